From an optimization exercise on the open Yosys and OpenROAD flow, aimed at small area, a short achievable clock period and few clock cycles; shortcuts taken in it are not production practice. Where RTL was checked, it was by simulation tests only, not by an equivalence proof against the original. Order is by start time. A run may have started before the one above it ended, and the first run may already hold edits. Some runs may be left out. An edit can pass the tests and still lose a function that they never use. Only the layout flow was run in run 5; the RTL was not checked for function there.

<file path="design/flow/run.sh">
#!/bin/bash
# synth_recipe.tcl (not shown) runs the flow's synth.tcl, then flattens the netlist and writes it again
# the make line also repeats each setting of config.mk as NAME=value (left out here)
make -C /OpenROAD-flow-scripts/flow DESIGN_CONFIG=/design/flow/config.mk WORK_HOME=/design/flow/orfs CLKGATE_MAP_FILE= SYNTH_SCRIPT=/design/flow/synth_recipe.tcl finish
</file>
<file path="design/flow/design.v">
module sig_engine (
    input  wire         clk,
    input  wire         rst,        
    input  wire         start,
    input  wire [511:0] key,        
    input  wire [6:0]   keylen,     
    input  wire [15:0]  len,        
    input  wire         in_valid,
    input  wire [7:0]   in_data,
    output wire         in_ready,
    output wire         done,
    output wire         err,
    output wire [255:0] mac,
    output wire [15:0]  crc
);
    localparam [2:0] S_IDLE  = 3'd0,
                     S_FEED  = 3'd1,
                     S_ROUND = 3'd2,
                     S_FINAL = 3'd3,
                     S_DONE  = 3'd4;
    reg  [2:0]   state;
    reg          err_q;
    reg  [31:0]  h0, h1, h2, h3, h4, h5, h6, h7;
    reg  [31:0]  a, b, c, d, e, f, g, h;
    reg  [511:0] w;           
    reg  [255:0] ihash;       
    reg  [15:0]  crc_q;
    reg          outer;       
    reg  [16:0]  pos;         
    reg  [5:0]   bcnt;        
    reg          padded;      
    reg          lenok;       
    reg          last_blk;    
    reg  [5:0]   rnd;
    function [31:0] rotr(input [31:0] x, input integer n);
        rotr = (x >> n) | (x << (32 - n));
    endfunction
    localparam [2047:0] K_TABLE = {
        32'hc67178f2, 32'hbef9a3f7, 32'ha4506ceb, 32'h90befffa,
        32'h8cc70208, 32'h84c87814, 32'h78a5636f, 32'h748f82ee,
        32'h682e6ff3, 32'h5b9cca4f, 32'h4ed8aa4a, 32'h391c0cb3,
        32'h34b0bcb5, 32'h2748774c, 32'h1e376c08, 32'h19a4c116,
        32'h106aa070, 32'hf40e3585, 32'hd6990624, 32'hd192e819,
        32'hc76c51a3, 32'hc24b8b70, 32'ha81a664b, 32'ha2bfe8a1,
        32'h92722c85, 32'h81c2c92e, 32'h766a0abb, 32'h650a7354,
        32'h53380d13, 32'h4d2c6dfc, 32'h2e1b2138, 32'h27b70a85,
        32'h14292967, 32'h06ca6351, 32'hd5a79147, 32'hc6e00bf3,
        32'hbf597fc7, 32'hb00327c8, 32'ha831c66d, 32'h983e5152,
        32'h76f988da, 32'h5cb0a9dc, 32'h4a7484aa, 32'h2de92c6f,
        32'h240ca1cc, 32'h0fc19dc6, 32'hefbe4786, 32'he49b69c1,
        32'hc19bf174, 32'h9bdc06a7, 32'h80deb1fe, 32'h72be5d74,
        32'h550c7dc3, 32'h243185be, 32'h12835b01, 32'hd807aa98,
        32'hab1c5ed5, 32'h923f82a4, 32'h59f111f1, 32'h3956c25b,
        32'he9b5dba5, 32'hb5c0fbcf, 32'h71374491, 32'h428a2f98
    };
    wire [16:0] tot    = outer ? 17'd96 : (17'd64 + {1'b0, len});
    wire [19:0] bitlen = {tot, 3'b000};
    wire        in_msg = !outer && (pos >= 17'd64) && (pos < tot);
    wire        feeding = (state == S_FEED);
    wire [7:0]  key_byte = (pos[6:0] < keylen) ? key[pos[5:0]*8 +: 8] : 8'h00;
    wire [7:0]  pad_byte = outer ? 8'h5c : 8'h36;
    reg  [7:0]  src_byte;
    reg         src_ok;       
    always @(*) begin
        src_ok   = 1'b1;
        src_byte = 8'h00;
        if (pos < tot) begin
            if (pos < 17'd64) begin
                src_byte = key_byte ^ pad_byte;
            end else if (outer) begin
                src_byte = ihash[255:248];
            end else begin
                src_byte = in_data;
                src_ok   = in_valid;
            end
        end else if (!padded) begin
            src_byte = 8'h80;
        end else if (lenok && bcnt >= 6'd56) begin
            case (bcnt[2:0])
                3'd5:    src_byte = {4'h0, bitlen[19:16]};
                3'd6:    src_byte = bitlen[15:8];
                3'd7:    src_byte = bitlen[7:0];
                default: src_byte = 8'h00;
            endcase
        end
    end
    wire take = feeding && src_ok;
    assign in_ready = feeding && in_msg;
    wire [31:0] w0  = w[511:480];
    wire [31:0] w1  = w[479:448];
    wire [31:0] w9  = w[223:192];
    wire [31:0] w14 = w[63:32];
    wire [31:0] s0_w = rotr(w1, 7) ^ rotr(w1, 18) ^ (w1 >> 3);
    wire [31:0] s1_w = rotr(w14, 17) ^ rotr(w14, 19) ^ (w14 >> 10);
    wire [31:0] w_new = s1_w + w9 + s0_w + w0;
    wire [31:0] sum1 = rotr(e, 6) ^ rotr(e, 11) ^ rotr(e, 25);
    wire [31:0] ch   = (e & f) ^ (~e & g);
    wire [31:0] sum0 = rotr(a, 2) ^ rotr(a, 13) ^ rotr(a, 22);
    wire [31:0] maj  = (a & b) ^ (a & c) ^ (b & c);
    wire [31:0] t1   = h + sum1 + ch + K_TABLE[rnd*32 +: 32] + w0;
    wire [31:0] t2   = sum0 + maj;
    reg  [15:0] crc_next;
    integer ci;
    always @(*) begin
        crc_next = crc_q ^ {src_byte, 8'h00};
        for (ci = 0; ci < 8; ci = ci + 1)
            crc_next = crc_next[15] ? ((crc_next << 1) ^ 16'h1021) : (crc_next << 1);
    end
    wire start_ok = start && (state == S_IDLE || state == S_DONE);
    always @(posedge clk) begin
        if (rst) begin
            state <= S_IDLE;
            err_q <= 1'b0;
        end else begin
            case (state)
                S_IDLE, S_DONE: begin
                    state <= S_IDLE;
                    if (start_ok) begin
                        if (keylen > 7'd64) begin
                            err_q <= 1'b1;
                            state <= S_DONE;
                        end else begin
                            err_q    <= 1'b0;
                            state    <= S_FEED;
                            outer    <= 1'b0;
                            pos      <= 17'd0;
                            bcnt     <= 6'd0;
                            padded   <= 1'b0;
                            lenok    <= 1'b0;
                            crc_q    <= 16'hffff;
                            {h0, h1, h2, h3} <= {32'h6a09e667, 32'hbb67ae85, 32'h3c6ef372, 32'ha54ff53a};
                            {h4, h5, h6, h7} <= {32'h510e527f, 32'h9b05688c, 32'h1f83d9ab, 32'h5be0cd19};
                        end
                    end
                end
                S_FEED: begin
                    if (take) begin
                        w    <= {w[503:0], src_byte};
                        bcnt <= bcnt + 6'd1;
                        if (pos < tot) begin
                            pos <= pos + 17'd1;
                            if (in_msg)
                                crc_q <= crc_next;
                            if (outer && pos >= 17'd64)
                                ihash <= {ihash[247:0], 8'h00};
                        end else if (!padded) begin
                            padded <= 1'b1;
                            lenok  <= (bcnt <= 6'd55);
                        end
                        if (bcnt == 6'd63) begin
                            last_blk <= padded && lenok;
                            if (padded || pos >= tot)
                                lenok <= 1'b1;
                            {a, b, c, d, e, f, g, h} <= {h0, h1, h2, h3, h4, h5, h6, h7};
                            rnd   <= 6'd0;
                            state <= S_ROUND;
                        end
                    end
                end
                S_ROUND: begin
                    h <= g;
                    g <= f;
                    f <= e;
                    e <= d + t1;
                    d <= c;
                    c <= b;
                    b <= a;
                    a <= t1 + t2;
                    w <= {w[479:0], w_new};
                    rnd <= rnd + 6'd1;
                    if (rnd == 6'd63)
                        state <= S_FINAL;
                end
                S_FINAL: begin
                    h0 <= h0 + a; h1 <= h1 + b; h2 <= h2 + c; h3 <= h3 + d;
                    h4 <= h4 + e; h5 <= h5 + f; h6 <= h6 + g; h7 <= h7 + h;
                    if (!last_blk) begin
                        state <= S_FEED;
                    end else if (!outer) begin
                        ihash  <= {h0 + a, h1 + b, h2 + c, h3 + d,
                                   h4 + e, h5 + f, h6 + g, h7 + h};
                        {h0, h1, h2, h3} <= {32'h6a09e667, 32'hbb67ae85, 32'h3c6ef372, 32'ha54ff53a};
                        {h4, h5, h6, h7} <= {32'h510e527f, 32'h9b05688c, 32'h1f83d9ab, 32'h5be0cd19};
                        outer  <= 1'b1;
                        pos    <= 17'd0;
                        bcnt   <= 6'd0;
                        padded <= 1'b0;
                        lenok  <= 1'b0;
                        state  <= S_FEED;
                    end else begin
                        state <= S_DONE;
                    end
                end
                default: state <= S_IDLE;
            endcase
        end
    end
    assign done = (state == S_DONE);
    assign err  = err_q;
    assign mac  = {h0, h1, h2, h3, h4, h5, h6, h7};
    assign crc  = crc_q;
endmodule
</file>
<file path="design/flow/config.mk">
export PLATFORM = sky130hd
export DESIGN_NAME = sig_engine
export DESIGN_NICKNAME = sig_engine
export VERILOG_FILES = /design/flow/design.v
export SDC_FILE = /design/flow/constraint.sdc
export NUM_CORES = 4
export LEC_CHECK = 0
export CAP_MARGIN = 20
export CORE_MARGIN = 2
export CORE_UTILIZATION = 40
export PLACE_DENSITY = 0.6
export SLEW_MARGIN = 20
</file>
<file path="design/flow/constraint.sdc">
create_clock -name core_clock -period 10.0 [get_ports {clk}]
set_input_delay 2.0000 -clock core_clock [delete_from_list [all_inputs] [get_ports {clk}]]
set_output_delay 2.0000 -clock core_clock [all_outputs]
set_load 0.01 [all_outputs]
</file>
==> results.sh, run 1 <==
export IMPL_yosys_mux_area_fraction_pct=5.03
export IMPL_h_tree_depth=4
export IMPL_port_buffer_count=821
export IMPL_timing_worst_slew_pin_value_ns=1.05
export IMPL_ys_ff_latch=1333
export IMPL_ys_types=82
export IMPL_floorplan_initialDensity_pct=40.1
export IMPL_synth_area_top_cells="sky130_fd_sc_hd__edfxtp_1 (46%), sky130_fd_sc_hd__nand2_1 (11%), sky130_fd_sc_hd__ha_1 (6.2%), sky130_fd_sc_hd__fa_1 (4.5%), sky130_fd_sc_hd__mux4_2 (4.3%)"
export IMPL_synthXorXnorAreaFrac_pct=6.42
export IMPL_clock_slew_at_reported_path_ffs_ns=0.06
export IMPL_worstPathRequired_ns=10.53
export IMPL_die_width_um=470
export IMPL_cts_setup_buffers=0
export IMPL_synth_comb_area_leader="simple AND/OR/NAND/NOR gates"
export IMPL_outcome="finished clean"
export IMPL_ctsResizeCount=0
export IMPL_cp_arrival_ns=9.66
export IMPL_hold_buffers=0
export IMPL_layout_cells_most_common_list="sky130_fd_sc_hd__nand2_1 (2,584), sky130_fd_sc_hd__edfxtp_1 (1,329), sky130_fd_sc_hd__clkdlybuf4s50_1 (821)"
export IMPL_synth_edf_count=1329
export IMPL_cpMaxStageDelayCell="sky130_fd_sc_hd__ha_1"
export IMPL_ctsRootBufferMaster="sky130_fd_sc_hd__clkbuf_16"
export IMPL_postSynthCellCount=8836
export IMPL_fmax_ghz=0.110
export IMPL_drcViolationCount=0
export IMPL_synth_compound_area_share_pct=11.4
export IMPL_drt_total_wl_mm=355
export IMPL_syn_num_nets=10000
export IMPL_setup_violations_final=0
export IMPL_detail_placement_hpwl_mm=277
export IMPL_placeableCoreArea_um2=217000
export IMPL_cap_violations=0
export IMPL_final_layout_size_suffix_gt1_share_pct=6.04
export IMPL_startpoint_type="flop"
export IMPL_detailedRoute_firstIterationViolations=7415
export IMPL_area_of_the_die_um2=221000
export IMPL_synth_ff_type="sky130_fd_sc_hd__edfxtp_1"
export IMPL_post_synth_fa_ha_maj_area_fraction_pct=10.9
export IMPL_synth_area_per_cell_um2=9.83
export IMPL_timing_critical_path_slowest_cell_delay_ns=0.68
export IMPL_boundaryPins=822
export IMPL_antenna_found_initial=36
export IMPL_grt_ovfl_total=0
export IMPL_post_synth_top_area_cell="sky130_fd_sc_hd__edfxtp_1"
export IMPL_netlist_area_um2=86900
export IMPL_synth_top_area_share_pct=45.9
export IMPL_dr_pass1_iters=7
export IMPL_final_setup_worst_slack_ns=0.868
export IMPL_rsz0062_at_grt="no"
export IMPL_tritoncts="built"
export IMPL_detailedPlace_worstSlack_ns=0.873
export IMPL_hold_violations=0
export IMPL_grt_max_degree=183
export IMPL_grt_util_all_layers_pct=31.3
export IMPL_row_count=171
export IMPL_detailroute_via_count=70100
export IMPL_async_reset_ff_share_pct=0
export IMPL_layout_worst_path_cycle_share_pct=91.3
export IMPL_final_max_slew_violation_count=0
export IMPL_layout_commonest_cell="sky130_fd_sc_hd__nand2_1"
export IMPL_cts_made_buffers=155
export IMPL_yosys_area_share_simple_pct=16.0
export IMPL_synth_sequential_area_ratio_pct=46.0
export IMPL_hold_class="flop to flop"
export IMPL_final_ant_viol_nets=0
export IMPL_area_growth_synth_to_final_pct=18.4
export IMPL_endpoint_class_of_the_critical_path="flop"
export IMPL_max_slew_margin_rel_pct=29.7
export IMPL_cts_sinks=1333
export IMPL_routed_via_density=5.63
export IMPL_period_needed_ns=9.13
export IMPL_fin_skew_ns=0.0438
export IMPL_global_route_wire_length_before_repair_mm=499
export IMPL_final_nets=10600
export IMPL_timing_critical_path_fanout_max=10
export IMPL_clock_latency_ns=0.84
export IMPL_die_y_um=470
export IMPL_max_clock_path_buffers=3
export IMPL_drt_wirelength_per_cell_um=28.5
export IMPL_crit_type="flop to flop"
export IMPL_grt_pass1_vias=67800
export IMPL_yosysWarningCount=1
export IMPL_globalplace_congestion=1.03
==> cell usage after synthesis, types with 46 or more instances <==
| cell type | count |
|---|---|
| sky130_fd_sc_hd__nand2_1 | 2586 |
| sky130_fd_sc_hd__edfxtp_1 | 1329 |
| sky130_fd_sc_hd__o21ai_0 | 617 |
| sky130_fd_sc_hd__inv_1 | 449 |
| sky130_fd_sc_hd__clkbuf_1 | 435 |
| sky130_fd_sc_hd__ha_1 | 429 |
| sky130_fd_sc_hd__xnor2_1 | 378 |
| sky130_fd_sc_hd__a21oi_1 | 367 |
| sky130_fd_sc_hd__nor2_1 | 364 |
| sky130_fd_sc_hd__xor2_1 | 252 |
| sky130_fd_sc_hd__a21o_1 | 203 |
| sky130_fd_sc_hd__fa_1 | 195 |
| sky130_fd_sc_hd__mux4_2 | 167 |
| sky130_fd_sc_hd__nor3_1 | 98 |
| sky130_fd_sc_hd__nand3_1 | 88 |
| sky130_fd_sc_hd__nand2b_1 | 62 |
| sky130_fd_sc_hd__o21a_1 | 62 |
| sky130_fd_sc_hd__and3_1 | 53 |
| sky130_fd_sc_hd__o21bai_1 | 50 |
| sky130_fd_sc_hd__a211oi_1 | 46 |
==> worst max-delay path: cells and delay by family (launching register included) <==
family          cells  cell delay, ns
fa+ha+maj           6            2.86
simple gates        2            0.25
compound gates     19            4.05
flops               1            0.52
buf+inv             3            0.53
xor+xnor            3            0.62
==> per-stage QoR <==
stage / cell area (µm²) / utilization, % / hold slack [ns] / TNS [ns] / cells
3_3_place_gp: 97900 / 45.2 / 0.445 / 0 / 12100
3_5_place_dp: 97900 / 45.2 / 0.450 / 0 / 12100
5_1_grt: 103000 / 47.5 / 0.510 / 0 / 12500
6_report: 103000 / 47.5 / 0.464 / 0 / 12500
2_1_floorplan: 87000 / - / 0.474 / -2223.86 / 8836
4_1_cts: 103000 / 47.5 / 0.463 / 0 / 12400
==> per-layer routing <==
metal | GRT usage, % | wire [µm] | up-vias
met3 | 5.14 | 25700 | 575
li1 | - | - | 31900
met4 | 16.1 | 21100 | 16
met5 | 0 | 108 | -
met2 | 48.6 | 159000 | 2997
met1 | 42.3 | 149000 | 34600
==> flip-flops by register name (all words and copies together), names as in the netlist, 32 cells and up <==
| signal | count |
|---|---|
| a | 32 |
| ihash | 256 |
| h1 | 32 |
| h7 | 32 |
| b | 32 |
| w | 512 |
| h4 | 32 |
| h5 | 32 |
| f | 32 |
| c | 32 |
| d | 32 |
| g | 32 |
| h2 | 32 |
| h0 | 32 |
| h6 | 32 |
| e | 32 |
| h3 | 32 |
| h | 32 |
==> path summary, 6_finish.rpt <==
check | end | cells past startpoint | slack (ns) | start
hold / removal | err_q | 2 | 0.46 | err_q
hold reg to reg | err_q | 2 | 0.46 | err_q
setup / recovery | a[31] | 33 | 0.87 | rnd[1]
setup reg to reg | a[31] | 33 | 0.87 | rnd[1]
==> layout make-up <==
class	instances	area, µm²
multi-input combinational	6565	43400
inverter	453	1700
antenna	38	95.1
clock buffer	202	4120
tap	2854	3570
fill	20400	114000
sequential	1333	40000
clock inverter	78	712
timing repair buffer	932	9250
==> cell families (layout without fill, tap and decap cells) <==
logic type,count (synthesis),after routing
mux,224,224
xor+xnor,633,633
compound gates,1628,1628
fa+ha+maj,646,646
buf+inv,938,1665
simple gates,3434,3434
flops,1333,1333
other cells,0,38
Testbench counts, summed over its fixed seeds: cycles 92,500.
Power of run 1 is not shown: the default activity estimate is doubtful for this run.
==> run 2: changes to the inputs <==
==> design/flow/design.v (replaced) <==
module sig_engine (
    input  wire         clk,
    input  wire         rst,        
    input  wire         start,
    input  wire [511:0] key,        
    input  wire [6:0]   keylen,     
    input  wire [15:0]  len,        
    input  wire         in_valid,
    input  wire [7:0]   in_data,
    output wire         in_ready,
    output wire         done,
    output wire         err,
    output wire [255:0] mac,
    output wire [15:0]  crc
);
    localparam integer FW = 3;             
    localparam integer NF = 1 << FW;
    localparam [1:0] B_KI = 2'd0,          
                     B_M  = 2'd1,          
                     B_KO = 2'd2,          
                     B_OU = 2'd3;          
    localparam [255:0] IV = {32'h6a09e667, 32'hbb67ae85, 32'h3c6ef372, 32'ha54ff53a,
                             32'h510e527f, 32'h9b05688c, 32'h1f83d9ab, 32'h5be0cd19};
    function [31:0] rotr(input [31:0] x, input integer n);
        rotr = (x >> n) | (x << (32 - n));
    endfunction
    function [31:0] kconst(input [5:0] i);
        case (i)
            6'd0:  kconst = 32'h428a2f98; 6'd1:  kconst = 32'h71374491;
            6'd2:  kconst = 32'hb5c0fbcf; 6'd3:  kconst = 32'he9b5dba5;
            6'd4:  kconst = 32'h3956c25b; 6'd5:  kconst = 32'h59f111f1;
            6'd6:  kconst = 32'h923f82a4; 6'd7:  kconst = 32'hab1c5ed5;
            6'd8:  kconst = 32'hd807aa98; 6'd9:  kconst = 32'h12835b01;
            6'd10: kconst = 32'h243185be; 6'd11: kconst = 32'h550c7dc3;
            6'd12: kconst = 32'h72be5d74; 6'd13: kconst = 32'h80deb1fe;
            6'd14: kconst = 32'h9bdc06a7; 6'd15: kconst = 32'hc19bf174;
            6'd16: kconst = 32'he49b69c1; 6'd17: kconst = 32'hefbe4786;
            6'd18: kconst = 32'h0fc19dc6; 6'd19: kconst = 32'h240ca1cc;
            6'd20: kconst = 32'h2de92c6f; 6'd21: kconst = 32'h4a7484aa;
            6'd22: kconst = 32'h5cb0a9dc; 6'd23: kconst = 32'h76f988da;
            6'd24: kconst = 32'h983e5152; 6'd25: kconst = 32'ha831c66d;
            6'd26: kconst = 32'hb00327c8; 6'd27: kconst = 32'hbf597fc7;
            6'd28: kconst = 32'hc6e00bf3; 6'd29: kconst = 32'hd5a79147;
            6'd30: kconst = 32'h06ca6351; 6'd31: kconst = 32'h14292967;
            6'd32: kconst = 32'h27b70a85; 6'd33: kconst = 32'h2e1b2138;
            6'd34: kconst = 32'h4d2c6dfc; 6'd35: kconst = 32'h53380d13;
            6'd36: kconst = 32'h650a7354; 6'd37: kconst = 32'h766a0abb;
            6'd38: kconst = 32'h81c2c92e; 6'd39: kconst = 32'h92722c85;
            6'd40: kconst = 32'ha2bfe8a1; 6'd41: kconst = 32'ha81a664b;
            6'd42: kconst = 32'hc24b8b70; 6'd43: kconst = 32'hc76c51a3;
            6'd44: kconst = 32'hd192e819; 6'd45: kconst = 32'hd6990624;
            6'd46: kconst = 32'hf40e3585; 6'd47: kconst = 32'h106aa070;
            6'd48: kconst = 32'h19a4c116; 6'd49: kconst = 32'h1e376c08;
            6'd50: kconst = 32'h2748774c; 6'd51: kconst = 32'h34b0bcb5;
            6'd52: kconst = 32'h391c0cb3; 6'd53: kconst = 32'h4ed8aa4a;
            6'd54: kconst = 32'h5b9cca4f; 6'd55: kconst = 32'h682e6ff3;
            6'd56: kconst = 32'h748f82ee; 6'd57: kconst = 32'h78a5636f;
            6'd58: kconst = 32'h84c87814; 6'd59: kconst = 32'h8cc70208;
            6'd60: kconst = 32'h90befffa; 6'd61: kconst = 32'ha4506ceb;
            6'd62: kconst = 32'hbef9a3f7; default: kconst = 32'hc67178f2;
        endcase
    endfunction
    reg          busy;        
    reg          done_q, err_q;
    reg  [31:0]  H [0:7];
    reg  [31:0]  a, b, c, d, e, f, g, h;
    reg  [31:0]  win [0:15];  
    reg  [31:0]  kw;
    reg          wv;          
    reg          kv;          
    reg  [15:0]  rem;         
    reg  [1:0]   bidx;        
    reg  [23:0]  acc;
    reg          padw;        
    reg  [15:0]  crc_q;
    reg  [3:0]   dwr;         
    reg  [32:0]  fifo [0:NF-1];   
    reg  [FW-1:0] wp, rp;
    reg  [FW:0]  fcnt;
    reg  [1:0]   pt;          
    reg  [5:0]   jp;          
    reg          padp;        
    reg          pfin;        
    reg          pend;        
    reg  [5:0]   jk;
    reg  [1:0]   rt;          
    reg  [5:0]   jr;
    reg          fa;          
    wire        ffull  = fcnt[FW];
    wire        fempty = (fcnt == 0);
    wire        in_on  = busy && (rem != 16'd0);
    assign in_ready = in_on && !(bidx == 2'd3 && ffull);
    wire        take   = in_valid && in_ready;
    wire        wr_word = take && (bidx == 2'd3);
    wire        flush  = busy && (rem == 16'd0) && !padw && !ffull;
    wire        wr_dig = (dwr != 4'd0);
    wire        fwr    = wr_word || flush || wr_dig;
    reg  [31:0] flush_word;
    always @(*) begin
        case (bidx)
            2'd0:    flush_word = 32'h80000000;
            2'd1:    flush_word = {acc[7:0], 24'h800000};
            2'd2:    flush_word = {acc[15:0], 16'h8000};
            default: flush_word = {acc[23:0], 8'h80};
        endcase
    end
    wire        dig_a  = (dwr > 4'd4);
    wire [32:0] fwdata = wr_word ? {1'b0, acc, in_data} :
                         flush   ? {1'b1, flush_word} :
                                   {1'b0, dig_a ? H[3] : H[7]};
    reg  [15:0] crc_next;
    integer ci;
    always @(*) begin
        crc_next = crc_q ^ {in_data, 8'h00};
        for (ci = 0; ci < 8; ci = ci + 1)
            crc_next = crc_next[15] ? ((crc_next << 1) ^ 16'h1021) : (crc_next << 1);
    end
    wire [31:0] w1  = win[1];
    wire [31:0] w14 = win[14];
    wire [31:0] s0_w = rotr(w1, 7) ^ rotr(w1, 18) ^ (w1 >> 3);
    wire [31:0] s1_w = rotr(w14, 17) ^ rotr(w14, 19) ^ (w14 >> 10);
    function [63:0] csa(input [31:0] x, input [31:0] y, input [31:0] z);
        csa = {((x & y) | (x & z) | (y & z)) << 1, x ^ y ^ z};
    endfunction
    wire [63:0] sw1 = csa(win[9], win[0], s0_w);
    wire [63:0] sw2 = csa(sw1[31:0], sw1[63:32], s1_w);
    wire [31:0] w_sched = sw2[31:0] + sw2[63:32];
    reg  [31:0] kword;
    integer kb;
    always @(*) begin
        for (kb = 0; kb < 4; kb = kb + 1)
            kword[31 - 8*kb -: 8] = (({jp[3:0], 2'b00} + kb) < keylen) ?
                                    key[{jp[3:0], 2'b00, 3'b000} + 8*kb +: 8] : 8'h00;
    end
    wire [31:0] kpad = (pt == B_KO) ? 32'h5c5c5c5c : 32'h36363636;
    wire [19:0] bitlen = {len + 17'd64, 3'b000};
    wire [FW-1:0] ra  = (pt == B_OU) ? {{(FW-3){1'b0}}, jp[2], ~jp[1:0]} : rp;
    wire [32:0]   fhd = fifo[ra];
    reg  [31:0] src;
    reg         src_ok;
    reg         src_fifo;
    always @(*) begin
        src      = 32'h0;
        src_ok   = 1'b1;
        src_fifo = 1'b0;
        if (jp[5:4] != 2'b00) begin
            src = w_sched;
        end else begin
            case (pt)
                B_KI, B_KO: src = kword ^ kpad;
                B_M: begin
                    if (!padp) begin
                        src      = fhd[31:0];
                        src_ok   = !fempty;
                        src_fifo = 1'b1;
                    end else if (jp[3:0] == 4'd15 && pfin) begin
                        src = {12'h000, bitlen};
                    end
                end
                default: begin
                    if (!jp[3]) begin
                        src      = fhd[31:0];
                        src_ok   = !fempty;
                        src_fifo = 1'b1;
                    end else if (jp[3:0] == 4'd8) begin
                        src = 32'h80000000;
                    end else if (jp[3:0] == 4'd15) begin
                        src = 32'h00000300;
                    end
                end
            endcase
        end
    end
    wire round_fire = kv && !fa;
    wire kw_fire    = wv && (!kv || round_fire);
    wire push_fire  = busy && !pend && src_ok && (!wv || kw_fire);
    wire frd        = push_fire && src_fifo;
    wire [31:0] sum1 = rotr(e, 6) ^ rotr(e, 11) ^ rotr(e, 25);
    wire [31:0] ch   = (e & f) ^ (~e & g);
    wire [31:0] sum0 = rotr(a, 2) ^ rotr(a, 13) ^ rotr(a, 22);
    wire [31:0] maj  = (a & b) ^ (a & c) ^ (b & c);
    wire [63:0] ra1 = csa(h, kw, ch);
    wire [63:0] ra2 = csa(maj, sum0, sum1);
    wire [63:0] ra3 = csa(ra1[31:0], ra1[63:32], ra2[31:0]);
    wire [63:0] ra4 = csa(ra3[31:0], ra3[63:32], ra2[63:32]);
    wire [31:0] a_new = ra4[31:0] + ra4[63:32];
    wire [63:0] re1 = csa(d, h, kw);
    wire [63:0] re2 = csa(re1[31:0], re1[63:32], ch);
    wire [63:0] re3 = csa(re2[31:0], re2[63:32], sum1);
    wire [31:0] e_new = re3[31:0] + re3[63:32];
    wire        ff_iv = (rt == B_KI) || (rt == B_KO);
    wire [1:0]  ffi   = fa ? 2'd0 : ~jr[1:0] + 2'd1;   
    reg  [31:0] iva, ive;
    always @(*) begin
        case (ffi)
            2'd0: begin iva = IV[255:224]; ive = IV[127:96]; end
            2'd1: begin iva = IV[223:192]; ive = IV[95:64];  end
            2'd2: begin iva = IV[191:160]; ive = IV[63:32];  end
            default: begin iva = IV[159:128]; ive = IV[31:0]; end
        endcase
    end
    wire [31:0] suma = (ff_iv ? iva : H[3]) + a;
    wire [31:0] sume = (ff_iv ? ive : H[7]) + e;
    wire        ff_step = fa || (round_fire && jr >= 6'd61);
    wire        last_m = (rt == B_M) && (pt != B_M);
    wire start_ok = start && !busy;
    integer i;
    always @(posedge clk) begin
        if (rst) begin
            busy   <= 1'b0;
            done_q <= 1'b0;
            err_q  <= 1'b0;
        end else begin
            done_q <= 1'b0;
            if (start_ok) begin
                err_q  <= (keylen > 7'd64);
                done_q <= (keylen > 7'd64);
                busy   <= (keylen <= 7'd64);
            end else if (busy && fa && rt == B_OU) begin
                busy   <= 1'b0;
                done_q <= 1'b1;
            end
        end
    end
    always @(posedge clk) begin
        if (start_ok) begin
            rem   <= len;
            bidx  <= 2'd0;
            padw  <= 1'b0;
            crc_q <= 16'hffff;
            dwr   <= 4'd0;
            wp    <= {FW{1'b0}};
            rp    <= {FW{1'b0}};
            fcnt  <= {(FW+1){1'b0}};
            pt    <= B_KI;
            jp    <= 6'd0;
            padp  <= 1'b0;
            pfin  <= 1'b0;
            pend  <= 1'b0;
            jk    <= 6'd0;
            rt    <= B_KI;
            jr    <= 6'd0;
            fa    <= 1'b0;
            wv    <= 1'b0;
            kv    <= 1'b0;
            {a, b, c, d, e, f, g, h} <= IV;
        end else begin
            if (take) begin
                rem   <= rem - 16'd1;
                bidx  <= bidx + 2'd1;
                acc   <= {acc[15:0], in_data};
                crc_q <= crc_next;
            end
            if (flush) begin
                padw <= 1'b1;
                bidx <= 2'd0;
            end
            if (wr_dig) begin
                dwr  <= dwr - 4'd1;
            end
            if (fwr) begin
                fifo[wp] <= fwdata;
                wp <= wp + 1'b1;
            end
            if (last_m && fa) begin
                wp <= {FW{1'b0}};
                rp <= {FW{1'b0}};
            end
            if (frd)
                rp <= rp + 1'b1;
            if (fwr && !frd)
                fcnt <= fcnt + 1'b1;
            else if (!fwr && frd)
                fcnt <= fcnt - 1'b1;
            if (push_fire) begin
                for (i = 0; i < 15; i = i + 1)
                    win[i] <= win[i+1];
                win[15] <= src;
                jp <= jp + 6'd1;
                if (pt == B_M && jp[5:4] == 2'b00) begin
                    if (!padp) begin
                        if (fhd[32]) begin
                            padp <= 1'b1;
                            if (jp[3:0] <= 4'd13)
                                pfin <= 1'b1;
                        end
                    end else if (jp[3:0] == 4'd0) begin
                        pfin <= 1'b1;
                    end
                end
                if (jp == 6'd63) begin
                    case (pt)
                        B_KI: pt <= B_M;
                        B_M:  if (pfin) pt <= B_KO;
                        B_KO: pt <= B_OU;
                        default: pend <= 1'b1;
                    endcase
                end
            end
            if (kw_fire) begin
                kw <= kconst(jk) + win[15];
                jk <= jk + 6'd1;
            end
            if (push_fire)
                wv <= 1'b1;
            else if (kw_fire)
                wv <= 1'b0;
            if (kw_fire)
                kv <= 1'b1;
            else if (round_fire)
                kv <= 1'b0;
            if (round_fire) begin
                h <= g; g <= f; f <= e; e <= e_new;
                d <= c; c <= b; b <= a; a <= a_new;
                jr <= jr + 6'd1;
                if (jr == 6'd63)
                    fa <= 1'b1;
            end
            if (ff_step || (wr_dig && dig_a)) begin
                H[0] <= suma; H[1] <= H[0]; H[2] <= H[1]; H[3] <= H[2];
            end
            if (ff_step || (wr_dig && !dig_a)) begin
                H[4] <= sume; H[5] <= H[4]; H[6] <= H[5]; H[7] <= H[6];
            end
            if (fa) begin
                fa <= 1'b0;
                if (last_m) begin
                    {a, b, c, d, e, f, g, h} <= IV;
                    dwr <= 4'd8;
                end else begin
                    {a, b, c, d, e, f, g, h} <= {suma, H[0], H[1], H[2], sume, H[4], H[5], H[6]};
                end
                case (rt)
                    B_KI: rt <= B_M;
                    B_M:  if (last_m) rt <= B_KO;
                    B_KO: rt <= B_OU;
                    default: ;
                endcase
            end
        end
    end
    assign done = done_q;
    assign err  = err_q;
    assign mac  = {H[0], H[1], H[2], H[3], H[4], H[5], H[6], H[7]};
    assign crc  = crc_q;
endmodule
--- a/design/flow/config.mk
+++ b/design/flow/config.mk
@@ -7,2 +7,3 @@
 export LEC_CHECK = 0
+export ABC_CLOCK_PERIOD_IN_PS = 5000
 export CAP_MARGIN = 20
@@ -11,2 +12,3 @@
 export PLACE_DENSITY = 0.6
+export SETUP_SLACK_MARGIN = 4.5
 export SLEW_MARGIN = 20
==> run 2 against run 1 <==
  * Setup slack improved by 3.7 ns
  * Design area fell by 6.8%
  * Synthesized cell count shrank 26%
  * Global-route usage grew 0.26 points
  * Flip-flop and latch count increased by 123
  * Clock skew is 0.015 ns higher
  * Register-to-register slack improved by 3.7 ns
  * Final cell count decreased by 20%
  * Still clean on timing, DRC and antenna
==> results.sh, run 2 <==
export IMPL_max_slew_margin_rel_pct=19.4
export IMPL_final_ant_viol_nets=0
export IMPL_netlist_area_um2=78900
export IMPL_async_reset_ff_share_pct=0
export IMPL_synth_top_cells_by_count="sky130_fd_sc_hd__edfxtp_1 (1,104), sky130_fd_sc_hd__nand2_1 (566), sky130_fd_sc_hd__nor2_1 (439)"
export IMPL_global_route_wire_length_before_repair_mm=439
export IMPL_rr_endpoint="a[28]"
export IMPL_max_clock_path_buffers=3
export IMPL_synth_sequential_area_ratio_pct=50.9
export IMPL_final_layout_size_suffix_gt1_share_pct=10.1
export IMPL_post_synth_top_area_cell="sky130_fd_sc_hd__edfxtp_1"
export IMPL_hold_violations=0
export IMPL_largest_register_ff_count=512
export IMPL_synth_top_area_share_pct=42.0
export IMPL_ys_ff_latch=1456
export IMPL_timing_setup_tns_ns=0
export IMPL_placeableCoreArea_um2=197000
export IMPL_layout_commonest_cell="sky130_fd_sc_hd__edfxtp_1"
export IMPL_boundaryPins=822
export IMPL_timing_hold_worst_path_depth=0
export IMPL_die_y_um=448
export IMPL_rsz0062_at_grt="no"
export IMPL_cap_violations=0
export IMPL_clock_latency_ns=0.86
export IMPL_timing_critical_path_fanout_max=7
export IMPL_synth_area_per_cell_um2=12.2
export IMPL_fillCellCount=17700
export IMPL_drt_wirelength_per_cell_um=32.3
export IMPL_reg_to_reg_slack_setup_ns=4.61
export IMPL_crit_type="flop to flop"
export IMPL_area_of_the_die_um2=201000
export IMPL_detailedRoute_firstIterationViolations=5907
export IMPL_layout_cells_most_common_list="sky130_fd_sc_hd__edfxtp_1 (1,104), sky130_fd_sc_hd__clkdlybuf4s50_1 (820), sky130_fd_sc_hd__nand2_1 (566)"
export IMPL_grt_ovfl_total=0
export IMPL_period_needed_ns=5.39
export IMPL_h_tree_depth=4
export IMPL_hold_class="flop to flop"
export IMPL_cts_made_buffers=160
export IMPL_port_buffer_count=821
export IMPL_synth_ff_type="sky130_fd_sc_hd__edfxtp_1"
export IMPL_post_layout_nonfiller_instances=10000
export IMPL_ys_types=91
export IMPL_yosysWarningCount=3
export IMPL_setup_violations_final=0
export IMPL_fin_skew_ns=0.0587
export IMPL_drt_total_wl_mm=323
export IMPL_timing_worst_slew_pin_value_ns=1.20
export IMPL_timing_hold_worst_endpoint="win[12][15]"
export IMPL_ctsRootBufferMaster="sky130_fd_sc_hd__clkbuf_16"
export IMPL_drcViolationCount=0
export IMPL_grt_max_degree=213
export IMPL_syn_num_nets=7568
export IMPL_clock_slew_at_reported_path_ffs_ns=0.07
export IMPL_antenna_found_initial=62
export IMPL_final_nets=8259
export IMPL_row_count=163
export IMPL_outcome="finished clean"
export IMPL_cp_arrival_ns=6.13
export IMPL_hold_path_startpoint="win[13][15]"
export IMPL_regMostFlops="win"
export IMPL_postSynthCellCount=6495
export IMPL_endpoint_class_of_the_critical_path="flop"
export IMPL_tritoncts="built"
export IMPL_synth_edf_count=1104
export IMPL_largest_registers="win x512, fifo x264, H x256"
export IMPL_detail_placement_hpwl_mm=247
export IMPL_cts_sinks=1456
export IMPL_dpl_cell_count=9655
export IMPL_detailroute_via_count=57900
export IMPL_grt_pass1_vias=56300
export IMPL_layout_worst_path_cycle_share_pct=53.9
export IMPL_post_synth_top_count_cell="sky130_fd_sc_hd__edfxtp_1"
export IMPL_worst_r2r_path_depth=16
export IMPL_startpoint_type="flop"
export IMPL_hold_buffers=0
export IMPL_synth_area_top_cells="sky130_fd_sc_hd__edfxtp_1 (42%), sky130_fd_sc_hd__dfxtp_1 (8.9%), sky130_fd_sc_hd__fa_1 (7.1%), sky130_fd_sc_hd__mux4_2 (6.6%), sky130_fd_sc_hd__ha_1 (3.9%)"
export IMPL_area_growth_synth_to_final_pct=21.4
export IMPL_die_width_um=448
export IMPL_globalplace_congestion=0.977
export IMPL_final_max_slew_violation_count=0
export IMPL_grt_util_all_layers_pct=31.6
export IMPL_worstPathRequired_ns=10.75
export IMPL_fmax_ghz=0.186
export IMPL_routed_via_density=5.78
export IMPL_r2r_start="a[6]"
export IMPL_floorplan_initialDensity_pct=40.1
export IMPL_dr_pass1_iters=6
-- run 2: cell types whose count changed after synthesis, moves of 99 or more --
cell	previous run	this run
sky130_fd_sc_hd__mux2i_1	27	281
sky130_fd_sc_hd__o21ai_0	617	364
sky130_fd_sc_hd__nand2_1	2586	566
sky130_fd_sc_hd__edfxtp_1	1329	1104
sky130_fd_sc_hd__xor2_1	252	153
sky130_fd_sc_hd__clkbuf_1	435	299
sky130_fd_sc_hd__dfxtp_1	4	352
sky130_fd_sc_hd__ha_1	429	245
-- run 2: kinds of logic (layout without fill, tap and decap cells) --
group / after synthesis / in the layout / synth area share [%]
AOI/OAI and AO/OA: 1375 / 1375 / 11.0
xor gates and xnor gates: 481 / 481 / 5.34
adders and majority gates: 535 / 535 / 11.1
buffers and inverters: 746 / 1571 / 3.68
DFF: 1456 / 1456 / 50.9
muxes: 519 / 519 / 10.2
other: 0 / 49 / 0
and+or+nand+nor: 1383 / 1383 / 7.68
-- run 2: how the worst max path moves through the flow --
stage	from	end	slack [ns]	depth (start not counted)
floorplan	start	H[0][0]	3.35	5
global placement	fa	H[4][26]	4.06	17
detailed placement	fa	H[4][26]	3.88	17
CTS	fa	H[4][26]	4.50	17
global route	e[13]	a[28]	4.49	17
finish	a[6]	a[28]	4.61	16
-- run 2: metal layers --
layer | routed length [µm] | track usage [%] | vias up | part of all wire, %
met3 | 23300 | 5.74 | 732 | 7.2
met1 | 113000 | 35.7 | 29100 | 35
met2 | 155000 | 51.9 | 2844 | 48
li1 | - | - | 25100 | -
met5 | 222 | 0 | - | 0.069
met4 | 31600 | 27.0 | 30 | 9.8
-- run 2: stage by stage --
| step | hold slack [ns] | utilization, % | setup slack [ns] | area, µm² |
|---|---|---|---|---|
| 2_1_floorplan | 0.400 | - | 3.35 | 79000 |
| 3_3_place_gp | 0.400 | 45.6 | 4.06 | 89800 |
| 3_5_place_dp | 0.405 | 45.6 | 3.88 | 89800 |
| 4_1_cts | 0.385 | 48.5 | 4.50 | 95400 |
| 5_1_grt | 0.418 | 48.7 | 4.49 | 95800 |
| 6_report | 0.393 | 48.7 | 4.61 | 95800 |
-- run 2: layout make-up --
cell class              instances  area (µm²)  share of cell area (%)
repair buffers                914        8960                    9.35
flip-flops and latches       1456       40300                    42.0
diodes                         49         123                   0.128
clock inverters               102        1270                    1.33
multi-input cells            4293       36300                    37.8
inverters                     361        1360                    1.42
well taps                    2640        3300                    3.45
clock buffers                 194        4260                    4.44
-- run 2: repair_timing --
item	4_1_cts	5_1_grt
gates resized for setup	38	58
endpoints found under the setup margin	42	27
cloned	0	0
pin swaps	2	5
setup buffers	1	5
-- run 2: critical path, stage by stage, from the launching register on --
cell	delay, ns
sky130_fd_sc_hd__dfxtp_1	0.47
sky130_fd_sc_hd__a21o_1	0.23
sky130_fd_sc_hd__o21ai_1	0.38
sky130_fd_sc_hd__fa_1	0.57
sky130_fd_sc_hd__fa_1	0.55
sky130_fd_sc_hd__inv_1	0.05
sky130_fd_sc_hd__fa_1	0.45
sky130_fd_sc_hd__ha_1	0.25
sky130_fd_sc_hd__or3_1	0.37
sky130_fd_sc_hd__o21bai_1	0.18
sky130_fd_sc_hd__a31o_2	0.31
sky130_fd_sc_hd__a221o_1	0.43
sky130_fd_sc_hd__a311o_1	0.35
sky130_fd_sc_hd__a31oi_1	0.22
sky130_fd_sc_hd__xor2_1	0.17
sky130_fd_sc_hd__nor2_1	0.05
sky130_fd_sc_hd__a221o_1	0.26
Testbench counts for the RTL of run 2, summed over its fixed seeds: cycles 49,790.
Power of run 2 is not shown: the default activity estimate is doubtful for this run.
==> run 3: changes to the inputs <==
--- a/design/flow/design.v
+++ b/design/flow/design.v
@@ -90,5 +90,5 @@
     wire        fempty = (fcnt == 0);
-    wire        in_on  = busy && (rem != 16'd0);
-    assign in_ready = in_on && !(bidx == 2'd3 && ffull);
-    wire        take   = in_valid && in_ready;
+    reg         in_ready_q;   
+    assign in_ready = in_ready_q;
+    wire        take   = in_valid && in_ready_q;
     wire        wr_word = take && (bidx == 2'd3);
@@ -191,3 +191,4 @@
     wire        ff_iv = (rt == B_KI) || (rt == B_KO);
-    wire [1:0]  ffi   = fa ? 2'd0 : ~jr[1:0] + 2'd1;   
+    reg  [1:0]  ffc;          
+    wire [1:0]  ffi   = ~ffc;
     reg  [31:0] iva, ive;
@@ -206,2 +207,15 @@
     wire start_ok = start && !busy;
+    wire        busy_n = rst ? 1'b0 :
+                         start_ok ? (keylen <= 7'd64) :
+                         (busy && fa && rt == B_OU) ? 1'b0 : busy;
+    wire        remnz_n = start_ok ? (len != 16'd0) :
+                          take ? (rem != 16'd1) : (rem != 16'd0);
+    wire [1:0]  bidx_n = start_ok ? 2'd0 : flush ? 2'd0 :
+                         take ? bidx + 2'd1 : bidx;
+    wire        frd_n  = push_fire && src_fifo;
+    wire [FW:0] fcnt_n = start_ok ? {(FW+1){1'b0}} :
+                         (fwr && !frd_n) ? fcnt + 1'b1 :
+                         (!fwr && frd_n) ? fcnt - 1'b1 : fcnt;
+    always @(posedge clk)
+        in_ready_q <= busy_n && remnz_n && !(bidx_n == 2'd3 && fcnt_n[FW]);
     integer i;
@@ -242,2 +256,3 @@
             jr    <= 6'd0;
+            ffc   <= 2'd0;
             fa    <= 1'b0;
@@ -318,2 +333,4 @@
             end
+            if (ff_step)
+                ffc <= ffc + 2'd1;
             if (ff_step || (wr_dig && dig_a)) begin
==> design/flow/config.mk (replaced) <==
export PLATFORM = sky130hd
export DESIGN_NAME = sig_engine
export DESIGN_NICKNAME = sig_engine
export VERILOG_FILES = /design/flow/design.v
export SDC_FILE = /design/flow/constraint.sdc
export NUM_CORES = 4
export LEC_CHECK = 0
export CAP_MARGIN = 20
export CORE_MARGIN = 2
export CORE_UTILIZATION = 60
export PLACE_DENSITY = 0.72
export SETUP_SLACK_MARGIN = 5
export SLEW_MARGIN = 20
==> run 3 against run 2 <==
  * Still clean on timing, DRC and antenna
  * Design area shrank 0.73%
  * Routed wire length shrank 7.5%
  * Final cell count shrank 8.7%
  * Setup slack gained 0.29 ns
  * Sequential share of layout area grew 0.46 points
  * Fmax grew 5.8%
  * Die area shrank 33%
  * Utilization grew 24 points
  * Critical path depth grew 1
  * Clock skew shrank 0.027 ns
  * First-iteration DRC count grew 48%
  * Largest cell class unchanged
==> results.sh, run 3 <==
export IMPL_outcome="finished clean"
export IMPL_boundaryPins=822
export IMPL_design_area_um2=95100
export IMPL_dpl_cell_count=8777
export IMPL_die_y_um=367
export IMPL_globalplace_congestion=1.05
export IMPL_floorplan_initialDensity_pct=60.3
export IMPL_layout_worst_path_cycle_share_pct=50.9
export IMPL_timing_hold_worst_endpoint="win[12][30]"
export IMPL_ys_ff_latch=1459
export IMPL_synth_top_cells_by_count="sky130_fd_sc_hd__edfxtp_1 (1,104), sky130_fd_sc_hd__nand2_1 (527), sky130_fd_sc_hd__nor2_1 (451)"
export IMPL_instance_area_after_placement_um2=88700
export IMPL_detailedRoute_firstIterationViolations=8746
export IMPL_netlist_area_um2=79000
export IMPL_antenna_found_initial=75
export IMPL_setup_violations_final=0
export IMPL_cts_sinks=1459
export IMPL_drt_wirelength_per_cell_um=32.7
export IMPL_rr_endpoint="a[30]"
export IMPL_rsz0062_at_grt="yes"
export IMPL_synth_area_per_cell_um2=12.2
export IMPL_timing_worst_slew_pin_value_ns=1.26
export IMPL_postSynthCellCount=6502
export IMPL_period_needed_ns=5.09
export IMPL_placeableCoreArea_um2=131000
export IMPL_drcViolationCount=0
export IMPL_hold_buffers=0
export IMPL_cap_violations=0
export IMPL_fin_skew_ns=0.0321
export IMPL_r2r_start="a[11]"
export IMPL_hold_class="flop to flop"
export IMPL_row_count=133
export IMPL_endpoint_class_of_the_critical_path="flop"
export IMPL_largest_register_ff_count=512
export IMPL_grt_util_all_layers_pct=43.5
export IMPL_final_layout_size_suffix_gt1_share_pct=11.5
export IMPL_fillCellCount=9064
export IMPL_detail_placement_hpwl_mm=223
export IMPL_grt_ovfl_total=0
export IMPL_reg_to_reg_slack_setup_ns=4.91
export IMPL_worst_hold_slack_ns=0.404
export IMPL_timing_hold_worst_path_depth=0
export IMPL_port_buffer_count=821
export IMPL_tritoncts="built"
export IMPL_synth_top_area_share_pct=42.0
export IMPL_h_tree_depth=4
export IMPL_max_slew_margin_rel_pct=15.5
export IMPL_hold_path_startpoint="win[13][30]"
export IMPL_largest_registers="win x512, fifo x264, H x256"
export IMPL_layout_commonest_cell="sky130_fd_sc_hd__edfxtp_1"
export IMPL_layout_cells_most_common_list="sky130_fd_sc_hd__edfxtp_1 (1,104), sky130_fd_sc_hd__clkdlybuf4s50_1 (820), sky130_fd_sc_hd__nand2_1 (525)"
export IMPL_timing_setup_tns_ns=0
export IMPL_grt_pass1_vias=56800
export IMPL_syn_num_nets=7578
export IMPL_final_ant_viol_nets=0
export IMPL_grt_max_degree=201
export IMPL_hold_violations=0
export IMPL_worstPathRequired_ns=10.70
export IMPL_synth_sequential_area_ratio_pct=50.9
export IMPL_area_growth_synth_to_final_pct=20.4
export IMPL_startpoint_type="flop"
export IMPL_post_layout_nonfiller_instances=9141
export IMPL_drt_total_wl_mm=299
export IMPL_max_clock_path_buffers=3
export IMPL_cp_arrival_ns=5.80
export IMPL_fmax_ghz=0.196
export IMPL_die_width_um=367
export IMPL_cts_made_buffers=151
export IMPL_synth_edf_count=1104
export IMPL_crit_type="flop to flop"
export IMPL_clock_latency_ns=0.82
export IMPL_worst_r2r_path_depth=17
export IMPL_yosysWarningCount=3
export IMPL_ys_types=85
export IMPL_post_synth_top_count_cell="sky130_fd_sc_hd__edfxtp_1"
export IMPL_async_reset_ff_share_pct=0
export IMPL_clock_slew_at_reported_path_ffs_ns=0.06
export IMPL_timing_critical_path_fanout_max=7
export IMPL_global_route_wire_length_before_repair_mm=414
export IMPL_regMostFlops="win"
export IMPL_synth_ff_type="sky130_fd_sc_hd__edfxtp_1"
export IMPL_synth_area_top_cells="sky130_fd_sc_hd__edfxtp_1 (42%), sky130_fd_sc_hd__dfxtp_1 (9.0%), sky130_fd_sc_hd__fa_1 (7.1%), sky130_fd_sc_hd__mux4_2 (6.4%), sky130_fd_sc_hd__ha_1 (3.9%)"
export IMPL_ctsRootBufferMaster="sky130_fd_sc_hd__clkbuf_16"
export IMPL_post_synth_top_area_cell="sky130_fd_sc_hd__edfxtp_1"
export IMPL_routed_via_density=6.59
export IMPL_final_nets=8289
export IMPL_area_of_the_die_um2=135000
export IMPL_dr_pass1_iters=18
export IMPL_detailroute_via_count=60200
export IMPL_final_max_slew_violation_count=0
==> run 3: logic make-up after synthesis <==
family	Yosys count	share of synthesized area, %
flops	1459	50.9
compound gates	1408	11.2
simple gates	1321	7.23
buf+inv	762	3.81
fa+ha+maj	538	11.2
mux	533	10.4
xor+xnor	481	5.33
==> run 3: final cells by class <==
| type | count | area [µm²] | area share, % |
|---|---|---|---|
| Timing Repair Buffer | 935 | 9130 | 9.59 |
| Multi-Input combinational cell | 4283 | 36700 | 38.6 |
| Inverter | 383 | 1440 | 1.52 |
| Antenna cell | 48 | 120 | 0.126 |
| Clock inverter | 90 | 1040 | 1.10 |
| Sequential cell | 1459 | 40400 | 42.5 |
| Clock buffer | 188 | 4030 | 4.24 |
| Tap cell | 1755 | 2200 | 2.31 |
==> run 3: how the worst max path moves through the flow <==
stage	from	end	slack [ns]	depth (start not counted)
final	a[11]	a[30]	4.91	17
after detailed placement	start	flop	3.52	11
after global routing	e[14]	a[30]	4.84	17
after global placement	start	flop	3.53	11
after CTS	e[13]	a[30]	4.92	18
after floorplan	start	H[0][0]	4.76	6
==> run 3: stage by stage <==
step / setup slack, ns / utilization (%)
final: 4.91 / 72.5
after CTS: 4.92 / 71.9
after detailed placement: 3.52 / 67.6
after global placement: 3.53 / 67.6
after floorplan: 4.76 / -
after global routing: 4.84 / 72.5
==> run 3: per-layer routing <==
metal | vias up | global-route usage, % | part of all wire [%]
met3 | 947 | 11.5 | 12
li1 | 25100 | - | -
met2 | 4341 | 65.0 | 45
met5 | - | 0 | 0.087
met4 | 32 | 34.3 | 9.3
met1 | 29800 | 53.8 | 34
==> run 3: critical path: stages, from the launching register on <==
cell and delay [ns]:
sky130_fd_sc_hd__dfxtp_4 0.40, sky130_fd_sc_hd__xor2_1 0.20, sky130_fd_sc_hd__xnor2_2 0.36, sky130_fd_sc_hd__fa_1 0.51, sky130_fd_sc_hd__fa_1 0.55, sky130_fd_sc_hd__inv_1 0.05
sky130_fd_sc_hd__fa_1 0.43, sky130_fd_sc_hd__ha_1 0.39, sky130_fd_sc_hd__a21oi_1 0.15, sky130_fd_sc_hd__o221ai_1 0.15, sky130_fd_sc_hd__a31oi_2 0.26, sky130_fd_sc_hd__a21oi_4 0.11
sky130_fd_sc_hd__a221o_1 0.43, sky130_fd_sc_hd__o211a_1 0.29, sky130_fd_sc_hd__o31ai_4 0.28, sky130_fd_sc_hd__nor3b_1 0.08, sky130_fd_sc_hd__o31ai_1 0.26, sky130_fd_sc_hd__a2bb2oi_1 0.10
==> run 3: repair_timing <==
action	CTS	global route
gates resized for setup	126	126
cloned	2	0
setup endpoints to repair	168	43
setup buffers	7	29
pin swaps	9	38
hold endpoints to repair	0	0
Testbench counts for the RTL of run 3, summed over its fixed seeds: cycles 49,790.
Power of run 3 is not shown: the default activity estimate is doubtful for this run.
==> run 4: changes to the inputs <==
--- a/design/flow/design.v
+++ b/design/flow/design.v
@@ -97,2 +97,4 @@
     wire        fwr    = wr_word || flush || wr_dig;
+    wire        word_slot = in_ready_q && (bidx == 2'd3);
+    wire        fslot  = word_slot || flush || wr_dig;
     reg  [31:0] flush_word;
@@ -107,3 +109,3 @@
     wire        dig_a  = (dwr > 4'd4);
-    wire [32:0] fwdata = wr_word ? {1'b0, acc, in_data} :
+    wire [32:0] fwdata = word_slot ? {1'b0, acc, in_data} :
                          flush   ? {1'b1, flush_word} :
@@ -117,5 +119,6 @@
     end
-    wire [31:0] w1  = win[1];
+    reg  [31:0] pre;
+    wire [31:0] w2  = win[2];
     wire [31:0] w14 = win[14];
-    wire [31:0] s0_w = rotr(w1, 7) ^ rotr(w1, 18) ^ (w1 >> 3);
+    wire [31:0] s0_w = rotr(w2, 7) ^ rotr(w2, 18) ^ (w2 >> 3);
     wire [31:0] s1_w = rotr(w14, 17) ^ rotr(w14, 19) ^ (w14 >> 10);
@@ -124,5 +127,5 @@
     endfunction
-    wire [63:0] sw1 = csa(win[9], win[0], s0_w);
-    wire [63:0] sw2 = csa(sw1[31:0], sw1[63:32], s1_w);
-    wire [31:0] w_sched = sw2[31:0] + sw2[63:32];
+    wire [63:0] sw1 = csa(win[10], win[1], s0_w);
+    wire [31:0] pre_new = sw1[31:0] + sw1[63:32];
+    wire [31:0] w_sched = s1_w + pre;
     reg  [31:0] kword;
@@ -174,3 +177,3 @@
     wire round_fire = kv && !fa;
-    wire kw_fire    = wv && (!kv || round_fire);
+    wire kw_fire    = wv && (!kv || round_fire) && (jk != 6'd0 || jr == 6'd0);
     wire push_fire  = busy && !pend && src_ok && (!wv || kw_fire);
@@ -181,11 +184,9 @@
     wire [31:0] maj  = (a & b) ^ (a & c) ^ (b & c);
-    wire [63:0] ra1 = csa(h, kw, ch);
-    wire [63:0] ra2 = csa(maj, sum0, sum1);
-    wire [63:0] ra3 = csa(ra1[31:0], ra1[63:32], ra2[31:0]);
-    wire [63:0] ra4 = csa(ra3[31:0], ra3[63:32], ra2[63:32]);
-    wire [31:0] a_new = ra4[31:0] + ra4[63:32];
-    wire [63:0] re1 = csa(d, h, kw);
-    wire [63:0] re2 = csa(re1[31:0], re1[63:32], ch);
-    wire [63:0] re3 = csa(re2[31:0], re2[63:32], sum1);
-    wire [31:0] e_new = re3[31:0] + re3[63:32];
+    wire [63:0] ra1 = csa(kw, ch, maj);
+    wire [63:0] ra2 = csa(ra1[31:0], ra1[63:32], sum0);
+    wire [63:0] ra3 = csa(ra2[31:0], ra2[63:32], sum1);
+    wire [31:0] a_new = ra3[31:0] + ra3[63:32];
+    wire [63:0] re1 = csa(d, kw, ch);
+    wire [63:0] re2 = csa(re1[31:0], re1[63:32], sum1);
+    wire [31:0] e_new = re2[31:0] + re2[63:32];
     wire        ff_iv = (rt == B_KI) || (rt == B_KO);
@@ -206,2 +207,7 @@
     wire        last_m = (rt == B_M) && (pt != B_M);
+    wire [31:0] h_src = round_fire ? g :
+                        fa ? (last_m ? IV[31:0] : H[6]) : h;
+    reg  [31:0] kq;           
+    wire [63:0] rk1 = csa(h_src, kq, win[15]);
+    wire [31:0] hk_new = rk1[31:0] + rk1[63:32];
     wire start_ok = start && !busy;
@@ -254,2 +260,3 @@
             jk    <= 6'd0;
+            kq    <= kconst(6'd0);
             rt    <= B_KI;
@@ -275,6 +282,6 @@
             end
-            if (fwr) begin
+            if (fslot)
                 fifo[wp] <= fwdata;
+            if (fwr)
                 wp <= wp + 1'b1;
-            end
             if (last_m && fa) begin
@@ -293,2 +300,3 @@
                 win[15] <= src;
+                pre <= pre_new;
                 jp <= jp + 6'd1;
@@ -315,3 +323,4 @@
             if (kw_fire) begin
-                kw <= kconst(jk) + win[15];
+                kw <= hk_new;
+                kq <= kconst(jk + 6'd1);
                 jk <= jk + 6'd1;
==> design/flow/flow/run.sh (new file) <==
#!/bin/bash
# Standard layout, with the timing repair aiming below the clock period.
set -e
export SETUP_SLACK_MARGIN=5.5
bash standard.sh > standard.log 2>&1
==> design/flow/standard.sh (new file) <==
#!/bin/bash
# synth_recipe.tcl (not shown) runs the flow's synth.tcl, then flattens the netlist and writes it again
# the make line also repeats each setting of config.mk as NAME=value (left out here)
make -C /OpenROAD-flow-scripts/flow DESIGN_CONFIG=/design/flow/config.mk WORK_HOME=/design/flow/orfs CLKGATE_MAP_FILE= SYNTH_SCRIPT=/design/flow/synth_recipe.tcl "${@:-finish}"
--- a/design/flow/config.mk
+++ b/design/flow/config.mk
@@ -9,5 +9,4 @@
 export CORE_MARGIN = 2
-export CORE_UTILIZATION = 60
-export PLACE_DENSITY = 0.72
-export SETUP_SLACK_MARGIN = 5
+export CORE_UTILIZATION = 45
+export PLACE_DENSITY = 0.65
 export SLEW_MARGIN = 20
removed: design/flow/run.sh
==> run 4 against run 3 <==
  * Clock skew is 0.013 ns higher
  * Final cell count up 14%
  * Non-clock buffer count is 127 higher
  * Design area grew 5.3%
  * Utilization is 16 points lower
  * Critical path depth rose by 1
  * Area after synthesis up 2.5%
==> results.sh, run 4 <==
export IMPL_cp_arrival_ns=5.42
export IMPL_max_clock_path_buffers=3
export IMPL_timing_hold_worst_path_depth=0
export IMPL_clock_slew_at_reported_path_ffs_ns=0.06
export IMPL_rsz0062_at_grt="yes"
export IMPL_layout_cells_most_common_list="sky130_fd_sc_hd__edfxtp_1 (1,104), sky130_fd_sc_hd__clkdlybuf4s50_1 (821), sky130_fd_sc_hd__nand2_1 (668)"
export IMPL_grt_util_all_layers_pct=35.3
export IMPL_global_route_wire_length_before_repair_mm=459
export IMPL_drcViolationCount=0
export IMPL_fillCellCount=14900
export IMPL_fmax_ghz=0.214
export IMPL_hold_buffers=0
export IMPL_worstPathRequired_ns=10.73
export IMPL_period_needed_ns=4.68
export IMPL_post_synth_top_count_cell="sky130_fd_sc_hd__edfxtp_1"
export IMPL_grt_max_degree=140
export IMPL_layout_commonest_cell="sky130_fd_sc_hd__edfxtp_1"
export IMPL_cts_sinks=1459
export IMPL_synth_area_per_cell_um2=11.4
export IMPL_synthXorXnorAreaFrac_pct=5.46
export IMPL_timing_setup_tns_ns=0
export IMPL_post_synth_top_area_cell="sky130_fd_sc_hd__edfxtp_1"
export IMPL_outcome="finished clean"
export IMPL_ctsRootBufferMaster="sky130_fd_sc_hd__clkbuf_16"
export IMPL_timing_hold_worst_endpoint="win[2][6]"
export IMPL_area_of_the_die_um2=183000
export IMPL_final_max_slew_violation_count=0
export IMPL_hold_violations=0
export IMPL_yosys_mux_area_fraction_pct=9.80
export IMPL_routed_via_density=6.04
export IMPL_drt_total_wl_mm=333
export IMPL_synth_top_area_share_pct=40.9
export IMPL_regMostFlops="win"
export IMPL_ys_types=87
export IMPL_floorplan_initialDensity_pct=45.3
export IMPL_crit_type="flop to flop"
export IMPL_synth_edf_count=1104
export IMPL_synth_top_cells_by_count="sky130_fd_sc_hd__edfxtp_1 (1,104), sky130_fd_sc_hd__nand2_1 (673), sky130_fd_sc_hd__inv_1 (574)"
export IMPL_cap_violations=0
export IMPL_timing_worst_slew_pin_value_ns=1.24
export IMPL_startpoint_type="flop"
export IMPL_yosysWarningCount=3
export IMPL_globalplace_congestion=1.07
export IMPL_synth_sequential_area_ratio_pct=49.7
export IMPL_final_ant_viol_nets=0
export IMPL_reg_to_reg_slack_setup_ns=5.32
export IMPL_boundaryPins=822
export IMPL_r2r_start="e[1]"
export IMPL_detailroute_via_count=62800
export IMPL_async_reset_ff_share_pct=0
export IMPL_grt_ovfl_total=0
export IMPL_setup_violations_final=0
export IMPL_die_y_um=428
export IMPL_synth_ff_type="sky130_fd_sc_hd__edfxtp_1"
export IMPL_timing_critical_path_fanout_max=4
export IMPL_synth_area_top_cells="sky130_fd_sc_hd__edfxtp_1 (41%), sky130_fd_sc_hd__dfxtp_1 (8.8%), sky130_fd_sc_hd__mux4_2 (6.3%), sky130_fd_sc_hd__fa_1 (5.5%), sky130_fd_sc_hd__ha_1 (4.4%)"
export IMPL_grt_pass1_vias=60000
export IMPL_max_slew_margin_rel_pct=15.0
export IMPL_synth_comb_area_leader="compound AO/OA/AOI/OAI gates"
export IMPL_placeableCoreArea_um2=179000
export IMPL_yosys_area_share_simple_pct=8.64
export IMPL_worst_r2r_path_depth=18
export IMPL_endpoint_class_of_the_critical_path="flop"
export IMPL_port_buffer_count=821
export IMPL_final_layout_size_suffix_gt1_share_pct=13.2
export IMPL_tritoncts="built"
export IMPL_area_growth_synth_to_final_pct=23.7
export IMPL_antenna_found_initial=45
export IMPL_h_tree_depth=4
export IMPL_ys_ff_latch=1459
export IMPL_cts_made_buffers=156
export IMPL_postSynthCellCount=7087
export IMPL_hold_class="flop to flop"
export IMPL_largest_registers="win x480, fifo x264, H x256"
export IMPL_row_count=155
export IMPL_drt_wirelength_per_cell_um=32.0
export IMPL_hold_path_startpoint="win[3][6]"
export IMPL_die_width_um=428
export IMPL_detail_placement_hpwl_mm=251
export IMPL_largest_register_ff_count=480
export IMPL_fin_skew_ns=0.0454
export IMPL_post_synth_fa_ha_maj_area_fraction_pct=9.87
export IMPL_timing_critical_path_from="e[1]"
export IMPL_dr_pass1_iters=6
export IMPL_layout_worst_path_cycle_share_pct=46.8
export IMPL_rr_endpoint="a[21]"
export IMPL_detailedRoute_firstIterationViolations=7589
export IMPL_syn_num_nets=8138
export IMPL_netlist_area_um2=81000
export IMPL_synth_compound_area_share_pct=11.9
export IMPL_clock_latency_ns=0.85
export IMPL_final_nets=8957
[run 4: cell types whose count changed after synthesis, moves of 23 or more]
cell and delta:
sky130_fd_sc_hd__a211oi_1 +32, sky130_fd_sc_hd__a21oi_1 +87, sky130_fd_sc_hd__xor2_1 +41, sky130_fd_sc_hd__ha_1 +34
sky130_fd_sc_hd__clkbuf_1 +50, sky130_fd_sc_hd__nand2b_1 +25, sky130_fd_sc_hd__nand2_1 +146, sky130_fd_sc_hd__nand3_1 +25
sky130_fd_sc_hd__inv_1 +194, sky130_fd_sc_hd__fa_1 -59, sky130_fd_sc_hd__a21o_1 +23, sky130_fd_sc_hd__nor2_1 +25
sky130_fd_sc_hd__o21ai_1 -27
[run 4: what timing repair did]
action | 4_1_cts | 5_1_grt
setup buffers | 54 | 75
setup endpoints to repair | 667 | 442
pin swaps | 49 | 82
resized for setup | 277 | 209
gates cloned | 5 | 7
[run 4: worst max-delay path by stage]
stage	end	slack [ns]	cells after the start
after global routing	a[21]	5.20	18
after floorplan	H[4][0]	4.90	5
after CTS	kw[31]	5.36	19
final	a[21]	5.32	18
after global placement	a[28]	3.98	20
after detailed placement	a[28]	4.03	20
[run 4: metrics by stage]
| step | hold slack, ns | utilization [%] | instance area [µm²] | setup WS [ns] | instances |
|---|---|---|---|---|---|
| after global placement | 0.401 | 51.3 | 91700 | 3.98 | 9961 |
| after CTS | 0.399 | 55.1 | 98500 | 5.36 | 10300 |
| after global routing | 0.406 | 56.1 | 100000 | 5.20 | 10400 |
| final | 0.392 | 56.1 | 100000 | 5.32 | 10400 |
| after detailed placement | 0.405 | 51.3 | 91700 | 4.03 | 9961 |
| after floorplan | 0.400 | - | 81200 | 4.90 | 7087 |
[run 4: critical path, stage by stage, from the launching register on]
cell	delay, ns
sky130_fd_sc_hd__dfxtp_4	0.35
sky130_fd_sc_hd__mux2i_4	0.19
sky130_fd_sc_hd__fa_1	0.58
sky130_fd_sc_hd__fa_1	0.45
sky130_fd_sc_hd__fa_1	0.48
sky130_fd_sc_hd__inv_2	0.08
sky130_fd_sc_hd__ha_4	0.13
sky130_fd_sc_hd__inv_2	0.04
sky130_fd_sc_hd__fa_2	0.36
sky130_fd_sc_hd__nor2b_2	0.14
sky130_fd_sc_hd__o31a_1	0.23
sky130_fd_sc_hd__o211ai_1	0.16
sky130_fd_sc_hd__o21a_2	0.31
sky130_fd_sc_hd__o22a_4	0.28
sky130_fd_sc_hd__o21ai_4	0.17
sky130_fd_sc_hd__a21oi_2	0.09
sky130_fd_sc_hd__xnor2_1	0.13
sky130_fd_sc_hd__a221o_1	0.29
sky130_fd_sc_hd__o211a_1	0.12
[run 4: cells by family (layout without fill, tap and decap cells)]
family | after synthesis | count (layout)
AO/OA/AOI/OAI | 1533 | 1533
multiplexers | 508 | 508
buffers and inverters | 977 | 1927
flip-flops | 1459 | 1459
adder cells (fa/ha/maj) | 507 | 507
AND/OR/NAND/NOR | 1599 | 1599
other | 0 | 16
XOR/XNOR | 504 | 504
[run 4: layer usage]
metal | up-vias | part of all wire, % | GRT usage, %
met5 | - | 0.062 | 0
met4 | 28 | 6.1 | 18.1
met3 | 729 | 9.6 | 8.56
met2 | 3365 | 44 | 53.2
met1 | 31500 | 40 | 47.4
li1 | 27200 | - | -
[run 4: area by class of cell]
cell class / count / area (µm²) / share of cell area (%)
Tap cell: 2355 / 2950 / 2.94
Clock inverter: 87 / 1080 / 1.07
Multi-Input combinational cell: 4651 / 38700 / 38.6
Clock buffer: 202 / 4160 / 4.15
Inverter: 576 / 2190 / 2.18
Antenna cell: 16 / 40.0 / 0.0400
Timing Repair Buffer: 1062 / 10600 / 10.6
Sequential cell: 1459 / 40500 / 40.4
Testbench counts for the RTL of run 4, summed over its fixed seeds: cycles 49,790.
Power of run 4 is not shown: the default activity estimate is doubtful for this run.
==> run 5: changes to the inputs <==
--- a/design/flow/design.v
+++ b/design/flow/design.v
@@ -97,4 +97,2 @@
     wire        fwr    = wr_word || flush || wr_dig;
-    wire        word_slot = in_ready_q && (bidx == 2'd3);
-    wire        fslot  = word_slot || flush || wr_dig;
     reg  [31:0] flush_word;
@@ -109,3 +107,3 @@
     wire        dig_a  = (dwr > 4'd4);
-    wire [32:0] fwdata = word_slot ? {1'b0, acc, in_data} :
+    wire [32:0] fwdata = wr_word ? {1'b0, acc, in_data} :
                          flush   ? {1'b1, flush_word} :
@@ -119,6 +117,5 @@
     end
-    reg  [31:0] pre;
-    wire [31:0] w2  = win[2];
+    wire [31:0] w1  = win[1];
     wire [31:0] w14 = win[14];
-    wire [31:0] s0_w = rotr(w2, 7) ^ rotr(w2, 18) ^ (w2 >> 3);
+    wire [31:0] s0_w = rotr(w1, 7) ^ rotr(w1, 18) ^ (w1 >> 3);
     wire [31:0] s1_w = rotr(w14, 17) ^ rotr(w14, 19) ^ (w14 >> 10);
@@ -127,5 +124,5 @@
     endfunction
-    wire [63:0] sw1 = csa(win[10], win[1], s0_w);
-    wire [31:0] pre_new = sw1[31:0] + sw1[63:32];
-    wire [31:0] w_sched = s1_w + pre;
+    wire [63:0] sw1 = csa(win[9], win[0], s0_w);
+    wire [63:0] sw2 = csa(sw1[31:0], sw1[63:32], s1_w);
+    wire [31:0] w_sched = sw2[31:0] + sw2[63:32];
     reg  [31:0] kword;
@@ -209,4 +206,3 @@
                         fa ? (last_m ? IV[31:0] : H[6]) : h;
-    reg  [31:0] kq;           
-    wire [63:0] rk1 = csa(h_src, kq, win[15]);
+    wire [63:0] rk1 = csa(h_src, kconst(jk), win[15]);
     wire [31:0] hk_new = rk1[31:0] + rk1[63:32];
@@ -260,3 +256,2 @@
             jk    <= 6'd0;
-            kq    <= kconst(6'd0);
             rt    <= B_KI;
@@ -282,6 +277,6 @@
             end
-            if (fslot)
+            if (fwr) begin
                 fifo[wp] <= fwdata;
-            if (fwr)
                 wp <= wp + 1'b1;
+            end
             if (last_m && fa) begin
@@ -300,3 +295,2 @@
                 win[15] <= src;
-                pre <= pre_new;
                 jp <= jp + 6'd1;
@@ -324,3 +318,2 @@
                 kw <= hk_new;
-                kq <= kconst(jk + 6'd1);
                 jk <= jk + 6'd1;
==> design/flow/flow/run.sh (replaced) <==
#!/bin/bash
# Standard layout, with the timing repair aiming below the clock period.
set -e
export SETUP_SLACK_MARGIN=6.0
bash standard.sh > standard.log 2>&1
--- a/design/flow/config.mk
+++ b/design/flow/config.mk
@@ -7,2 +7,3 @@
 export LEC_CHECK = 0
+export ABC_AREA = 1
 export CAP_MARGIN = 20
==> run 5 against run 4 <==
  * Area after synthesis rose by 2.4%
  * Flip-flop and latch count did not move
  * Clock skew rose by 0.017 ns
  * Synthesized cell count rose by 32%
  * Hold slack improved by 0.013 ns
  * Largest cell class unchanged
  * Design area rose by 6.9%
  * Critical path depth rose by 3
  * Clock-buffer cell count fell by 2
  * Die area rose by 2.4%
  * Sequential share of layout area fell by 2.6 points
  * First-iteration DRC count rose by 36%
==> results.sh, run 5 <==
export IMPL_tritoncts="built"
export IMPL_ys_ff_latch=1459
export IMPL_worstPathRequired_ns=10.56
export IMPL_multi_input_comb_area_um2=40400
export IMPL_yosysWarningCount=3
export IMPL_final_max_slew_violation_count=0
export IMPL_fillCellCount=16000
export IMPL_timing_critical_path_fanout_max=3
export IMPL_die_y_um=433
export IMPL_netlist_area_um2=83000
export IMPL_synth_edf_count=1104
export IMPL_grt_util_all_layers_pct=42.9
export IMPL_max_slew_margin_rel_pct=20.6
export IMPL_grt_ovfl_total=0
export IMPL_endpoint_class_of_the_critical_path="flop"
export IMPL_regMostFlops="win"
export IMPL_port_buffer_count=821
export IMPL_floorplan_initialDensity_pct=45.3
export IMPL_final_nets=11500
export IMPL_timing_critical_path_slowest_cell_delay_ns=0.52
export IMPL_max_clock_path_buffers=3
export IMPL_path_buf_inv=6
export IMPL_synth_top_area_share_pct=40.0
export IMPL_grt_max_degree=178
export IMPL_largest_registers="win x512, fifo x264, H x256"
export IMPL_drt_total_wl_mm=414
export IMPL_ctsRootBufferMaster="sky130_fd_sc_hd__clkbuf_16"
export IMPL_period_needed_ns=4.19
export IMPL_die_width_um=433
export IMPL_detail_placement_hpwl_mm=306
export IMPL_cap_violations=0
export IMPL_area_growth_synth_to_final_pct=29.2
export IMPL_rsz0062_at_grt="yes"
export IMPL_synth_ff_type="sky130_fd_sc_hd__edfxtp_1"
export IMPL_synth_area_top_cells="sky130_fd_sc_hd__edfxtp_1 (40%), sky130_fd_sc_hd__nand2_1 (10%), sky130_fd_sc_hd__dfxtp_1 (8.6%), sky130_fd_sc_hd__fa_1 (6.0%), sky130_fd_sc_hd__inv_1 (5.0%)"
export IMPL_layout_cells_most_common_list="sky130_fd_sc_hd__nand2_1 (2,185), sky130_fd_sc_hd__edfxtp_1 (1,104), sky130_fd_sc_hd__inv_1 (1,051)"
export IMPL_timing_setup_tns_ns=0
export IMPL_cp_arrival_ns=4.75
export IMPL_drt_wirelength_per_cell_um=31.7
export IMPL_cp_cell_sequence="buf_4 -> buf_6 -> xnor2_4 -> xor2_1 -> inv_1 -> fa_1 -> fa_1 -> ha_2 -> inv_2 -> fa_2 -> inv_2 -> nand2_4 -> o21ai_4 -> buf_6 -> a21boi_4 -> o21ai_4 -> nand3_2 -> nand2_2 -> xor2_2 -> nand2_1 -> nand2_2"
export IMPL_layout_worst_path_cycle_share_pct=41.9
export IMPL_row_count=157
export IMPL_startpoint_type="flop"
export IMPL_boundaryPins=822
export IMPL_placeableCoreArea_um2=183000
export IMPL_h_tree_depth=4
export IMPL_final_ant_viol_nets=0
export IMPL_setup_violations_final=0
export IMPL_detailedRoute_firstIterationViolations=10300
export IMPL_global_route_wire_length_before_repair_mm=559
export IMPL_largest_register_ff_count=512
export IMPL_seq_area_um2=40500
export IMPL_post_synth_top_count_cell="sky130_fd_sc_hd__nand2_1"
export IMPL_grt_pass1_vias=71600
export IMPL_routed_via_density=5.90
export IMPL_hold_class="flop to flop"
export IMPL_clock_latency_ns=0.88
export IMPL_fmax_ghz=0.239
export IMPL_detailroute_via_count=77200
export IMPL_clock_slew_at_reported_path_ffs_ns=0.06
export IMPL_timing_critical_path_max_delay_family="adder cells"
export IMPL_crit_type="flop to flop"
export IMPL_outcome="finished clean"
export IMPL_post_synth_top_area_cell="sky130_fd_sc_hd__edfxtp_1"
export IMPL_layout_commonest_cell="sky130_fd_sc_hd__nand2_1"
export IMPL_synth_sequential_area_ratio_pct=48.5
export IMPL_cpMaxStageDelayCell="sky130_fd_sc_hd__fa_1"
export IMPL_fin_skew_ns=0.0629
export IMPL_synth_top_cells_by_count="sky130_fd_sc_hd__nand2_1 (2,318), sky130_fd_sc_hd__edfxtp_1 (1,104), sky130_fd_sc_hd__inv_1 (1,095)"
export IMPL_syn_num_nets=10400
export IMPL_cts_sinks=1459
export IMPL_hold_violations=0
export IMPL_cts_made_buffers=158
export IMPL_globalplace_congestion=1.08
export IMPL_final_layout_size_suffix_gt1_share_pct=15.0
export IMPL_drcViolationCount=0
export IMPL_dr_pass1_iters=8
export IMPL_async_reset_ff_share_pct=0
export IMPL_timing_worst_slew_pin_value_ns=1.19
export IMPL_postSynthCellCount=9326
export IMPL_synth_area_per_cell_um2=8.89
export IMPL_antenna_found_initial=51
export IMPL_ys_types=65
export IMPL_area_of_the_die_um2=188000
## run 5: changes by cell type in the layout (fill, tap and decap cells not counted), sizes merged, moves of 103 or more
| cell | delta |
|---|---|
| o21ai | +132 |
| nand3 | +548 |
| inv | +528 |
| mux2i | -260 |
| xnor2 | -161 |
| mux4 | -227 |
| nor2 | +276 |
| buf | +280 |
| a21o | -137 |
| nand2 | +1656 |
| nand4 | +103 |
## run 5: kinds of logic (layout without fill, tap and decap cells)
family / count (synthesis) / count (layout) / synth area share, %
simple gates: 4027 / 4031 / 20.2
buf+inv: 1524 / 2753 / 7.18
flops: 1459 / 1459 / 48.5
compound gates: 1441 / 1441 / 10.3
fa+ha+maj: 503 / 503 / 9.84
xor+xnor: 354 / 354 / 3.74
mux: 18 / 18 / 0.225
other cells: 0 / 45 / 0
## run 5: layout make-up
class | instances | share of cell area [%]
Antenna cell | 45 | 0.105
Clock buffer | 200 | 3.92
Clock inverter | 90 | 1.15
Inverter | 1116 | 4.04
Multi-Input combinational cell | 6347 | 37.8
Sequential cell | 1459 | 37.8
Tap cell | 2464 | 2.88
Timing Repair Buffer | 1343 | 12.3
Timing Repair inverter | 4 | 0.0304
## run 5: metrics by stage
step                std cells  area, µm²  util (%)  setup slack (ns)  hold WS, ns
finish                  13100     107000      58.5              5.81        0.405
global route            13000     107000      58.5              5.71        0.394
CTS                     12900     104000      56.8              5.77        0.391
detailed placement      12300      93600      51.1              3.83        0.405
global placement        12300      93600      51.1              3.85        0.400
floorplan                9326      83000         -             0.592        0.400
## run 5: layer usage
metal | vias up | routed length, µm | global-route usage [%]
met3 | 1207 | 47600 | 13.0
met5 | - | 108 | 0.234
met2 | 5004 | 176000 | 62.4
li1 | 33400 | - | -
met4 | 18 | 39200 | 34.2
met1 | 37500 | 150000 | 52.9
## run 5: worst register-to-register path, delay by kind of cell (launching register included)
kind | cells | cell delay (ns)
AO/OA/AOI/OAI | 3 | 0.42
XOR/XNOR | 3 | 0.39
adder cells (fa/ha/maj) | 4 | 1.57
buffers and inverters | 6 | 0.67
flip-flops | 1 | 0.44
AND/OR/NAND/NOR | 5 | 0.43
## run 5: what timing repair did
item / 4_1_cts / 5_1_grt
endpoints found under the setup margin: 1455 / 1040
hold buffers: 0 / 0
pin swaps: 88 / 186
gates resized for setup: 684 / 531
cloned: 14 / 6
setup buffers: 276 / 121
## run 5: path summary, 6_finish.rpt
check,slack [ns],end,startpoint,cells after the start
worst min-delay path,0.40,win[2][2],win[3][2],0
worst max register to register,5.81,win[15][31],win[1][19],21
worst min register to register,0.40,win[2][2],win[3][2],0
worst max-delay path,5.81,win[15][31],win[1][19],21
Power of run 5 is not shown: default switching activity piles up to over one toggle a cycle in this logic, so the estimate is an artifact.

==> what the ideal ports hide <==
The results above use ideal ports. As a check the final layouts listed here were re-extracted and re-timed, cells and wires unchanged. Step 1: set_driving_cell puts a clkbuf_16 on clk and a buf_2 on each other input, an assumption about the parent block. Step 2 also shifts input and output timing later by t, the mid clock arrival at the registers, as if the neighbouring blocks saw the same clock. Slacks: ideal / step 1 / step 2; pairs: ideal / step 1.
| run | shift t [ns] | slack for setup (ns) | latest minus earliest clock arrival (ns) |
|---|---|---|---|
| run 1 | 0.913 | 0.868 / 0.868 / 0.868 | 0.045 / 0.045 |
| run 2 | 0.920 | 4.612 / 4.611 / 4.080 | 0.060 / 0.059 |
| run 3 | 0.881 | 4.906 / 4.906 / 4.393 | 0.034 / 0.033 |
| run 4 | 0.922 | 5.318 / 5.318 / 4.715 | 0.048 / 0.047 |
| run 5 | 0.945 | 5.813 / 5.813 / 4.907 | 0.063 / 0.063 |
After both steps every run listed still meets setup and hold. The setup slack of run 5, which loses most, moves by 0.000 ns with the drivers and by -0.906 ns with both steps.
